From an optimization exercise on the open Yosys and OpenROAD flow, aimed at small area, a short achievable clock period and few clock cycles; shortcuts taken in it are not production practice. RTL that was checked went through simulation tests only; none was proved equivalent to the original. Runs are listed by start time; runs that overlapped did not see each other's results, and the first one shown may already differ from the original design. Some runs may be left out. An edit can pass the tests and still lose a function that they never use. Function not checked in runs 1 to 8: the RTL went through the layout flow alone.

==> flow/config.mk <==
export PLATFORM = sky130hd
export DESIGN_NAME = vfdc
export DESIGN_NICKNAME = vfdc
export VERILOG_FILES = /design/flow/design.v
export SDC_FILE = /design/flow/constraint.sdc
export NUM_CORES = 4
export LEC_CHECK = 0
export CAP_MARGIN = 20
export CORE_AREA = 5 5 755 755
export DIE_AREA = 0 0 760 760
export PLACE_DENSITY = 0.35
export SLEW_MARGIN = 20
==> flow/constraint.sdc <==
create_clock -name core_clock -period 9.0 [get_ports {clk}]
set_input_delay 1.8000 -clock core_clock [delete_from_list [all_inputs] [get_ports {clk}]]
set_output_delay 1.8000 -clock core_clock [all_outputs]
set_load 0.01 [all_outputs]
==> flow/design.v <==
module vfdc (
    input  wire          clk,
    input  wire          rst,               
    input  wire          cfg_layout_b,      
    input  wire          cfg_halt_policy,   
    input  wire          in_valid,
    input  wire [31:0]   in_data,
    output wire          in_ready,
    output reg           out_valid,
    output reg  [2:0]    out_st,
    output reg  [1:0]    out_kind,
    output reg  [2:0]    out_acc,
    output reg  [23:0]   out_frame24,
    output reg  [7:0]    out_computed,
    output reg           out_msg_valid,
    output reg  [7:0]    out_msg_len,
    output wire [2039:0] out_msg_data,
    output reg           out_key_valid,
    output reg  [7:0]    out_key_code,
    output reg  [4:0]    out_key_flags,
    output wire          viol,
    output wire          halt
);
    localparam [2:0] ST_OK       = 3'd0;
    localparam [2:0] ST_CSUM     = 3'd1;
    localparam [2:0] ST_INV_META = 3'd2;
    localparam [2:0] ST_INV_DATA = 3'd3;
    localparam [2:0] ST_HALTED   = 3'd4;
    localparam [1:0] K_DECL = 2'd0;
    localparam [1:0] K_EOM  = 2'd1;
    localparam [1:0] K_DATA = 2'd2;
    localparam [1:0] K_KEY  = 2'd3;
    localparam [2:0] A_NONE       = 3'd0;
    localparam [2:0] A_DECLARED   = 3'd1;
    localparam [2:0] A_APPENDED   = 3'd2;
    localparam [2:0] A_IGNORED    = 3'd3;
    localparam [2:0] A_COMPLETED  = 3'd4;
    localparam [2:0] A_TERMINATED = 3'd5;
    reg  [7:0] cap_q;           
    reg  [7:0] len_q;           
    reg        viol_q;
    reg        halt_q;
    assign in_ready = 1'b1;
    assign viol     = viol_q;
    assign halt     = halt_q;
    wire fire = in_valid & in_ready;
    wire [23:0] raw = in_data[23:0];
    wire       a_meta    = raw[23];
    wire [3:0] a_type    = raw[22:19];
    wire [3:0] a_seq     = raw[18:15];
    wire [6:0] a_csum    = raw[14:8];
    wire [7:0] a_payload = raw[7:0];
    wire [3:0] b_seq     = raw[23:20];
    wire [6:0] b_csum    = raw[19:13];
    wire [7:0] b_key     = raw[12:5];
    wire [4:0] b_flags   = raw[4:0];
    wire [8:0] a_sum = {8'd0, a_meta} + {5'd0, a_type} + {5'd0, a_seq} + {1'b0, a_payload};
    wire [8:0] b_sum = {5'd0, b_seq} + {1'b0, b_key}
                     + {8'd0, b_flags[4]} + {8'd0, b_flags[3]} + {8'd0, b_flags[2]}
                     + {8'd0, b_flags[1]} + {8'd0, b_flags[0]};
    wire [8:0] a_avg = a_sum / 9'd4;
    wire [8:0] b_avg = b_sum / 9'd7;
    wire [7:0] computed = cfg_layout_b ? b_avg[7:0] : a_avg[7:0];
    wire [6:0] csum     = cfg_layout_b ? b_csum : a_csum;
    wire       csum_ok  = (computed == {1'b0, csum});
    wire is_decl     = a_meta  & (a_type == 4'h0);
    wire is_eom      = a_meta  & (a_type == 4'hF);
    wire is_data     = ~a_meta & (a_type == 4'h0);
    wire is_inv_meta = a_meta  & ~is_decl & ~is_eom;
    reg  [2:0] st;
    reg  [1:0] kind;
    reg  [2:0] acc;
    reg        emit_msg;
    reg        emit_key;
    reg  [7:0] msg_len;
    reg  [7:0] cap_d;
    reg  [7:0] len_d;
    reg        buf_we;
    reg        viol_d;
    reg        halt_d;
    always @(*) begin
        st       = ST_OK;
        kind     = K_DECL;
        acc      = A_NONE;
        emit_msg = 1'b0;
        emit_key = 1'b0;
        msg_len  = 8'd0;
        cap_d    = cap_q;
        len_d    = len_q;
        buf_we   = 1'b0;
        viol_d   = viol_q;
        halt_d   = halt_q;
        if (halt_q) begin
            st = ST_HALTED;
        end else if (!csum_ok) begin
            st = ST_CSUM;
        end else if (cfg_layout_b) begin
            kind     = K_KEY;
            emit_key = 1'b1;
        end else if (is_decl) begin
            kind  = K_DECL;
            acc   = A_DECLARED;
            cap_d = a_payload;
            len_d = 8'd0;
        end else if (is_eom) begin
            kind     = K_EOM;
            acc      = A_TERMINATED;
            emit_msg = 1'b1;
            msg_len  = len_q;
            cap_d    = 8'd0;
            len_d    = 8'd0;
        end else if (is_data) begin
            kind = K_DATA;
            if (len_q >= cap_q) begin
                acc = A_IGNORED;
            end else begin
                buf_we = 1'b1;
                if (len_q + 8'd1 == cap_q) begin
                    acc      = A_COMPLETED;
                    emit_msg = 1'b1;
                    msg_len  = cap_q;
                    cap_d    = 8'd0;
                    len_d    = 8'd0;
                end else begin
                    acc   = A_APPENDED;
                    len_d = len_q + 8'd1;
                end
            end
        end else begin
            st     = is_inv_meta ? ST_INV_META : ST_INV_DATA;
            viol_d = 1'b1;
            if (cfg_halt_policy)
                halt_d = 1'b1;
        end
    end
    always @(posedge clk) begin
        if (rst) begin
            cap_q         <= 8'd0;
            len_q         <= 8'd0;
            viol_q        <= 1'b0;
            halt_q        <= 1'b0;
            out_valid     <= 1'b0;
            out_msg_valid <= 1'b0;
            out_key_valid <= 1'b0;
        end else begin
            out_valid     <= fire;
            out_msg_valid <= fire & emit_msg;
            out_key_valid <= fire & emit_key;
            if (fire) begin
                cap_q  <= cap_d;
                len_q  <= len_d;
                viol_q <= viol_d;
                halt_q <= halt_d;
            end
        end
    end
    always @(posedge clk) begin
        if (fire) begin
            out_st        <= st;
            out_kind      <= kind;
            out_acc       <= acc;
            out_frame24   <= raw;
            out_computed  <= halt_q ? 8'd0 : computed;
            out_msg_len   <= msg_len;
            out_key_code  <= b_key;
            out_key_flags <= b_flags;
        end
    end
    genvar gi;
    generate
        for (gi = 0; gi < 255; gi = gi + 1) begin : g_buf
            reg [7:0] buf_q;
            always @(posedge clk) begin
                if (fire && buf_we && len_q == gi)
                    buf_q <= a_payload;
            end
            assign out_msg_data[gi*8 +: 8] = buf_q;
        end
    endgenerate
endmodule
==> flow/run.sh <==
#!/bin/bash
# synth_recipe.tcl (not shown) runs the flow's synth.tcl, then flattens the netlist and writes it again
# the make line also repeats each setting of config.mk as NAME=value (left out here)
make -C /OpenROAD-flow-scripts/flow DESIGN_CONFIG=/design/flow/config.mk WORK_HOME=/design/flow/orfs CLKGATE_MAP_FILE= SYNTH_SCRIPT=/design/flow/synth_recipe.tcl finish
==> metrics.yaml, run 1 <==
fin_crit_ns: 8.41
cts_made_buffers: 242
rr_endpoint: "g_buf[4].buf_q[2]"
track_usage_pct: 11.2
synth_fp_nets: 3019
overflow: 0
synth_edf_count: 2087
clkSlewWorstSetupHoldPaths_ns: 0.06
cp_top_family: "adder cells"
status: "complete, no violations"
synth_flop_cell: "edfxtp_1"
initial_core_util_pct: 12.1
yosysTopAreaCell: "edfxtp_1"
n_fill_cell: 59832
ant_nets: 0
drt_iter0_drc: 2873
end_kind: "flop"
routabilityCongestion: 0.784
dp_hpwl_microns: 258000
path_buf_inv: 9
path_common_cell: "o21ai_0"
drt_wl_total_microns: 342000
antenna_found_initial: 34
holdCritStartpoint: "cap_q[5]"
num_rows: 275
crit_fanout: 32
crit_type: "in -> reg"
synth_top_area_share_pct: 92.3
clockBufferDepth: 4
htreeDepth: 4
grt_pass1_wl_microns: 437000
arrival_ns: 9.04
cts_resized: 0
die_width_microns: 760
yosys-top-cells-area: "edfxtp_1 92%, nor2_1 1.7%, dfxtp_1 0.62%"
postCtsSetupBuffers: 0
tns_ns: 0
wl_per_cell_microns: 25.7
reg2reg_from: "len_q[0]"
nNetsFinal: 5690
syn_inst: 2945
post-route-util_pct: 19.5
vias_per_cell: 3.02
finalSetupViolCount: 0
clk_latency_ns: 0.95
rsz0062_at_grt: "false"
die_area_sq_mm: 0.578
cts_root_buf: "clkbuf_16"
die_h_microns: 760
first_pass_iters: 7
hp-class: "reg -> reg"
fin_crit_sh_pct: 93.5
async_reset_ff_share_pct: 0
grt_pass1_vias: 40872
finalMaxSlewViolations: 0
hold_viol: 0
syn_to_final_growth_pct: 61.2
relSlewSlack_pct: 21.6
crit_required_ns: 9.62
vias: 40105
crit_start: "in_data[0]"
drive_gt1_share_pct: 13.1
holdBufCountCts: 0
clock_sinks: 2108
cp-start-kind: "input pin"
reg2reg_depth: 17
coreArea_sq_mm: 0.561
io_buffers: 2133
cp.depth: 30
ys_warn_count: 1
clock.fmax_ghz: 0.119
synth_seq_cells: 2108
ys_types: 78
grt_max_degree: 105
cap_violations: 0
ios: 2144
r2r_slack_ns: 4.34
slowest_delay_ns: 0.88
cts_tree: "built"
netlist_area_sq_mm: 0.0679
seq_area_frac_synth_pct: 93.0
fin_skew_ns: 0.105
crit_end: "g_buf[34].buf_q[4]"
drc: 0
crit_path_top_delay_cell: "fa_2"
worstMarginPinSlew_ns: 1.18
syn_avg_cell_area_sq_um: 23.0
routing by layer:
metal | GRT usage, % | vias to the layer above | share of wire, %
li1 | - | 16884 | -
met1 | 12.5 | 21113 | 38
met2 | 20.4 | 1797 | 51
met3 | 3.83 | 309 | 8.4
met4 | 2.39 | 2 | 2.1
met5 | 0 | - | 0.0038
logic make-up (layout without fill, tap and decap cells):
group	Yosys count	count (layout)	share of synthesized area (%)
other	2	11	0.0111
muxes	14	14	0.206
AOI/OAI and AO/OA	123	123	1.34
DFF	2108	2108	93.0
and+or+nand+nor	531	531	3.44
adders and majority gates	38	38	0.785
buffers and inverters	100	2968	0.881
xor gates and xnor gates	29	29	0.374
state kept, by name (all words and copies together) (netlist names), 2 cells and up:
| register | count |
|---|---|
| cap_q | 8 |
| g_buf.buf_q | 2040 |
| len_q | 8 |
| out_msg_len | 8 |
| out_st | 3 |
| out_kind | 2 |
| out_computed | 7 |
| out_acc | 3 |
| out_frame24 | 24 |
area by class of cell:
class / instances / area (sq um) / area share [%]
multi-input combinational: 737 / 4350 / 3.98
timing repair buffer: 2499 / 24700 / 22.5
antenna: 9 / 22.5 / 0.0206
tap: 7479 / 9360 / 8.55
inverter: 28 / 105 / 0.0960
clock buffer: 304 / 6350 / 5.80
clock inverter: 137 / 1490 / 1.36
sequential: 2108 / 63100 / 57.7
cells in the final DEF (no fill, tap or decap), types with 39 or more instances in the layout:
cell type | synthesis | routed
clkdlybuf4s50_1 | 0 | 2124
edfxtp_1 | 2087 | 2087
buf_4 | 16 | 324
nor2_1 | 304 | 290
clkbuf_16 | 0 | 245
nand2_1 | 107 | 107
clkbuf_1 | 25 | 59
clkinv_1 | 1 | 52
buf_12 | 0 | 42
clkinv_2 | 0 | 39
synth_stat cells (all sizes together) (3+ instances only):
library cell	number
edfxtp	2087
nor2	304
nand2	107
buf	47
nor3	31
ha	29
inv	27
o21ai	26
clkbuf	25
a21oi	22
dfxtp	21
xnor2	21
mux2i	14
nand3	14
nor2b	11
nor4	11
a211oi	9
or3	9
a22oi	8
fa	8
xor2	8
and3	7
nand4	7
a21o	6
nand2b	6
o21a	6
nor4b	5
o31ai	5
or4	5
a211o	4
a31oi	4
and2	4
or2	4
a31o	3
o22ai	3
metrics by stage:
stage	area (sq um)	cells	setup WS [ns]	hold slack, ns
floorplan	67900	2945	1.54	0.447
global placement	102000	12851	-0.935	0.467
detailed placement	102000	12851	-0.737	0.479
CTS	109000	13292	0.273	0.490
global route	109000	13293	0.221	0.532
finish	109000	13301	0.585	0.488
tightest hold or removal path, cell delays in order (launching register included):
cell,delay (ns)
dfxtp_1,0.33
nand2_1,0.06
mux2i_1,0.05
worst min path at each step:
stage	to	slack, ns	cells after the start
finish	cap_q[5]	0.49	2
global route	cap_q[7]	0.53	2
CTS	cap_q[5]	0.49	2
detailed placement	cap_q[5]	0.48	2
global placement	cap_q[7]	0.47	2
floorplan	cap_q[5]	0.45	2
Power of run 1 is not shown: the default activity estimate is doubtful for this run.
==> run 2: changes to the inputs <==
==> flow/design.v (replaced) <==
module vfdc (
    input  wire          clk,
    input  wire          rst,               
    input  wire          cfg_layout_b,      
    input  wire          cfg_halt_policy,   
    input  wire          in_valid,
    input  wire [31:0]   in_data,
    output wire          in_ready,
    output reg           out_valid,
    output reg  [2:0]    out_st,
    output reg  [1:0]    out_kind,
    output reg  [2:0]    out_acc,
    output reg  [23:0]   out_frame24,
    output reg  [7:0]    out_computed,
    output reg           out_msg_valid,
    output reg  [7:0]    out_msg_len,
    output wire [2039:0] out_msg_data,
    output reg           out_key_valid,
    output wire [7:0]    out_key_code,
    output wire [4:0]    out_key_flags,
    output wire          viol,
    output wire          halt
);
    localparam [2:0] ST_OK       = 3'd0;
    localparam [2:0] ST_CSUM     = 3'd1;
    localparam [2:0] ST_INV_META = 3'd2;
    localparam [2:0] ST_INV_DATA = 3'd3;
    localparam [2:0] ST_HALTED   = 3'd4;
    localparam [1:0] K_DECL = 2'd0;
    localparam [1:0] K_EOM  = 2'd1;
    localparam [1:0] K_DATA = 2'd2;
    localparam [1:0] K_KEY  = 2'd3;
    localparam [2:0] A_NONE       = 3'd0;
    localparam [2:0] A_DECLARED   = 3'd1;
    localparam [2:0] A_APPENDED   = 3'd2;
    localparam [2:0] A_IGNORED    = 3'd3;
    localparam [2:0] A_COMPLETED  = 3'd4;
    localparam [2:0] A_TERMINATED = 3'd5;
    assign in_ready = 1'b1;
    wire [23:0] raw = in_data[23:0];
    wire       a_meta    = raw[23];
    wire [3:0] a_type    = raw[22:19];
    wire [3:0] a_seq     = raw[18:15];
    wire [6:0] a_csum    = raw[14:8];
    wire [7:0] a_payload = raw[7:0];
    wire [3:0] b_seq     = raw[23:20];
    wire [6:0] b_csum    = raw[19:13];
    wire [7:0] b_key     = raw[12:5];
    wire [4:0] b_flags   = raw[4:0];
    wire [8:0] a_sum = {8'd0, a_meta} + {5'd0, a_type} + {5'd0, a_seq} + {1'b0, a_payload};
    wire [8:0] b_sum = {5'd0, b_seq} + {1'b0, b_key}
                     + {8'd0, b_flags[4]} + {8'd0, b_flags[3]} + {8'd0, b_flags[2]}
                     + {8'd0, b_flags[1]} + {8'd0, b_flags[0]};
    wire [8:0] a_avg = a_sum / 9'd4;
    wire [8:0] b_avg = b_sum / 9'd7;
    wire [7:0] computed = cfg_layout_b ? b_avg[7:0] : a_avg[7:0];
    wire [6:0] csum     = cfg_layout_b ? b_csum : a_csum;
    wire       csum_ok  = (computed == {1'b0, csum});
    reg        s1_valid;
    reg [23:0] s1_raw;
    reg [7:0]  s1_computed;
    reg        s1_ok;
    reg        s1_lb;
    reg        s1_hp;
    always @(posedge clk) begin
        if (rst)
            s1_valid <= 1'b0;
        else
            s1_valid <= in_valid;
        s1_raw      <= raw;
        s1_computed <= computed;
        s1_ok       <= csum_ok;
        s1_lb       <= cfg_layout_b;
        s1_hp       <= cfg_halt_policy;
    end
    reg  [7:0] len_q;           
    reg  [7:0] rem_q;           
    reg        viol_q;
    reg        halt_q;
    assign viol = viol_q;
    assign halt = halt_q;
    wire       p_meta    = s1_raw[23];
    wire [3:0] p_type    = s1_raw[22:19];
    wire [7:0] p_payload = s1_raw[7:0];
    wire is_decl = p_meta  & (p_type == 4'h0);
    wire is_eom  = p_meta  & (p_type == 4'hF);
    wire is_data = ~p_meta & (p_type == 4'h0);
    wire run     = s1_valid & ~halt_q;           
    wire a_ok    = run & s1_ok & ~s1_lb;         
    wire do_decl = a_ok & is_decl;
    wire do_eom  = a_ok & is_eom;
    wire do_data = a_ok & is_data;
    wire do_bad  = a_ok & ~is_decl & ~is_eom & ~is_data;
    wire room    = (rem_q != 8'd0);
    wire last    = (rem_q == 8'd1);
    wire do_wr   = do_data & room;
    wire [7:0] len_inc = len_q + 8'd1;
    reg  [2:0] st;
    reg  [1:0] kind;
    reg  [2:0] acc;
    reg        emit_msg;
    reg  [7:0] msg_len;
    always @(*) begin
        st       = ST_OK;
        kind     = K_DECL;
        acc      = A_NONE;
        emit_msg = 1'b0;
        msg_len  = len_q;
        if (halt_q) begin
            st = ST_HALTED;
        end else if (!s1_ok) begin
            st = ST_CSUM;
        end else if (s1_lb) begin
            kind = K_KEY;
        end else if (is_decl) begin
            acc = A_DECLARED;
        end else if (is_eom) begin
            kind     = K_EOM;
            acc      = A_TERMINATED;
            emit_msg = 1'b1;
        end else if (is_data) begin
            kind = K_DATA;
            if (!room) begin
                acc = A_IGNORED;
            end else if (last) begin
                acc      = A_COMPLETED;
                emit_msg = 1'b1;
                msg_len  = len_inc;
            end else begin
                acc = A_APPENDED;
            end
        end else begin
            st = p_meta ? ST_INV_META : ST_INV_DATA;
        end
    end
    always @(posedge clk) begin
        if (rst) begin
            len_q  <= 8'd0;
            rem_q  <= 8'd0;
            viol_q <= 1'b0;
            halt_q <= 1'b0;
        end else begin
            if (do_decl) begin
                len_q <= 8'd0;
                rem_q <= p_payload;
            end else if (do_eom || (do_wr && last)) begin
                len_q <= 8'd0;
                rem_q <= 8'd0;
            end else if (do_wr) begin
                len_q <= len_inc;
                rem_q <= rem_q - 8'd1;
            end
            if (do_bad) begin
                viol_q <= 1'b1;
                if (s1_hp)
                    halt_q <= 1'b1;
            end
        end
    end
    always @(posedge clk) begin
        if (rst)
            out_valid <= 1'b0;
        else
            out_valid <= s1_valid;
        out_st        <= st;
        out_kind      <= kind;
        out_acc       <= acc;
        out_frame24   <= s1_raw;
        out_computed  <= halt_q ? 8'd0 : s1_computed;
        out_msg_valid <= emit_msg;
        out_msg_len   <= msg_len;
        out_key_valid <= ~halt_q & s1_ok & s1_lb;
    end
    assign out_key_code  = out_frame24[12:5];
    assign out_key_flags = out_frame24[4:0];
    wire clr = do_decl;
    genvar gi;
    generate
        for (gi = 0; gi < 255; gi = gi + 1) begin : g_buf
            reg  [7:0] buf_q;
            wire       we = do_wr & (len_q == gi);
            always @(posedge clk)
                buf_q <= (buf_q & {8{~clr}}) | (p_payload & {8{we}});
            assign out_msg_data[gi*8 +: 8] = buf_q;
        end
    endgenerate
endmodule
--- a/flow/config.mk
+++ b/flow/config.mk
@@ -8,5 +8,6 @@
 export CAP_MARGIN = 20
-export CORE_AREA = 5 5 755 755
-export DIE_AREA = 0 0 760 760
-export PLACE_DENSITY = 0.35
+export CORE_AREA = 5 5 445 445
+export DIE_AREA = 0 0 450 450
+export PLACE_DENSITY = 0.6
+export SETUP_SLACK_MARGIN = 5
 export SLEW_MARGIN = 20
==> run 2 against run 1 <==
Compared with the run above:
- the flow now stops in 3_2_place_iop
- area after synthesis decreased by 2.2%
- synthesized cell count grew 82%
==> metrics.yaml, run 2 <==
synth_fp_nets: 5433  # +80%
num_rows: 161  # -41%
die_width_microns: 450  # -41%
synth_most_common_cell: "dfxtp_1"
synth_seq_cells: 2142  # +1.6%
initial_core_util_pct: 34.5  # +22 points
stop_error: "[ERROR PPL-0024] Number of IO pins (2144) exceeds maximum number of available positions (1628). Increase the die perimeter from 1800.00um to 2915.84um."
synth_comb_area_leader: "compound AO/OA/AOI/OAI gates"
synthSimpleGateAreaFrac_pct: 2.94  # -0.51 points
syn_inst: 5366  # +82%
synthTopCellsByCount: "2142 x dfxtp_1, 2040 x a22o_1, 496 x clkbuf_1"
synth_xor_area_share_pct: 0.475  # +0.10 points
synth_top_area_share_pct: 64.6  # -28 points
async_reset_ff_share_pct: 0  # unchanged
synth_flop_cell: "dfxtp_1"
synth_edf_count: 0  # -100%
syn_avg_cell_area_sq_um: 12.4  # -46%
failed_stage: "3_2_place_iop"
synthAdderAreaFrac_pct: 0.645  # -0.14 points
synth_compound_area_share_pct: 28.1  # +27 points
netlist_area_sq_mm: 0.0664  # -2.2%
ys_types: 60  # -23%
yosys-top-cells-area: "dfxtp_1 65%, a22o_1 27%, clkbuf_1 2.8%"
muxShareOfSynthArea_pct: 0.0452  # -0.16 points
status: "stopped before the end"
ys_warn_count: 1  # unchanged
seq_area_frac_synth_pct: 64.6  # -28 points
die_h_microns: 450  # -41%
yosysTopAreaCell: "dfxtp_1"
run 2: cell count changes after synthesis, moves of 62 or more:
| cell | change |
|---|---|
| dfxtp_1 | +2121 |
| edfxtp_1 | -2087 |
| a22o_1 | +2040 |
| clkbuf_1 | +471 |
| nand2_1 | -62 |
run 2: kinds of logic after synthesis:
| logic type | Yosys count |
|---|---|
| multiplexers | 3 |
| adder cells (fa/ha/maj) | 30 |
| other | 2 |
| XOR/XNOR | 36 |
| flip-flops | 2142 |
| AO/OA/AOI/OAI | 2153 |
| AND/OR/NAND/NOR | 455 |
| buffers and inverters | 545 |
==> run 3: changes to the inputs <==
--- a/flow/config.mk
+++ b/flow/config.mk
@@ -8,5 +8,5 @@
 export CAP_MARGIN = 20
-export CORE_AREA = 5 5 445 445
-export DIE_AREA = 0 0 450 450
-export PLACE_DENSITY = 0.6
+export CORE_AREA = 5 5 755 755
+export DIE_AREA = 0 0 760 760
+export PLACE_DENSITY = 0.35
 export SETUP_SLACK_MARGIN = 5
==> run 3 against run 2 <==
Compared with the run above:
- the run now finishes clean
- synthesized cell count is the same
- area after synthesis stayed put
==> metrics.yaml, run 3 <==
n_fill_cell: 61016
vias: 55740
synth_top_area_share_pct: 64.6  # unchanged
cts_root_buf: "clkbuf_16"
yosys-top-cells-area: "dfxtp_1 65%, a22o_1 27%, clkbuf_1 2.8%"
die_h_microns: 760  # +69%
die_area_sq_mm: 0.578
drive_gt1_share_pct: 10.5
dp_hpwl_microns: 303000
synth_seq_cells: 2142  # unchanged
final_common_cell: "dfxtp_1"
yosysTopAreaCell: "dfxtp_1"
top_regs: "g_buf.buf_q (2040), out_frame24 (24), s1_raw (24)"
grt_pass1_vias: 55529
synthTopCellsByCount: "2142 x dfxtp_1, 2040 x a22o_1, 496 x clkbuf_1"
io_buffers: 2133
crit_type: "in -> reg"
synth_fp_nets: 5433  # unchanged
clockBufferDepth: 4
routabilityCongestion: 0.806
crit_chain: "buf_8, fa_1, inv_2, fa_1, inv_2, fa_2, a21o_4, a2111oi_4, buf_4, xnor2_4, o211a_4, or3_4, nand2_4, a211oi_4, o21ai_2, xnor2_1, ha_1, buf_6, a221oi_2, o31a_1, a21oi_2, o211a_1"
vias_per_cell: 3.68
synth_most_common_cell: "dfxtp_1"
drt_wl_total_microns: 428000
cp_top_family: "compound AO/OA/AOI/OAI gates"
rsz0062_at_grt: "true"
tns_ns: 0
clock.fmax_ghz: 0.171
fin_crit_sh_pct: 64.9
track_usage_pct: 14.0
overflow: 0
ios: 2144
synth_flop_cell: "dfxtp_1"
syn_to_final_growth_pct: 61.5
hold_ws_ns: 0.323
initial_core_util_pct: 11.8  # -23 points
hold_viol: 0
cts_made_buffers: 274
fin_skew_ns: 0.103
die_width_microns: 760  # +69%
htreeDepth: 5
finalMaxSlewViolations: 0
clk_latency_ns: 0.94
end_kind: "flop"
fin_crit_ns: 5.84
crit_required_ns: 9.83
final_cell_mix: "2131 x dfxtp_1, 2100 x clkdlybuf4s50_1, 2040 x a22o_1"
post-route-util_pct: 19.1
grt_pass1_wl_microns: 558000
wl_per_cell_microns: 28.3
slowest_delay_ns: 0.54
cts_tree: "built"
drt_iter0_drc: 3839
hp-class: "reg -> reg"
cp-start-kind: "input pin"
worstMarginPinSlew_ns: 1.25
relSlewSlack_pct: 17.0
clkSlewWorstSetupHoldPaths_ns: 0.06
num_rows: 275  # +71%
arrival_ns: 6.67
ys_types: 60  # unchanged
syn_inst: 5366  # unchanged
ys_warn_count: 1  # unchanged
seq_area_frac_synth_pct: 64.6  # unchanged
largest_register_ffs: 2040
grt_max_degree: 230
nNetsFinal: 7512
cap_violations: 0
syn_avg_cell_area_sq_um: 12.4  # unchanged
coreArea_sq_mm: 0.561
crit_path_top_delay_cell: "fa_1"
netlist_area_sq_mm: 0.0664  # unchanged
synth_edf_count: 0  # unchanged
finalSetupViolCount: 0
drc: 0
crit_fanout: 4
regMostFlops: "g_buf.buf_q"
async_reset_ff_share_pct: 0  # unchanged
antenna_found_initial: 43
ant_nets: 0
clock_sinks: 2142
status: "complete, no violations"
first_pass_iters: 5
path_buf_inv: 5
-- run 3: layout make-up --
class / count / area [sq um] / area share, %
Clock inverter: 91 / 1290 / 1.21
Tap cell: 7479 / 9360 / 8.73
Timing Repair Buffer: 2331 / 23300 / 21.7
Antenna cell: 17 / 42.5 / 0.0397
Sequential cell: 2142 / 42900 / 40.0
Inverter: 17 / 63.8 / 0.0595
Multi-Input combinational cell: 2679 / 22300 / 20.8
Clock buffer: 393 / 7980 / 7.44
-- run 3: what timing repair did --
action,CTS,global route
setup buffers,54,7
hold buffers,0,0
endpoints found under the setup margin,1774,499
pin swaps,29,20
gates resized for setup,106,54
-- run 3: final timing paths --
path,startpoint,end,slack [ns],cells past startpoint
max,in_data[1],s1_ok,3.16,22
min,s1_raw[17],out_frame24[17],0.32,0
max reg2reg,halt_q,g_buf[241].buf_q[2],5.20,8
min reg2reg,s1_raw[17],out_frame24[17],0.32,0
-- run 3: metrics by stage --
stage	area, sq um	setup slack [ns]	std cells
after global placement	96800	1.28	14582
after detailed placement	96900	1.41	14586
after floorplan	66400	2.55	5366
after CTS	107000	3.27	15124
final	107000	3.16	15149
after global routing	107000	3.13	15133
-- run 3: cells by family (layout without fill, tap and decap cells) --
| kind of cell | Yosys count | in the layout | share of synthesized area, % |
|---|---|---|---|
| flip-flops | 2142 | 2142 | 64.6 |
| AND/OR/NAND/NOR | 455 | 455 | 2.94 |
| other | 2 | 19 | 0.0113 |
| adder cells (fa/ha/maj) | 30 | 30 | 0.645 |
| multiplexers | 3 | 3 | 0.0452 |
| buffers and inverters | 545 | 2832 | 3.19 |
| XOR/XNOR | 36 | 36 | 0.475 |
| AO/OA/AOI/OAI | 2153 | 2153 | 28.1 |
-- run 3: metal layers --
metal | track usage (%) | up-vias | part of all wire (%)
met5 | 0 | - | 0.0084
met4 | 4.28 | 6 | 3.2
met3 | 4.34 | 481 | 8.4
met2 | 24.0 | 2343 | 48
met1 | 16.5 | 28293 | 40
li1 | - | 24617 | -
Power of run 3 is not shown: the default activity estimate is doubtful for this run.
==> run 4: changes to the inputs <==
==> flow/flow/run.sh (new file) <==
#!/bin/bash
# Layout flow: the standard flow (standard synthesis unchanged), with
#  - every port buffered by sky130_fd_sc_hd__buf_1 instead of the default
#    buffer cell buffer_ports picks;
#  - pins placed one routing track apart, so that the 2100-odd ports fit on
#    the edge of a die sized for the cells.
# Each make step writes its full log under orfs/logs/; this script's own
# output goes to run_flow.log.
set -euo pipefail
export BUFFER_PORTS_ARGS="-buffer_cell sky130_fd_sc_hd__buf_1"
export PLACE_PINS_ARGS="-min_distance 1 -min_distance_in_tracks"
bash standard.sh finish > run_flow.log 2>&1
==> flow/standard.sh (new file) <==
#!/bin/bash
# synth_recipe.tcl (not shown) runs the flow's synth.tcl, then flattens the netlist and writes it again
# the make line also repeats each setting of config.mk as NAME=value (left out here)
make -C /OpenROAD-flow-scripts/flow DESIGN_CONFIG=/design/flow/config.mk WORK_HOME=/design/flow/orfs CLKGATE_MAP_FILE= SYNTH_SCRIPT=/design/flow/synth_recipe.tcl "${@:-finish}"
--- a/flow/config.mk
+++ b/flow/config.mk
@@ -8,5 +8,5 @@
 export CAP_MARGIN = 20
-export CORE_AREA = 5 5 755 755
-export DIE_AREA = 0 0 760 760
-export PLACE_DENSITY = 0.35
+export CORE_AREA = 5 5 395 395
+export DIE_AREA = 0 0 400 400
+export PLACE_DENSITY = 0.6
 export SETUP_SLACK_MARGIN = 5
removed: flow/run.sh
==> run 4 against run 3 <==
Compared with the run above:
- the run now fails in 5_1_grt
- area after synthesis unchanged
- synthesized cell count did not move
==> metrics.yaml, run 4 <==
seq_area_frac_synth_pct: 64.6  # unchanged
grt_max_degree: 229
die_width_microns: 400  # -47%
placed_cell_area_sq_mm: 0.0757  # -22%
cts_root_buf: "clkbuf_16"
holdBufCountCts: 0  # unchanged
initial_core_util_pct: 43.8  # +32 points
ys_types: 60  # unchanged
synth_most_common_cell: "dfxtp_1"
num_rows: 143  # -48%
grt_pass1_wl_microns: 454000
syn_avg_cell_area_sq_um: 12.4  # unchanged
syn_inst: 5366  # unchanged
track_usage_pct: 40.0
synth_flop_cell: "dfxtp_1"
synth_fp_nets: 5433  # unchanged
async_reset_ff_share_pct: 0  # unchanged
yosys-top-cells-area: "dfxtp_1 65%, a22o_1 27%, clkbuf_1 2.8%"
synth_edf_count: 0  # unchanged
failed_stage: "5_1_grt"
netlist_area_sq_mm: 0.0664  # unchanged
dp.cells: 9059  # -38%
stop_error: "[ERROR GRT-0116] Global routing finished with congestion. Check the congestion regions in the DRC Viewer."
dp_hpwl_microns: 216000  # -29%
synth_seq_cells: 2142  # unchanged
clock_sinks: 2142  # unchanged
overflow: 27
yosysTopAreaCell: "dfxtp_1"
htreeDepth: 4  # -1
io_buffers: 2133  # unchanged
ys_warn_count: 1  # unchanged
cts_made_buffers: 209  # -24%
synthTopCellsByCount: "2142 x dfxtp_1, 2040 x a22o_1, 496 x clkbuf_1"
ios: 2144  # unchanged
grt_pass1_vias: 56840
status: "stopped before the end"
die_h_microns: 400  # -47%
synth_top_area_share_pct: 64.6  # unchanged
clockBufferDepth: 3  # -1
routabilityCongestion: 0.987  # +22%
==> run 4: layer usage <==
| metal | GRT overflow | global-route usage [%] |
|---|---|---|
| met3 | 0 | 19.2 |
| met2 | 15 | 56.2 |
| met1 | 0 | 46.6 |
| met5 | 0 | 2.80 |
| met4 | 12 | 30.7 |
==> run 4: logic make-up after synthesis <==
family	share of synthesized area [%]
compound gates	28.1
fa+ha+maj	0.645
buf+inv	3.19
mux	0.0452
xor+xnor	0.475
flops	64.6
simple gates	2.94
other cells	0.0113
==> run 4: repair_timing <==
item / 4_1_cts
setup buffers: 16
gates resized for setup: 37
cloned: 0
endpoints found under the setup margin: 731
hold endpoints to repair: 0
pin swaps: 21
==> run 4: worst max path at each step <==
stage,from,slack [ns],depth (start not counted),to
4_1_cts,in_data[3],3.19,23,s1_ok
3_3_place_gp,in_data[0],1.82,22,s1_ok
2_1_floorplan,in_data[0],2.55,22,s1_ok
3_5_place_dp,in_data[0],1.85,22,s1_ok
==> run 4: metrics by stage <==
stage / setup slack (ns) / hold slack, ns
floorplan: 2.55 / 0.310
global placement: 1.82 / 0.311
detailed placement: 1.85 / 0.312
CTS: 3.19 / 0.316
==> run 5: changes to the inputs <==
--- a/flow/design.v
+++ b/flow/design.v
@@ -39,3 +39,16 @@
     assign in_ready = 1'b1;
-    wire [23:0] raw = in_data[23:0];
+    reg        s0_valid;
+    reg [23:0] s0_raw;
+    reg        s0_lb;
+    reg        s0_hp;
+    always @(posedge clk) begin
+        if (rst)
+            s0_valid <= 1'b0;
+        else
+            s0_valid <= in_valid;
+        s0_raw <= in_data[23:0];
+        s0_lb  <= cfg_layout_b;
+        s0_hp  <= cfg_halt_policy;
+    end
+    wire [23:0] raw = s0_raw;
     wire       a_meta    = raw[23];
@@ -49,14 +62,119 @@
     wire [4:0] b_flags   = raw[4:0];
-    wire [8:0] a_sum = {8'd0, a_meta} + {5'd0, a_type} + {5'd0, a_seq} + {1'b0, a_payload};
-    wire [8:0] b_sum = {5'd0, b_seq} + {1'b0, b_key}
-                     + {8'd0, b_flags[4]} + {8'd0, b_flags[3]} + {8'd0, b_flags[2]}
-                     + {8'd0, b_flags[1]} + {8'd0, b_flags[0]};
-    wire [8:0] a_avg = a_sum / 9'd4;
-    wire [8:0] b_avg = b_sum / 9'd7;
-    wire [7:0] computed = cfg_layout_b ? b_avg[7:0] : a_avg[7:0];
-    wire [6:0] csum     = cfg_layout_b ? b_csum : a_csum;
-    wire       csum_ok  = (computed == {1'b0, csum});
+    wire cs_0 = raw[0] ^ raw[19] ^ raw[15];
+    wire cs_1 = (raw[0] & raw[19]) | (raw[0] & raw[15]) | (raw[19] & raw[15]);
+    wire cs_2 = raw[1] ^ raw[20] ^ raw[16];
+    wire cs_3 = (raw[1] & raw[20]) | (raw[1] & raw[16]) | (raw[20] & raw[16]);
+    wire cs_4 = raw[2] ^ raw[21] ^ raw[17];
+    wire cs_5 = (raw[2] & raw[21]) | (raw[2] & raw[17]) | (raw[21] & raw[17]);
+    wire cs_6 = ~raw[8] ^ 1'b1 ^ cs_3;
+    wire cs_7 = (~raw[8] & 1'b1) | (~raw[8] & cs_3) | (1'b1 & cs_3);
+    wire cs_8 = raw[3] ^ raw[22] ^ raw[18];
+    wire cs_9 = (raw[3] & raw[22]) | (raw[3] & raw[18]) | (raw[22] & raw[18]);
+    wire cs_10 = ~raw[9] ^ cs_5 ^ cs_8;
+    wire cs_11 = (~raw[9] & cs_5) | (~raw[9] & cs_8) | (cs_5 & cs_8);
+    wire cs_12 = raw[4] ^ ~raw[10] ^ cs_9;
+    wire cs_13 = (raw[4] & ~raw[10]) | (raw[4] & cs_9) | (~raw[10] & cs_9);
+    wire cs_14 = raw[5] ^ ~raw[11] ^ cs_13;
+    wire cs_15 = (raw[5] & ~raw[11]) | (raw[5] & cs_13) | (~raw[11] & cs_13);
+    wire cs_16 = raw[6] ^ ~raw[12] ^ cs_15;
+    wire cs_17 = (raw[6] & ~raw[12]) | (raw[6] & cs_15) | (~raw[12] & cs_15);
+    wire cs_18 = raw[7] ^ ~raw[13] ^ cs_17;
+    wire cs_19 = (raw[7] & ~raw[13]) | (raw[7] & cs_17) | (~raw[13] & cs_17);
+    wire cs_20 = (cs_1 & cs_2) | ((cs_1 ^ cs_2) & raw[23] & cs_0);
+    wire cs_21 = ~(cs_4 ^ cs_6 ^ cs_20);
+    wire cs_22 = (cs_7 ^ cs_10) ~^ (cs_4 | cs_6);
+    wire cs_23 = (cs_11 ^ cs_12) ~^ (cs_7 | cs_10);
+    wire cs_24 = (cs_14 ^ 1'b0) ~^ (cs_11 | cs_12);
+    wire cs_25 = (cs_16 ^ 1'b0) ~^ (cs_14 | 1'b0);
+    wire cs_26 = (cs_18 ^ 1'b0) ~^ (cs_16 | 1'b0);
+    wire cs_27 = (~raw[14] ^ cs_19) ~^ (cs_18 | 1'b0);
+    wire cs_28 = (1'b1 ^ 1'b0) ~^ (~raw[14] | cs_19);
+    wire a_ok = cs_21 & cs_22 & cs_23 & cs_24 & cs_25 & cs_26 & cs_27 & cs_28;
+    wire cs_29 = raw[20] ^ raw[5] ^ raw[0];
+    wire cs_30 = (raw[20] & raw[5]) | (raw[20] & raw[0]) | (raw[5] & raw[0]);
+    wire cs_31 = raw[1] ^ raw[2] ^ raw[3];
+    wire cs_32 = (raw[1] & raw[2]) | (raw[1] & raw[3]) | (raw[2] & raw[3]);
+    wire cs_33 = raw[4] ^ raw[13] ^ cs_29;
+    wire cs_34 = (raw[4] & raw[13]) | (raw[4] & cs_29) | (raw[13] & cs_29);
+    wire cs_35 = raw[21] ^ raw[6] ^ raw[14];
+    wire cs_36 = (raw[21] & raw[6]) | (raw[21] & raw[14]) | (raw[6] & raw[14]);
+    wire cs_37 = cs_30 ^ cs_32 ^ cs_35;
+    wire cs_38 = (cs_30 & cs_32) | (cs_30 & cs_35) | (cs_32 & cs_35);
+    wire cs_39 = raw[22] ^ raw[7] ^ raw[15];
+    wire cs_40 = (raw[22] & raw[7]) | (raw[22] & raw[15]) | (raw[7] & raw[15]);
+    wire cs_41 = cs_36 ^ cs_39 ^ cs_38;
+    wire cs_42 = (cs_36 & cs_39) | (cs_36 & cs_38) | (cs_39 & cs_38);
+    wire cs_43 = raw[23] ^ raw[8] ^ raw[16];
+    wire cs_44 = (raw[23] & raw[8]) | (raw[23] & raw[16]) | (raw[8] & raw[16]);
+    wire cs_45 = ~raw[13] ^ 1'b1 ^ cs_40;
+    wire cs_46 = (~raw[13] & 1'b1) | (~raw[13] & cs_40) | (1'b1 & cs_40);
+    wire cs_47 = cs_43 ^ cs_45 ^ cs_42;
+    wire cs_48 = (cs_43 & cs_45) | (cs_43 & cs_42) | (cs_45 & cs_42);
+    wire cs_49 = raw[9] ^ raw[17] ^ ~raw[14];
+    wire cs_50 = (raw[9] & raw[17]) | (raw[9] & ~raw[14]) | (raw[17] & ~raw[14]);
+    wire cs_51 = cs_44 ^ cs_49 ^ cs_46;
+    wire cs_52 = (cs_44 & cs_49) | (cs_44 & cs_46) | (cs_49 & cs_46);
+    wire cs_53 = raw[10] ^ raw[18] ^ ~raw[15];
+    wire cs_54 = (raw[10] & raw[18]) | (raw[10] & ~raw[15]) | (raw[18] & ~raw[15]);
+    wire cs_55 = cs_50 ^ cs_53 ^ cs_52;
+    wire cs_56 = (cs_50 & cs_53) | (cs_50 & cs_52) | (cs_53 & cs_52);
+    wire cs_57 = raw[11] ^ ~raw[16] ^ cs_54;
+    wire cs_58 = (raw[11] & ~raw[16]) | (raw[11] & cs_54) | (~raw[16] & cs_54);
+    wire cs_59 = raw[12] ^ ~raw[17] ^ cs_58;
+    wire cs_60 = (raw[12] & ~raw[17]) | (raw[12] & cs_58) | (~raw[17] & cs_58);
+    wire cs_61 = cs_31 & cs_33;
+    wire cs_62 = cs_34 & cs_37;
+    wire cs_63 = cs_41 & 1'b0;
+    wire cs_64 = cs_31 ^ cs_33;
+    wire cs_65 = cs_34 ^ cs_37;
+    wire cs_66 = cs_41 ^ 1'b0;
+    wire cs_67 = cs_62 | (cs_65 & cs_61);
+    wire cs_68 = cs_63 | (cs_66 & cs_62) | (cs_66 & cs_65 & cs_61);
+    wire cs_69 = cs_64 & (cs_65 ^ cs_61) & (cs_66 ^ cs_67);
+    wire cs_70 = ~raw[19];
+    wire cs_71 = ~cs_69;
+    wire cs_72 = ~(cs_47 ^ 1'b0 ^ cs_68);
+    wire cs_73 = (cs_48 ^ cs_51) ~^ (cs_47 | 1'b0);
+    wire cs_74 = (cs_55 ^ 1'b0) ~^ (cs_48 | cs_51);
+    wire cs_75 = (cs_56 ^ cs_57) ~^ (cs_55 | 1'b0);
+    wire cs_76 = (cs_59 ^ 1'b0) ~^ (cs_56 | cs_57);
+    wire cs_77 = (~raw[18] ^ cs_60) ~^ (cs_59 | 1'b0);
+    wire cs_78 = (1'b1 ^ 1'b0) ~^ (~raw[18] | cs_60);
+    wire b_ok = cs_70 & cs_71 & cs_72 & cs_73 & cs_74 & cs_75 & cs_76 & cs_77 & cs_78;
+    wire cs_79 = raw[0] ^ raw[19] ^ raw[15];
+    wire cs_80 = (raw[0] & raw[19]) | (raw[0] & raw[15]) | (raw[19] & raw[15]);
+    wire cs_81 = raw[1] ^ raw[20] ^ raw[16];
+    wire cs_82 = (raw[1] & raw[20]) | (raw[1] & raw[16]) | (raw[20] & raw[16]);
+    wire cs_83 = raw[2] ^ raw[21] ^ raw[17];
+    wire cs_84 = (raw[2] & raw[21]) | (raw[2] & raw[17]) | (raw[21] & raw[17]);
+    wire cs_85 = raw[3] ^ raw[22] ^ raw[18];
+    wire cs_86 = (raw[3] & raw[22]) | (raw[3] & raw[18]) | (raw[22] & raw[18]);
+    wire [8:0] a_pu = {1'b0, raw[7], raw[6], raw[5], raw[4], cs_84, cs_82, cs_80, raw[23]};
+    wire [8:0] a_pv = {1'b0, 1'b0, 1'b0, 1'b0, cs_86, cs_85, cs_83, cs_81, cs_79};
+    wire cs_87 = raw[5] ^ raw[8] ^ raw[11];
+    wire cs_88 = (raw[5] & raw[8]) | (raw[5] & raw[11]) | (raw[8] & raw[11]);
+    wire cs_89 = raw[20] ^ raw[0] ^ raw[1];
+    wire cs_90 = (raw[20] & raw[0]) | (raw[20] & raw[1]) | (raw[0] & raw[1]);
+    wire cs_91 = raw[2] ^ raw[3] ^ raw[4];
+    wire cs_92 = (raw[2] & raw[3]) | (raw[2] & raw[4]) | (raw[3] & raw[4]);
+    wire cs_93 = cs_87 ^ cs_89 ^ cs_91;
+    wire cs_94 = (cs_87 & cs_89) | (cs_87 & cs_91) | (cs_89 & cs_91);
+    wire cs_95 = raw[6] ^ raw[9] ^ raw[12];
+    wire cs_96 = (raw[6] & raw[9]) | (raw[6] & raw[12]) | (raw[9] & raw[12]);
+    wire cs_97 = raw[21] ^ cs_88 ^ cs_90;
+    wire cs_98 = (raw[21] & cs_88) | (raw[21] & cs_90) | (cs_88 & cs_90);
+    wire cs_99 = cs_92 ^ cs_95 ^ cs_94;
+    wire cs_100 = (cs_92 & cs_95) | (cs_92 & cs_94) | (cs_95 & cs_94);
+    wire cs_101 = raw[7] ^ raw[10] ^ raw[22];
+    wire cs_102 = (raw[7] & raw[10]) | (raw[7] & raw[22]) | (raw[10] & raw[22]);
+    wire cs_103 = cs_96 ^ cs_101 ^ cs_98;
+    wire cs_104 = (cs_96 & cs_101) | (cs_96 & cs_98) | (cs_101 & cs_98);
+    wire cs_105 = raw[23] ^ cs_102 ^ cs_104;
+    wire cs_106 = (raw[23] & cs_102) | (raw[23] & cs_104) | (cs_102 & cs_104);
+    wire [5:0] b_pu = {1'b0, cs_106, cs_105, cs_100, cs_97, cs_93};
+    wire [5:0] b_pv = {1'b0, 1'b0, 1'b0, cs_103, cs_99, 1'b0};
     reg        s1_valid;
     reg [23:0] s1_raw;
-    reg [7:0]  s1_computed;
+    reg [8:0]  s1_pu;           
+    reg [8:0]  s1_pv;
     reg        s1_ok;
@@ -64,2 +182,7 @@
     reg        s1_hp;
+    reg        s1_decl;         
+    reg        s1_eom;
+    reg        s1_data;
+    reg        s1_pnz;          
+    reg        s1_pone;         
     always @(posedge clk) begin
@@ -68,8 +191,14 @@
         else
-            s1_valid <= in_valid;
-        s1_raw      <= raw;
-        s1_computed <= computed;
-        s1_ok       <= csum_ok;
-        s1_lb       <= cfg_layout_b;
-        s1_hp       <= cfg_halt_policy;
+            s1_valid <= s0_valid;
+        s1_raw  <= raw;
+        s1_pu   <= s0_lb ? {3'd0, b_pu} : a_pu;
+        s1_pv   <= s0_lb ? {3'd0, b_pv} : a_pv;
+        s1_ok   <= s0_lb ? b_ok : a_ok;
+        s1_lb   <= s0_lb;
+        s1_hp   <= s0_hp;
+        s1_decl <= ~s0_lb &  a_meta & (a_type == 4'h0);
+        s1_eom  <= ~s0_lb &  a_meta & (a_type == 4'hF);
+        s1_data <= ~s0_lb & ~a_meta & (a_type == 4'h0);
+        s1_pnz  <= (a_payload != 8'd0);
+        s1_pone <= (a_payload == 8'd1);
     end
@@ -77,2 +206,4 @@
     reg  [7:0] rem_q;           
+    reg        room_q;          
+    reg        last_q;          
     reg        viol_q;
@@ -81,17 +212,9 @@
     assign halt = halt_q;
-    wire       p_meta    = s1_raw[23];
-    wire [3:0] p_type    = s1_raw[22:19];
     wire [7:0] p_payload = s1_raw[7:0];
-    wire is_decl = p_meta  & (p_type == 4'h0);
-    wire is_eom  = p_meta  & (p_type == 4'hF);
-    wire is_data = ~p_meta & (p_type == 4'h0);
     wire run     = s1_valid & ~halt_q;           
-    wire a_ok    = run & s1_ok & ~s1_lb;         
-    wire do_decl = a_ok & is_decl;
-    wire do_eom  = a_ok & is_eom;
-    wire do_data = a_ok & is_data;
-    wire do_bad  = a_ok & ~is_decl & ~is_eom & ~is_data;
-    wire room    = (rem_q != 8'd0);
-    wire last    = (rem_q == 8'd1);
-    wire do_wr   = do_data & room;
+    wire a_go    = run & s1_ok;                  
+    wire do_decl = a_go & s1_decl;
+    wire do_eom  = a_go & s1_eom;
+    wire do_wr   = a_go & s1_data & room_q;
+    wire do_bad  = a_go & ~s1_lb & ~s1_decl & ~s1_eom & ~s1_data;
     wire [7:0] len_inc = len_q + 8'd1;
@@ -114,5 +237,5 @@
             kind = K_KEY;
-        end else if (is_decl) begin
+        end else if (s1_decl) begin
             acc = A_DECLARED;
-        end else if (is_eom) begin
+        end else if (s1_eom) begin
             kind     = K_EOM;
@@ -120,7 +243,7 @@
             emit_msg = 1'b1;
-        end else if (is_data) begin
+        end else if (s1_data) begin
             kind = K_DATA;
-            if (!room) begin
+            if (!room_q) begin
                 acc = A_IGNORED;
-            end else if (last) begin
+            end else if (last_q) begin
                 acc      = A_COMPLETED;
@@ -132,3 +255,3 @@
         end else begin
-            st = p_meta ? ST_INV_META : ST_INV_DATA;
+            st = s1_raw[23] ? ST_INV_META : ST_INV_DATA;
         end
@@ -139,2 +262,4 @@
             rem_q  <= 8'd0;
+            room_q <= 1'b0;
+            last_q <= 1'b0;
             viol_q <= 1'b0;
@@ -143,10 +268,15 @@
             if (do_decl) begin
-                len_q <= 8'd0;
-                rem_q <= p_payload;
-            end else if (do_eom || (do_wr && last)) begin
-                len_q <= 8'd0;
-                rem_q <= 8'd0;
+                len_q  <= 8'd0;
+                rem_q  <= p_payload;
+                room_q <= s1_pnz;
+                last_q <= s1_pone;
+            end else if (do_eom || (do_wr && last_q)) begin
+                len_q  <= 8'd0;
+                rem_q  <= 8'd0;
+                room_q <= 1'b0;
+                last_q <= 1'b0;
             end else if (do_wr) begin
-                len_q <= len_inc;
-                rem_q <= rem_q - 8'd1;
+                len_q  <= len_inc;
+                rem_q  <= rem_q - 8'd1;
+                last_q <= (rem_q == 8'd2);
             end
@@ -159,2 +289,11 @@
     end
+    wire [8:0] a_sum  = s1_pu + s1_pv;
+    wire [5:0] b_r    = s1_pu[5:0] + s1_pv[5:0];
+    wire [2:0] b_r7   = (b_r >= 6'd35) ? 3'd5 : (b_r >= 6'd28) ? 3'd4 :
+                        (b_r >= 6'd21) ? 3'd3 : (b_r >= 6'd14) ? 3'd2 :
+                        (b_r >= 6'd7)  ? 3'd1 : 3'd0;
+    wire [1:0] b_k2   = s1_raw[12:11];
+    wire [2:0] b_k1   = s1_raw[10:8];
+    wire [5:0] b_q    = {1'b0, b_k2, 3'd0} + {4'd0, b_k2} + {3'd0, b_k1} + {3'd0, b_r7};
+    wire [7:0] s2_computed = s1_lb ? {2'b00, b_q} : {1'b0, a_sum[8:2]};
     always @(posedge clk) begin
@@ -168,3 +307,3 @@
         out_frame24   <= s1_raw;
-        out_computed  <= halt_q ? 8'd0 : s1_computed;
+        out_computed  <= halt_q ? 8'd0 : s2_computed;
         out_msg_valid <= emit_msg;
--- a/flow/config.mk
+++ b/flow/config.mk
@@ -8,5 +8,5 @@
 export CAP_MARGIN = 20
-export CORE_AREA = 5 5 395 395
-export DIE_AREA = 0 0 400 400
-export PLACE_DENSITY = 0.6
+export CORE_AREA = 5 5 495 495
+export DIE_AREA = 0 0 500 500
+export PLACE_DENSITY = 0.55
 export SETUP_SLACK_MARGIN = 5
==> run 5 against run 4 <==
Compared with the run above:
- area after synthesis rose by 2.8%
- synthesized cell count increased by 1.7%
- now clean on timing, DRC and antenna
==> metrics.yaml, run 5 <==
dp_hpwl_microns: 229000  # +5.8%
cts_tree: "built"
crit_required_ns: 7.20
drive_gt1_share_pct: 8.75
hold_viol: 0
grt_pass1_vias: 54653
synth_flop_cell: "dfxtp_1"
yosys-top-cells-area: "dfxtp_1 64%, a22o_1 26%, clkbuf_1 2.5%"
clkSlewWorstSetupHoldPaths_ns: 0.07
drt_iter0_drc: 6481
synth_fp_nets: 5563  # +2.4%
clockBufferDepth: 3  # unchanged
ant_nets: 0
nNetsFinal: 7476
ys_types: 56  # -6.7%
htreeDepth: 4  # unchanged
grt_pass1_wl_microns: 466000
relSlewSlack_pct: 11.4
synth_most_common_cell: "dfxtp_1"
arrival_ns: 2.16
yosysTopAreaCell: "dfxtp_1"
finalSetupViolCount: 0
num_rows: 179  # +25%
rsz0062_at_grt: "false"
status: "complete, no violations"
hp-class: "reg -> reg"
cap_violations: 0
antenna_found_initial: 11
wl_per_cell_microns: 32.0
overflow: 0
netlist_area_sq_mm: 0.0682  # +2.8%
ios: 2144  # unchanged
routabilityCongestion: 0.928  # -5.9%
slowest_delay_ns: 0.92
fin_crit_sh_pct: 44.0
fin_crit_ns: 3.96
drc: 0
ys_warn_count: 1  # unchanged
fin_skew_ns: 0.0703
end_kind: "primary output"
seq_area_frac_synth_pct: 64.0  # -0.60 points
reg2reg_depth: 5
cts_root_buf: "clkbuf_16"
clock.fmax_ghz: 0.253
first_pass_iters: 6
die_h_microns: 500  # +25%
die_area_sq_mm: 0.250
path_buf_inv: 1
cp.depth: 1
n_fill_cell: 23755
clock_sinks: 2182  # +1.9%
dp.cells: 10314  # +14%
synthTopCellsByCount: "2182 x dfxtp_1, 2041 x a22o_1, 455 x clkbuf_1"
crit_path_top_delay_cell: "buf_1"
io_buffers: 2133  # unchanged
async_reset_ff_share_pct: 0  # unchanged
cp-start-kind: "flop"
syn_avg_cell_area_sq_um: 12.5  # +1.1%
track_usage_pct: 25.9
crit_chain: "buf_1"
initial_core_util_pct: 28.6  # -15 points
syn_inst: 5459  # +1.7%
largest_register_ffs: 2040
vias_per_cell: 5.43
crit_fanout: 2
vias: 58235
coreArea_sq_mm: 0.239
cp_top_family: "buffers and inverters"
multi_input_area_sq_mm: 0.0225
cts_made_buffers: 222  # +6.2%
final_cells: 10733
final_common_cell: "dfxtp_1"
syn_to_final_growth_pct: 27.1
worstMarginPinSlew_ns: 1.33
final_cell_mix: "2173 x dfxtp_1, 2132 x buf_1, 2041 x a22o_1"
crit_type: "reg -> out"
synth_edf_count: 0  # unchanged
grt_max_degree: 257
ff_latch_area_sq_mm: 0.0437
top_layer: "met5"
regMostFlops: "g_buf.buf_q"
drt_wl_total_microns: 344000
holdBufCountCts: 0  # unchanged
holdPathStages: 0
wl_met3_microns: 39000
clk_latency_ns: 0.89
post-route-util_pct: 36.4
synth_top_area_share_pct: 64.0  # -0.60 points
finalMaxSlewViolations: 0
die_width_microns: 500  # +25%
tns_ns: 0
wl_met2_microns: 141000
synth_seq_cells: 2182  # +1.9%
drt-met1-wl_microns: 127000
-- run 5: cell count changes after synthesis, moves of 7 or more --
cell      previous run  this run
nor2_1             303       112
nor2_2               0       188
nand2_1             45        95
inv_1               17        63
clkbuf_1           496       455
dfxtp_1           2142      2182
buf_2                1        33
fa_1                 7        39
nand3_1             31        13
nor2b_1             19        11
o21ai_0             23        15
and3_1               9         2
xnor2_1             22        15
-- run 5: repair_timing --
action	CTS	global route
setup endpoints to repair	1	1
resized for setup	1	5
setup buffers	0	0
-- run 5: metrics by stage --
stage | area (sq um) | hold WS (ns) | setup WS (ns)
CTS | 86600 | 0.326 | 5.06
global route | 86700 | 0.331 | 5.02
detailed placement | 79100 | 0.312 | 5.00
finish | 86700 | 0.311 | 5.04
floorplan | 68200 | 0.310 | 5.38
global placement | 79100 | 0.312 | 5.05
-- run 5: final cells by class --
| cell class | instances | area share, % |
|---|---|---|
| multi-input cells | 2698 | 25.9 |
| repair buffers | 2204 | 10.1 |
| diodes | 8 | 0.0231 |
| clock buffers | 321 | 7.42 |
| well taps | 3167 | 4.57 |
| clock inverters | 89 | 1.33 |
| flip-flops and latches | 2182 | 50.4 |
| inverters | 64 | 0.277 |
-- run 5: final timing paths --
kind / start / to / slack, ns
worst min-delay path: s1_raw[20] / out_frame24[20] / 0.31
worst min register to register: s1_raw[20] / out_frame24[20] / 0.31
worst max register to register: halt_q / g_buf[134].buf_q[1] / 5.15
worst max-delay path: g_buf[216].buf_q[5] / out_msg_data[1733] / 5.04
-- run 5: layer usage --
layer / global-route usage (%) / up-vias
met2: 36.8 / 3510
met4: 21.3 / 20
met1: 29.5 / 29001
met3: 12.0 / 1326
met5: 1.98 / -
li1: - / 24378
-- run 5: logic make-up (layout without fill, tap and decap cells) --
family	Yosys count	in the layout	share of synthesized area (%)
buffers and inverters	579	2678	3.33
XOR/XNOR	25	25	0.321
multiplexers	6	6	0.0917
flip-flops	2182	2182	64.0
AO/OA/AOI/OAI	2112	2112	26.8
AND/OR/NAND/NOR	485	485	3.71
other	2	10	0.0110
adder cells (fa/ha/maj)	68	68	1.67
Power of run 5 is not shown: the default activity estimate is doubtful for this run.
==> run 6: changes to the inputs <==
==> flow/run.sh (new file) <==
#!/bin/bash
# synth_recipe.tcl (not shown) runs the flow's synth.tcl, then flattens the netlist and writes it again
# the make line also repeats each setting of config.mk as NAME=value (left out here)
make -C /OpenROAD-flow-scripts/flow DESIGN_CONFIG=/design/flow/config.mk WORK_HOME=/design/flow/orfs CLKGATE_MAP_FILE= SYNTH_SCRIPT=/design/flow/synth_recipe.tcl finish
--- a/flow/config.mk
+++ b/flow/config.mk
@@ -8,5 +8,5 @@
 export CAP_MARGIN = 20
-export CORE_AREA = 5 5 495 495
-export DIE_AREA = 0 0 500 500
-export PLACE_DENSITY = 0.55
+export CORE_AREA = 5 5 755 755
+export DIE_AREA = 0 0 760 760
+export PLACE_DENSITY = 0.6
 export SETUP_SLACK_MARGIN = 5
removed: flow/flow/run.sh
removed: flow/standard.sh
==> run 6 against run 5 <==
Compared with the run above:
- register-to-register slack got worse by 0.05 ns
- critical path type is now reg -> reg
- routed wire length shrank 0.88%
- design area is 23% higher
- highest routed layer unchanged
- still clean on timing, DRC and antenna
==> metrics.yaml, run 6 <==
status: "complete, no violations"
synth_top_area_share_pct: 64.0  # unchanged
seq_area_frac_synth_pct: 64.0  # unchanged
n_fill_cell: 60942  # +160%
syn_avg_cell_area_sq_um: 12.5  # unchanged
drive_gt1_share_pct: 9.85  # +1.1 points
cts_tree: "built"
clockBufferDepth: 4  # +1
crit_fanout: 4  # +2
grt_max_degree: 210  # -18%
ys_warn_count: 1  # unchanged
grt_pass1_vias: 53135  # -2.8%
vias_per_cell: 3.64  # -33%
relSlewSlack_pct: 16.3  # +4.9 points
drc: 0  # unchanged
htreeDepth: 4  # unchanged
first_pass_iters: 5  # -1
synth_most_common_cell: "dfxtp_1"
synth_seq_cells: 2182  # unchanged
wl_per_cell_microns: 22.5  # -30%
num_rows: 275  # +54%
final_cell_mix: "2172 x dfxtp_1, 2123 x clkdlybuf4s50_1, 2041 x a22o_1"
synth_fp_nets: 5563  # unchanged
hold_viol: 0  # unchanged
fin_crit_ns: 3.90  # -0.0589 ns
arrival_ns: 4.64  # +2.48 ns
ios: 2144  # unchanged
dp_hpwl_microns: 246000  # +7.5%
ant_nets: 0  # unchanged
yosysTopAreaCell: "dfxtp_1"
synth_flop_cell: "dfxtp_1"
holdBufCountCts: 0  # unchanged
grt_pass1_wl_microns: 458000  # -1.8%
regMostFlops: "g_buf.buf_q"
die_width_microns: 760  # +52%
crit_required_ns: 9.74  # +2.54 ns
hp-class: "reg -> reg"
coreArea_sq_mm: 0.561  # +140%
final_common_cell: "dfxtp_1"
multi_input_area_sq_mm: 0.0226  # +0.62%
clock_sinks: 2182  # unchanged
tns_ns: 0  # unchanged
die_h_microns: 760  # +52%
cap_violations: 0  # unchanged
netlist_area_sq_mm: 0.0682  # unchanged
fin_crit_sh_pct: 43.3  # -0.65 points
syn_to_final_growth_pct: 56.1
clock.fmax_ghz: 0.256  # +1.5%
synthTopCellsByCount: "2182 x dfxtp_1, 2041 x a22o_1, 455 x clkbuf_1"
finalSetupViolCount: 0  # unchanged
yosys-top-cells-area: "dfxtp_1 64%, a22o_1 26%, clkbuf_1 2.5%"
overflow: 0  # unchanged
track_usage_pct: 11.0  # -15 points
cp-start-kind: "flop"
cts_made_buffers: 229  # +3.2%
die_area_sq_mm: 0.578  # +130%
async_reset_ff_share_pct: 0  # unchanged
end_kind: "flop"
fin_skew_ns: 0.114  # +0.0434 ns
ff_latch_area_sq_mm: 0.0437  # about the same
hold_ws_ns: 0.319  # +0.00793 ns
syn_inst: 5459  # unchanged
routabilityCongestion: 0.771  # -17%
crit_type: "reg -> reg"
ys_types: 56  # unchanged
io_buffers: 2133  # unchanged
worstMarginPinSlew_ns: 1.26  # -0.0741 ns
initial_core_util_pct: 12.2  # -16 points
clk_latency_ns: 0.97  # +0.08 ns
drt_iter0_drc: 3903  # -40%
antenna_found_initial: 42  # +31
nNetsFinal: 7539  # +0.84%
vias: 55000  # -5.6%
largest_register_ffs: 2040  # unchanged
synth_edf_count: 0  # unchanged
finalMaxSlewViolations: 0  # unchanged
drt_wl_total_microns: 341000  # -0.88%
clkSlewWorstSetupHoldPaths_ns: 0.06  # about the same
cts_root_buf: "clkbuf_16"
rsz0062_at_grt: "true"
## run 6: cell families after synthesis
kind of cell    count (synthesis)  share of synthesized area [%]
other cells                     2                         0.0110
fa+ha+maj                      68                           1.67
buf+inv                       579                           3.33
flops                        2182                           64.0
xor+xnor                       25                          0.321
mux                             6                         0.0917
compound gates               2112                           26.8
simple gates                  485                           3.71
## run 6: worst paths after layout
check	startpoint	endpoint	slack [ns]	cells after the start
min reg2reg	s1_raw[14]	out_frame24[14]	0.32	0
max	s0_raw[18]	s1_ok	5.10	12
min	s1_raw[14]	out_frame24[14]	0.32	0
max reg2reg	s0_raw[18]	s1_ok	5.10	12
## run 6: per-layer routing
metal  GRT usage, %  part of all wire [%]  vias to the layer above
met5              0                0.0038                        -
met4           3.96                   3.8                        2
met3           3.56                   9.0                      514
met2           18.4                    47                     2353
met1           13.2                    40                    27632
li1               -                     -                    24499
## run 6: worst max-delay path: stages (launching register included)
cell,delay (ns)
dfxtp_1,0.30
buf_4,0.18
fa_2,0.38
fa_1,0.39
fa_1,0.39
fa_1,0.40
fa_1,0.37
inv_1,0.07
ha_1,0.23
or4b_2,0.67
o21ai_1,0.14
nand3_1,0.13
o41ai_1,0.11
## run 6: timing repair
action | CTS | global route
endpoints found under the setup margin | 233 | 8
gates resized for setup | 21 | 8
setup buffers | 4 | 2
pin swaps | 4 | 1
cloned | 1 | 0
## run 6: through the flow
step	instances	instance area [sq um]	setup slack, ns	utilization [%]
final	15126	107000	5.10	19.0
after global routing	15105	106000	4.96	19.0
after CTS	15101	106000	5.00	19.0
after detailed placement	14676	98500	4.39	17.6
after global placement	14675	98400	4.44	17.6
after floorplan	5459	68200	5.38	-
## run 6: cell type report
cell class	count	area share, %
repair buffers	2259	21.3
flip-flops and latches	2182	41.0
clock buffers	352	6.58
diodes	23	0.0540
clock inverters	68	0.826
well taps	7479	8.79
inverters	64	0.226
multi-input cells	2699	21.2
Power of run 6 is not shown: the default activity estimate is doubtful for this run.
==> run 7: changes to the inputs <==
==> flow/design.v (replaced) <==
module vfdc (
    input  wire          clk,
    input  wire          rst,               
    input  wire          cfg_layout_b,      
    input  wire          cfg_halt_policy,   
    input  wire          in_valid,
    input  wire [31:0]   in_data,
    output wire          in_ready,
    output reg           out_valid,
    output reg  [2:0]    out_st,
    output reg  [1:0]    out_kind,
    output reg  [2:0]    out_acc,
    output reg  [23:0]   out_frame24,
    output reg  [7:0]    out_computed,
    output reg           out_msg_valid,
    output reg  [7:0]    out_msg_len,
    output wire [2039:0] out_msg_data,
    output reg           out_key_valid,
    output wire [7:0]    out_key_code,
    output wire [4:0]    out_key_flags,
    output wire          viol,
    output wire          halt
);
    localparam [2:0] ST_OK       = 3'd0;
    localparam [2:0] ST_CSUM     = 3'd1;
    localparam [2:0] ST_INV_META = 3'd2;
    localparam [2:0] ST_INV_DATA = 3'd3;
    localparam [2:0] ST_HALTED   = 3'd4;
    localparam [1:0] K_DECL = 2'd0;
    localparam [1:0] K_EOM  = 2'd1;
    localparam [1:0] K_DATA = 2'd2;
    localparam [1:0] K_KEY  = 2'd3;
    localparam [2:0] A_NONE       = 3'd0;
    localparam [2:0] A_DECLARED   = 3'd1;
    localparam [2:0] A_APPENDED   = 3'd2;
    localparam [2:0] A_IGNORED    = 3'd3;
    localparam [2:0] A_COMPLETED  = 3'd4;
    localparam [2:0] A_TERMINATED = 3'd5;
    assign in_ready = 1'b1;
    reg        s0_valid;
    reg [23:0] s0_raw;
    reg        s0_lb;
    reg        s0_hp;
    reg [2:0]  s0_pc;           
    always @(posedge clk) begin
        if (rst)
            s0_valid <= 1'b0;
        else
            s0_valid <= in_valid;
        s0_raw <= in_data[23:0];
        s0_lb  <= cfg_layout_b;
        s0_hp  <= cfg_halt_policy;
        s0_pc  <= {2'd0, in_data[4]} + {2'd0, in_data[3]} + {2'd0, in_data[2]}
                + {2'd0, in_data[1]} + {2'd0, in_data[0]};
    end
    wire [23:0] raw = s0_raw;
    wire       a_meta    = raw[23];
    wire [3:0] a_type    = raw[22:19];
    wire [3:0] a_seq     = raw[18:15];
    wire [6:0] a_csum    = raw[14:8];
    wire [7:0] a_payload = raw[7:0];
    wire [3:0] b_seq     = raw[23:20];
    wire [6:0] b_csum    = raw[19:13];
    wire [7:0] b_key     = raw[12:5];
    wire [4:0] b_flags   = raw[4:0];
    wire cs_0 = raw[0] ^ raw[19];
    wire cs_1 = raw[0] & raw[19];
    wire cs_2 = raw[1] ^ raw[20];
    wire cs_3 = raw[1] & raw[20];
    wire cs_4 = raw[2] ^ raw[21];
    wire cs_5 = raw[2] & raw[21];
    wire cs_6 = raw[3] ^ raw[22];
    wire cs_7 = raw[3] & raw[22];
    wire cs_8 = cs_0 ^ raw[15];
    wire cs_9 = cs_0 & raw[15];
    wire cs_10 = cs_1 ^ cs_2 ^ raw[16];
    wire cs_11 = (cs_1 & cs_2) | (cs_1 & raw[16]) | (cs_2 & raw[16]);
    wire cs_12 = cs_3 ^ cs_4 ^ raw[17];
    wire cs_13 = (cs_3 & cs_4) | (cs_3 & raw[17]) | (cs_4 & raw[17]);
    wire cs_14 = cs_5 ^ cs_6 ^ raw[18];
    wire cs_15 = (cs_5 & cs_6) | (cs_5 & raw[18]) | (cs_6 & raw[18]);
    wire cs_16 = cs_7 ^ raw[4];
    wire cs_17 = cs_7 & raw[4];
    wire cs_18 = (cs_9 & cs_10) | ((cs_9 ^ cs_10) & cs_8 & raw[23]);
    wire cs_19 = ~(cs_11 ^ cs_12 ^ raw[8] ^ cs_18);
    wire cs_20 = (cs_13 ^ cs_14 ^ raw[9]) ~^ ((cs_11 & cs_12) | ((cs_11 ^ cs_12) & ~raw[8]));
    wire cs_21 = (cs_15 ^ cs_16 ^ raw[10]) ~^ ((cs_13 & cs_14) | ((cs_13 ^ cs_14) & ~raw[9]));
    wire cs_22 = (cs_17 ^ raw[5] ^ raw[11]) ~^ ((cs_15 & cs_16) | ((cs_15 ^ cs_16) & ~raw[10]));
    wire cs_23 = (raw[6] ^ 1'b0 ^ raw[12]) ~^ ((cs_17 & raw[5]) | ((cs_17 ^ raw[5]) & ~raw[11]));
    wire cs_24 = (raw[7] ^ 1'b0 ^ raw[13]) ~^ ((raw[6] & 1'b0) | ((raw[6] ^ 1'b0) & ~raw[12]));
    wire cs_25 = (1'b0 ^ 1'b0 ^ raw[14]) ~^ ((raw[7] & 1'b0) | ((raw[7] ^ 1'b0) & ~raw[13]));
    wire a_ok = cs_19 & cs_20 & cs_21 & cs_22 & cs_23 & cs_24 & cs_25;
    wire cs_26 = raw[20] ^ raw[5];
    wire cs_27 = raw[20] & raw[5];
    wire cs_28 = raw[21] ^ raw[6] ^ s0_pc[1];
    wire cs_29 = (raw[21] & raw[6]) | (raw[21] & s0_pc[1]) | (raw[6] & s0_pc[1]);
    wire cs_30 = raw[22] ^ raw[7] ^ s0_pc[2];
    wire cs_31 = (raw[22] & raw[7]) | (raw[22] & s0_pc[2]) | (raw[7] & s0_pc[2]);
    wire cs_32 = raw[23] ^ raw[8];
    wire cs_33 = raw[23] & raw[8];
    wire cs_34 = cs_26 ^ s0_pc[0];
    wire cs_35 = cs_26 & s0_pc[0];
    wire cs_36 = cs_27 ^ cs_28 ^ raw[14];
    wire cs_37 = (cs_27 & cs_28) | (cs_27 & raw[14]) | (cs_28 & raw[14]);
    wire cs_38 = cs_29 ^ cs_30 ^ raw[15];
    wire cs_39 = (cs_29 & cs_30) | (cs_29 & raw[15]) | (cs_30 & raw[15]);
    wire cs_40 = cs_31 ^ cs_32 ^ raw[16];
    wire cs_41 = (cs_31 & cs_32) | (cs_31 & raw[16]) | (cs_32 & raw[16]);
    wire cs_42 = cs_33 ^ raw[9] ^ raw[17];
    wire cs_43 = (cs_33 & raw[9]) | (cs_33 & raw[17]) | (raw[9] & raw[17]);
    wire cs_44 = raw[10] ^ raw[18];
    wire cs_45 = raw[10] & raw[18];
    wire cs_46 = cs_34 & raw[13];
    wire cs_47 = cs_35 & cs_36;
    wire cs_48 = cs_37 & cs_38;
    wire cs_49 = cs_34 ^ raw[13];
    wire cs_50 = cs_35 ^ cs_36;
    wire cs_51 = cs_37 ^ cs_38;
    wire cs_52 = cs_47 | (cs_50 & cs_46);
    wire cs_53 = cs_48 | (cs_51 & cs_47) | (cs_51 & cs_50 & cs_46);
    wire cs_54 = cs_49 & (cs_50 ^ cs_46) & (cs_51 ^ cs_52);
    wire cs_55 = ~raw[19];
    wire cs_56 = ~cs_54;
    wire cs_57 = ~(cs_39 ^ cs_40 ^ raw[13] ^ cs_53);
    wire cs_58 = (cs_41 ^ cs_42 ^ raw[14]) ~^ ((cs_39 & cs_40) | ((cs_39 ^ cs_40) & ~raw[13]));
    wire cs_59 = (cs_43 ^ cs_44 ^ raw[15]) ~^ ((cs_41 & cs_42) | ((cs_41 ^ cs_42) & ~raw[14]));
    wire cs_60 = (cs_45 ^ raw[11] ^ raw[16]) ~^ ((cs_43 & cs_44) | ((cs_43 ^ cs_44) & ~raw[15]));
    wire cs_61 = (raw[12] ^ 1'b0 ^ raw[17]) ~^ ((cs_45 & raw[11]) | ((cs_45 ^ raw[11]) & ~raw[16]));
    wire cs_62 = (1'b0 ^ 1'b0 ^ raw[18]) ~^ ((raw[12] & 1'b0) | ((raw[12] ^ 1'b0) & ~raw[17]));
    wire b_ok = cs_55 & cs_56 & cs_57 & cs_58 & cs_59 & cs_60 & cs_61 & cs_62;
    wire [8:0] a_sum = {8'd0, a_meta} + {5'd0, a_type} + {5'd0, a_seq} + {1'b0, a_payload};
    wire [5:0] b_r   = {4'd0, b_key[7:6]} + {3'd0, b_key[5:3]} + {3'd0, b_key[2:0]}
                     + {2'd0, b_seq} + {3'd0, s0_pc};
    reg        s1_valid;
    reg [23:0] s1_raw;
    reg [8:0]  s1_sum;          
    reg        s1_ok;
    reg        s1_lb;
    reg        s1_hp;
    reg        s1_decl;         
    reg        s1_eom;
    reg        s1_data;
    reg        s1_pnz;          
    reg        s1_pone;         
    always @(posedge clk) begin
        if (rst)
            s1_valid <= 1'b0;
        else
            s1_valid <= s0_valid;
        s1_raw  <= raw;
        s1_sum  <= s0_lb ? {3'd0, b_r} : a_sum;
        s1_ok   <= s0_lb ? b_ok : a_ok;
        s1_lb   <= s0_lb;
        s1_hp   <= s0_hp;
        s1_decl <= ~s0_lb &  a_meta & (a_type == 4'h0);
        s1_eom  <= ~s0_lb &  a_meta & (a_type == 4'hF);
        s1_data <= ~s0_lb & ~a_meta & (a_type == 4'h0);
        s1_pnz  <= (a_payload != 8'd0);
        s1_pone <= (a_payload == 8'd1);
    end
    reg  [7:0] len_q;           
    reg  [7:0] rem_q;           
    reg        room_q;          
    reg        last_q;          
    reg        viol_q;
    reg        halt_q;
    assign viol = viol_q;
    assign halt = halt_q;
    wire [7:0] p_payload = s1_raw[7:0];
    wire run     = s1_valid & ~halt_q;           
    wire a_go    = run & s1_ok;                  
    wire do_decl = a_go & s1_decl;
    wire do_eom  = a_go & s1_eom;
    wire do_wr   = a_go & s1_data & room_q;
    wire do_bad  = a_go & ~s1_lb & ~s1_decl & ~s1_eom & ~s1_data;
    wire [7:0] len_inc = len_q + 8'd1;
    reg  [2:0] st;
    reg  [1:0] kind;
    reg  [2:0] acc;
    reg        emit_msg;
    reg  [7:0] msg_len;
    always @(*) begin
        st       = ST_OK;
        kind     = K_DECL;
        acc      = A_NONE;
        emit_msg = 1'b0;
        msg_len  = len_q;
        if (halt_q) begin
            st = ST_HALTED;
        end else if (!s1_ok) begin
            st = ST_CSUM;
        end else if (s1_lb) begin
            kind = K_KEY;
        end else if (s1_decl) begin
            acc = A_DECLARED;
        end else if (s1_eom) begin
            kind     = K_EOM;
            acc      = A_TERMINATED;
            emit_msg = 1'b1;
        end else if (s1_data) begin
            kind = K_DATA;
            if (!room_q) begin
                acc = A_IGNORED;
            end else if (last_q) begin
                acc      = A_COMPLETED;
                emit_msg = 1'b1;
                msg_len  = len_inc;
            end else begin
                acc = A_APPENDED;
            end
        end else begin
            st = s1_raw[23] ? ST_INV_META : ST_INV_DATA;
        end
    end
    always @(posedge clk) begin
        if (rst) begin
            len_q  <= 8'd0;
            rem_q  <= 8'd0;
            room_q <= 1'b0;
            last_q <= 1'b0;
            viol_q <= 1'b0;
            halt_q <= 1'b0;
        end else begin
            if (do_decl) begin
                len_q  <= 8'd0;
                rem_q  <= p_payload;
                room_q <= s1_pnz;
                last_q <= s1_pone;
            end else if (do_eom || (do_wr && last_q)) begin
                len_q  <= 8'd0;
                rem_q  <= 8'd0;
                room_q <= 1'b0;
                last_q <= 1'b0;
            end else if (do_wr) begin
                len_q  <= len_inc;
                rem_q  <= rem_q - 8'd1;
                last_q <= (rem_q == 8'd2);
            end
            if (do_bad) begin
                viol_q <= 1'b1;
                if (s1_hp)
                    halt_q <= 1'b1;
            end
        end
    end
    wire [5:0] s2_r   = s1_sum[5:0];
    wire [2:0] b_r7   = (s2_r >= 6'd35) ? 3'd5 : (s2_r >= 6'd28) ? 3'd4 :
                        (s2_r >= 6'd21) ? 3'd3 : (s2_r >= 6'd14) ? 3'd2 :
                        (s2_r >= 6'd7)  ? 3'd1 : 3'd0;
    wire [1:0] b_k2   = s1_raw[12:11];
    wire [2:0] b_k1   = s1_raw[10:8];
    wire [5:0] b_q    = {1'b0, b_k2, 3'd0} + {4'd0, b_k2} + {3'd0, b_k1} + {3'd0, b_r7};
    wire [7:0] s2_computed = s1_lb ? {2'b00, b_q} : {1'b0, s1_sum[8:2]};
    always @(posedge clk) begin
        if (rst)
            out_valid <= 1'b0;
        else
            out_valid <= s1_valid;
        out_st        <= st;
        out_kind      <= kind;
        out_acc       <= acc;
        out_frame24   <= s1_raw;
        out_computed  <= halt_q ? 8'd0 : s2_computed;
        out_msg_valid <= emit_msg;
        out_msg_len   <= msg_len;
        out_key_valid <= ~halt_q & s1_ok & s1_lb;
    end
    assign out_key_code  = out_frame24[12:5];
    assign out_key_flags = out_frame24[4:0];
    wire clr = do_decl;
    genvar gi;
    generate
        for (gi = 0; gi < 255; gi = gi + 1) begin : g_buf
            reg  [7:0] buf_q;
            wire       we = do_wr & (len_q == gi);
            always @(posedge clk)
                buf_q <= (buf_q & {8{~clr}}) | (p_payload & {8{we}});
            assign out_msg_data[gi*8 +: 8] = buf_q;
        end
    endgenerate
endmodule
==> flow/flow/run.sh (new file) <==
#!/bin/bash
# Layout flow: the standard flow (standard synthesis unchanged), with
#  - every port buffered by sky130_fd_sc_hd__buf_1 instead of the default
#    buffer cell buffer_ports picks;
#  - pins placed one routing track apart, so that the 2100-odd ports fit on
#    the edge of a die sized for the cells;
#  - timing repair aiming for 6 ns of setup slack at the 9 ns clock.
# Each make step writes its full log under orfs/logs/; this script's own
# output goes to run_flow.log.
set -euo pipefail
export BUFFER_PORTS_ARGS="-buffer_cell sky130_fd_sc_hd__buf_1"
export PLACE_PINS_ARGS="-min_distance 1 -min_distance_in_tracks"
export SETUP_SLACK_MARGIN=6
bash standard.sh finish > run_flow.log 2>&1
==> flow/standard.sh (new file) <==
#!/bin/bash
# synth_recipe.tcl (not shown) runs the flow's synth.tcl, then flattens the netlist and writes it again
# the make line also repeats each setting of config.mk as NAME=value (left out here)
make -C /OpenROAD-flow-scripts/flow DESIGN_CONFIG=/design/flow/config.mk WORK_HOME=/design/flow/orfs CLKGATE_MAP_FILE= SYNTH_SCRIPT=/design/flow/synth_recipe.tcl "${@:-finish}"
--- a/flow/config.mk
+++ b/flow/config.mk
@@ -8,6 +8,5 @@
 export CAP_MARGIN = 20
-export CORE_AREA = 5 5 755 755
-export DIE_AREA = 0 0 760 760
-export PLACE_DENSITY = 0.6
-export SETUP_SLACK_MARGIN = 5
+export CORE_AREA = 5 5 495 495
+export DIE_AREA = 0 0 500 500
+export PLACE_DENSITY = 0.55
 export SLEW_MARGIN = 20
removed: flow/run.sh
==> run 7 against run 6 <==
Compared with the run above:
- the run now fails in 5_1_grt
- area after synthesis up 1.0%
- synthesized cell count down 0.29%
==> metrics.yaml, run 7 <==
grt_max_degree: 192
htreeDepth: 4  # unchanged
status: "stopped before the end"
grt_pass1_wl_microns: 533000
synth_top_area_share_pct: 63.3  # -0.69 points
cts_made_buffers: 220  # -3.9%
synth_flop_cell: "dfxtp_1"
seq_area_frac_synth_pct: 63.3  # -0.69 points
ios: 2144  # unchanged
syn_inst: 5443  # -0.29%
cts_root_buf: "clkbuf_16"
synth_edf_count: 0  # unchanged
synth_fp_nets: 5553  # -0.18%
die_h_microns: 500  # -34%
yosys-top-cells-area: "dfxtp_1 63%, a22o_1 26%, clkbuf_1 2.4%"
clockBufferDepth: 3  # -1
ys_types: 55  # -1.8%
dp_hpwl_microns: 229000  # -6.7%
netlist_area_sq_mm: 0.0690  # +1.0%
overflow: 60
ys_warn_count: 1  # unchanged
async_reset_ff_share_pct: 0  # unchanged
holdBufCountCts: 0  # unchanged
grt_pass1_vias: 64973
clock_sinks: 2181  # -0.046%
failed_stage: "5_1_grt"
syn_avg_cell_area_sq_um: 12.7  # +1.3%
initial_core_util_pct: 28.9  # +17 points
num_rows: 179  # -35%
synthTopCellsByCount: "2181 x dfxtp_1, 2041 x a22o_1, 445 x clkbuf_1"
io_buffers: 2133  # unchanged
track_usage_pct: 29.8
preCtsSetupSlack_ns: 4.96  # +0.567 ns
dp.cells: 10300  # -30%
synth_most_common_cell: "dfxtp_1"
stop_error: "[ERROR GRT-0116] Global routing finished with congestion. Check the congestion regions in the DRC Viewer."
die_width_microns: 500  # -34%
routabilityCongestion: 0.952  # +23%
yosysTopAreaCell: "dfxtp_1"
synth_seq_cells: 2181  # -0.046%
==> run 7: cell count changes after synthesis, sizes merged, moves of 5 or more <==
cell,change
buf,+10
nand3,-8
ha,+9
nand2,-13
a21o,+5
a21oi,+7
xor2,+9
inv,-18
clkbuf,-8
==> run 7: kinds of logic after synthesis <==
group	count (synthesis)	share of synthesized area, %
fa+ha+maj	73	1.72
simple gates	460	4.47
flops	2181	63.3
compound gates	2124	26.7
buf+inv	563	3.29
mux	6	0.0907
other cells	2	0.0109
xor+xnor	34	0.432
==> run 7: timing repair <==
item,CTS
setup buffers,434
gates cloned,2
endpoints found under the setup margin,3847
gates resized for setup,7575
pin swaps,5
==> run 7: how the worst max path moves through the flow <==
stage	end	cells after the start	slack [ns]	from
floorplan	s0_pc[1]	3	5.99	in_data[0]
global placement	g_buf[126].buf_q[2]	6	4.98	halt_q
detailed placement	g_buf[126].buf_q[7]	6	4.96	halt_q
CTS	out_msg_data[0]	1	5.75	g_buf[0].buf_q[0]
==> run 7: per-layer routing <==
layer,overflow,GRT usage (%)
met1,2,34.5
met2,47,42.8
met3,1,14.6
met4,10,20.8
met5,0,2.70
==> run 7: through the flow <==
| stage | hold WS, ns | instance area, sq um |
|---|---|---|
| 2_1_floorplan | 0.310 | 69000 |
| 3_3_place_gp | 0.312 | 79800 |
| 3_5_place_dp | 0.312 | 79800 |
| 4_1_cts | 0.326 | 109000 |
==> run 8: changes to the inputs <==
--- a/flow/config.mk
+++ b/flow/config.mk
@@ -9,2 +9,5 @@
 export CORE_AREA = 5 5 495 495
+export CTS_BUF_LIST = sky130_fd_sc_hd__clkbuf_8
+export CTS_CLUSTER_DIAMETER = 80
+export CTS_CLUSTER_SIZE = 30
 export DIE_AREA = 0 0 500 500
==> run 8 against run 7 <==
Compared with the run above:
- the run again fails in 5_1_grt
- area after synthesis unchanged
- synthesized cell count stayed put
==> metrics.yaml, run 8 <==
ys_types: 55  # unchanged
io_buffers: 2133  # unchanged
synth_edf_count: 0  # unchanged
num_rows: 179  # unchanged
grt_pass1_wl_microns: 505000
synthTopCellsByCount: "2181 x dfxtp_1, 2041 x a22o_1, 445 x clkbuf_1"
routabilityCongestion: 0.952  # unchanged
holdBufCountCts: 0  # unchanged
cts_made_buffers: 100  # -55%
cts_root_buf: "clkbuf_8"
stop_error: "[ERROR GRT-0116] Global routing finished with congestion. Check the congestion regions in the DRC Viewer."
die_h_microns: 500  # unchanged
status: "stopped before the end"
htreeDepth: 3  # -1
die_width_microns: 500  # unchanged
ios: 2144  # unchanged
syn_inst: 5443  # unchanged
synth_most_common_cell: "dfxtp_1"
yosysTopAreaCell: "dfxtp_1"
yosys-top-cells-area: "dfxtp_1 63%, a22o_1 26%, clkbuf_1 2.4%"
netlist_area_sq_mm: 0.0690  # unchanged
async_reset_ff_share_pct: 0  # unchanged
synth_seq_cells: 2181  # unchanged
overflow: 19
clockBufferDepth: 3  # unchanged
initial_core_util_pct: 28.9  # unchanged
failed_stage: "5_1_grt"
synth_flop_cell: "dfxtp_1"
grt_max_degree: 192
syn_avg_cell_area_sq_um: 12.7  # unchanged
seq_area_frac_synth_pct: 63.3  # unchanged
clock_sinks: 2181  # unchanged
synth_fp_nets: 5553  # unchanged
preCtsSetupSlack_ns: 4.96  # unchanged
track_usage_pct: 28.2
ys_warn_count: 1  # unchanged
synth_top_area_share_pct: 63.3  # unchanged
dp_hpwl_microns: 229000  # unchanged
dp.cells: 10300  # unchanged
grt_pass1_vias: 62424
==> run 8: cell counts after synthesis <==
Identical to the previous run, type by type.
==> run 8: cells by family after synthesis <==
logic type      count (synthesis)  share of synthesized area [%]
flops                        2181                           63.3
buf+inv                       563                           3.29
other cells                     2                         0.0109
fa+ha+maj                      73                           1.72
simple gates                  460                           4.47
mux                             6                         0.0907
xor+xnor                       34                          0.432
compound gates               2124                           26.7
==> run 8: per-layer routing <==
metal / global-route usage [%] / overflow
met5: 2.26 / 0
met4: 22.2 / 5
met3: 12.8 / 0
met2: 41.1 / 14
met1: 31.7 / 0
==> run 8: how the worst max path moves through the flow <==
stage                              startpoint                   to  slack, ns  cells after the start
after floorplan                    in_data[0]             s0_pc[1]       5.99                      3
after global placement                 halt_q  g_buf[126].buf_q[2]       4.98                      6
after detailed placement               halt_q  g_buf[126].buf_q[7]       4.96                      6
after CTS                 g_buf[124].buf_q[2]    out_msg_data[994]       5.51                      1
==> run 8: timing repair <==
action / 4_1_cts
cloned: 3
setup buffers: 392
resized for setup: 7759
pin swaps: 6
endpoints found under the setup margin: 3858
==> run 8: stage by stage <==
stage          cell area [sq um]  hold WS (ns)
2_1_floorplan              69000         0.310
3_3_place_gp               79800         0.312
3_5_place_dp               79800         0.312
4_1_cts                   104000         0.334
==> run 9: changes to the inputs <==
--- a/flow/design.v
+++ b/flow/design.v
@@ -41,4 +41,2 @@
     reg [23:0] s0_raw;
-    reg        s0_lb;
-    reg        s0_hp;
     reg [2:0]  s0_pc;           
@@ -50,4 +48,2 @@
         s0_raw <= in_data[23:0];
-        s0_lb  <= cfg_layout_b;
-        s0_hp  <= cfg_halt_policy;
         s0_pc  <= {2'd0, in_data[4]} + {2'd0, in_data[3]} + {2'd0, in_data[2]}
@@ -137,4 +133,2 @@
     reg        s1_ok;
-    reg        s1_lb;
-    reg        s1_hp;
     reg        s1_decl;         
@@ -142,4 +136,2 @@
     reg        s1_data;
-    reg        s1_pnz;          
-    reg        s1_pone;         
     always @(posedge clk) begin
@@ -150,11 +142,7 @@
         s1_raw  <= raw;
-        s1_sum  <= s0_lb ? {3'd0, b_r} : a_sum;
-        s1_ok   <= s0_lb ? b_ok : a_ok;
-        s1_lb   <= s0_lb;
-        s1_hp   <= s0_hp;
-        s1_decl <= ~s0_lb &  a_meta & (a_type == 4'h0);
-        s1_eom  <= ~s0_lb &  a_meta & (a_type == 4'hF);
-        s1_data <= ~s0_lb & ~a_meta & (a_type == 4'h0);
-        s1_pnz  <= (a_payload != 8'd0);
-        s1_pone <= (a_payload == 8'd1);
+        s1_sum  <= cfg_layout_b ? {3'd0, b_r} : a_sum;
+        s1_ok   <= cfg_layout_b ? b_ok : a_ok;
+        s1_decl <= ~cfg_layout_b &  a_meta & (a_type == 4'h0);
+        s1_eom  <= ~cfg_layout_b &  a_meta & (a_type == 4'hF);
+        s1_data <= ~cfg_layout_b & ~a_meta & (a_type == 4'h0);
     end
@@ -174,3 +162,3 @@
     wire do_wr   = a_go & s1_data & room_q;
-    wire do_bad  = a_go & ~s1_lb & ~s1_decl & ~s1_eom & ~s1_data;
+    wire do_bad  = a_go & ~cfg_layout_b & ~s1_decl & ~s1_eom & ~s1_data;
     wire [7:0] len_inc = len_q + 8'd1;
@@ -191,3 +179,3 @@
             st = ST_CSUM;
-        end else if (s1_lb) begin
+        end else if (cfg_layout_b) begin
             kind = K_KEY;
@@ -226,4 +214,4 @@
                 rem_q  <= p_payload;
-                room_q <= s1_pnz;
-                last_q <= s1_pone;
+                room_q <= (p_payload != 8'd0);
+                last_q <= (p_payload == 8'd1);
             end else if (do_eom || (do_wr && last_q)) begin
@@ -240,3 +228,3 @@
                 viol_q <= 1'b1;
-                if (s1_hp)
+                if (cfg_halt_policy)
                     halt_q <= 1'b1;
@@ -252,3 +240,3 @@
     wire [5:0] b_q    = {1'b0, b_k2, 3'd0} + {4'd0, b_k2} + {3'd0, b_k1} + {3'd0, b_r7};
-    wire [7:0] s2_computed = s1_lb ? {2'b00, b_q} : {1'b0, s1_sum[8:2]};
+    wire [7:0] s2_computed = cfg_layout_b ? {2'b00, b_q} : {1'b0, s1_sum[8:2]};
     always @(posedge clk) begin
@@ -265,3 +253,3 @@
         out_msg_len   <= msg_len;
-        out_key_valid <= ~halt_q & s1_ok & s1_lb;
+        out_key_valid <= ~halt_q & s1_ok & cfg_layout_b;
     end
--- a/flow/flow/run.sh
+++ b/flow/flow/run.sh
@@ -5,4 +5,3 @@
 #  - pins placed one routing track apart, so that the 2100-odd ports fit on
-#    the edge of a die sized for the cells;
-#  - timing repair aiming for 6 ns of setup slack at the 9 ns clock.
+#    the edge of a die sized for the cells.
 # Each make step writes its full log under orfs/logs/; this script's own
@@ -12,3 +11,2 @@
 export PLACE_PINS_ARGS="-min_distance 1 -min_distance_in_tracks"
-export SETUP_SLACK_MARGIN=6
 bash standard.sh finish > run_flow.log 2>&1
--- a/flow/config.mk
+++ b/flow/config.mk
@@ -9,7 +9,5 @@
 export CORE_AREA = 5 5 495 495
-export CTS_BUF_LIST = sky130_fd_sc_hd__clkbuf_8
-export CTS_CLUSTER_DIAMETER = 80
-export CTS_CLUSTER_SIZE = 30
 export DIE_AREA = 0 0 500 500
 export PLACE_DENSITY = 0.55
+export SETUP_SLACK_MARGIN = 5
 export SLEW_MARGIN = 20
==> run 9 against run 8 <==
Compared with the run above:
- the run again fails in 5_1_grt
- area after synthesis grew 0.86%
- synthesized cell count about the same
==> metrics.yaml, run 9 <==
yosys-top-cells-area: "dfxtp_1 63%, a22o_1 26%, nor2_4 2.9%"
grt_max_degree: 234
dp_hpwl_microns: 232000  # +1.0%
synth_most_common_cell: "dfxtp_1"
initial_core_util_pct: 29.2  # +0.25 points
grt_pass1_wl_microns: 475000
cts_resized: 1  # -100%
postCtsSetupBuffers: 0  # -100%
ys_types: 58  # +5.5%
synth_fp_nets: 5558  # +0.090%
yosysTopAreaCell: "dfxtp_1"
grt_pass1_vias: 58228
async_reset_ff_share_pct: 0  # unchanged
overflow: 4
ys_warn_count: 1  # unchanged
clock_sinks: 2175  # -0.28%
clockBufferDepth: 3  # unchanged
stop_error: "[ERROR GRT-0116] Global routing finished with congestion. Check the congestion regions in the DRC Viewer."
netlist_area_sq_mm: 0.0695  # +0.86%
cts_root_buf: "clkbuf_16"
status: "stopped before the end"
synth_flop_cell: "dfxtp_1"
die_width_microns: 500  # unchanged
dp.cells: 10296  # -0.039%
synth_seq_cells: 2175  # -0.28%
num_rows: 179  # unchanged
die_h_microns: 500  # unchanged
synthTopCellsByCount: "2175 x dfxtp_1, 2041 x a22o_1, 310 x clkbuf_1"
cts_made_buffers: 222  # +120%
seq_area_frac_synth_pct: 62.6  # -0.71 points
htreeDepth: 4  # +1
holdBufCountCts: 0  # unchanged
synth_edf_count: 0  # unchanged
routabilityCongestion: 0.946  # -0.62%
io_buffers: 2133  # unchanged
failed_stage: "5_1_grt"
track_usage_pct: 26.7
syn_avg_cell_area_sq_um: 12.8  # +0.77%
ios: 2144  # unchanged
syn_inst: 5448  # +0.092%
synth_top_area_share_pct: 62.6  # -0.71 points
run 9: metal layers:
layer  global-route usage [%]  GRT overflow
met1                     29.8             0
met2                     38.0             3
met3                     12.8             0
met4                     22.3             1
met5                     1.56             0
run 9: worst min-delay path by stage:
| stage | from | end | slack [ns] | cells past startpoint |
|---|---|---|---|---|
| floorplan | s1_raw[13] | out_frame24[13] | 0.31 | 0 |
| global placement | s1_raw[21] | out_frame24[21] | 0.31 | 0 |
| detailed placement | s1_raw[14] | out_frame24[14] | 0.31 | 0 |
| CTS | s1_raw[13] | out_frame24[13] | 0.33 | 0 |
run 9: logic make-up after synthesis:
| family | Yosys count | share of synthesized area, % |
|---|---|---|
| DFF | 2175 | 62.6 |
| AOI/OAI and AO/OA | 2121 | 26.4 |
| muxes | 6 | 0.0900 |
| other | 2 | 0.0108 |
| and+or+nand+nor | 468 | 5.17 |
| buffers and inverters | 569 | 3.59 |
| adders and majority gates | 73 | 1.70 |
| xor gates and xnor gates | 34 | 0.428 |
run 9: through the flow:
step,area (sq um),setup WS (ns)
2_1_floorplan,69500,5.96
3_3_place_gp,80000,4.87
4_1_cts,87800,5.12
3_5_place_dp,80000,4.85
Testbench counts for the RTL of run 9, summed over its fixed seeds: cycles 40,048.
==> run 10: changes to the inputs <==
--- a/flow/flow/run.sh
+++ b/flow/flow/run.sh
@@ -11,2 +11,3 @@
 export PLACE_PINS_ARGS="-min_distance 1 -min_distance_in_tracks"
+export SETUP_SLACK_MARGIN=5.6
 bash standard.sh finish > run_flow.log 2>&1
--- a/flow/config.mk
+++ b/flow/config.mk
@@ -11,3 +11,2 @@
 export PLACE_DENSITY = 0.55
-export SETUP_SLACK_MARGIN = 5
 export SLEW_MARGIN = 20
==> run 10 against run 9 <==
Compared with the run above:
- the run again fails in 5_1_grt
- area after synthesis is the same
- synthesized cell count is the same
==> metrics.yaml, run 10 <==
status: "stopped before the end"
failed_stage: "5_1_grt"
stop_error: "[ERROR GRT-0116] Global routing finished with congestion. Check the congestion regions in the DRC Viewer."
placed_cell_area_sq_mm: 0.0800  # unchanged
seq_area_frac_synth_pct: 62.6  # unchanged
synthTopCellsByCount: "2175 x dfxtp_1, 2041 x a22o_1, 310 x clkbuf_1"
synth_seq_cells: 2175  # unchanged
netlist_area_sq_mm: 0.0695  # unchanged
grt_pass1_wl_microns: 478000
synth_top_area_share_pct: 62.6  # unchanged
grt_max_degree: 234
synth_edf_count: 0  # unchanged
ios: 2144  # unchanged
track_usage_pct: 26.9
cts_made_buffers: 222  # unchanged
async_reset_ff_share_pct: 0  # unchanged
dp_hpwl_microns: 232000  # unchanged
die_width_microns: 500  # unchanged
cts_root_buf: "clkbuf_16"
synth_flop_cell: "dfxtp_1"
die_h_microns: 500  # unchanged
overflow: 5
ys_types: 58  # unchanged
grt_pass1_vias: 58261
yosys-top-cells-area: "dfxtp_1 63%, a22o_1 26%, nor2_4 2.9%"
clock_sinks: 2175  # unchanged
num_rows: 179  # unchanged
synth_most_common_cell: "dfxtp_1"
syn_inst: 5448  # unchanged
synth_fp_nets: 5558  # unchanged
syn_avg_cell_area_sq_um: 12.8  # unchanged
clockBufferDepth: 3  # unchanged
io_buffers: 2133  # unchanged
initial_core_util_pct: 29.2  # unchanged
ys_warn_count: 1  # unchanged
routabilityCongestion: 0.946  # unchanged
htreeDepth: 4  # unchanged
yosysTopAreaCell: "dfxtp_1"
[run 10: metrics by stage]
step	utilization (%)	hold slack (ns)	worst slack, ns	std cells
2_1_floorplan	-	0.310	5.96	5448
3_5_place_dp	33.6	0.312	4.85	10296
3_3_place_gp	33.6	0.312	4.87	10296
4_1_cts	36.9	0.326	5.59	10714
[run 10: how the worst max path moves through the flow]
stage                    endpoint                start  slack [ns]
2_1_floorplan            s0_pc[1]           in_data[0]        5.96
4_1_cts        out_msg_data[1724]  g_buf[215].buf_q[4]        5.59
3_3_place_gp    g_buf[4].buf_q[2]               halt_q        4.87
3_5_place_dp    g_buf[4].buf_q[1]               halt_q        4.85
[run 10: cell families after synthesis]
kind of cell	Yosys count	share of synthesized area [%]
flops	2175	62.6
mux	6	0.0900
fa+ha+maj	73	1.70
xor+xnor	34	0.428
simple gates	468	5.17
other cells	2	0.0108
buf+inv	569	3.59
compound gates	2121	26.4
[run 10: what timing repair did]
| action | CTS |
|---|---|
| pin swaps | 1 |
| resized for setup | 74 |
| hold buffers | 0 |
| cloned | 1 |
| endpoints found under the setup margin | 226 |
| setup buffers | 2 |
[run 10: per-layer routing]
layer,global-route usage [%],GRT overflow
met1,30.1,0
met5,1.54,0
met2,38.2,3
met4,22.2,2
met3,13.3,0
==> run 11: changes to the inputs <==
--- a/flow/flow/run.sh
+++ b/flow/flow/run.sh
@@ -4,4 +4,5 @@
 #    buffer cell buffer_ports picks;
-#  - pins placed one routing track apart, so that the 2100-odd ports fit on
-#    the edge of a die sized for the cells.
+#  - pins on met3 (left, right) and on met2 and met4 (top, bottom), one
+#    routing track apart, so that the 2100-odd ports fit on the edge of a
+#    die sized for the cells.
 # Each make step writes its full log under orfs/logs/; this script's own
@@ -11,3 +12,4 @@
 export PLACE_PINS_ARGS="-min_distance 1 -min_distance_in_tracks"
-export SETUP_SLACK_MARGIN=5.6
+export IO_PLACER_H="met3"
+export IO_PLACER_V="met2 met4"
 bash standard.sh finish > run_flow.log 2>&1
--- a/flow/config.mk
+++ b/flow/config.mk
@@ -11,2 +11,3 @@
 export PLACE_DENSITY = 0.55
+export SETUP_SLACK_MARGIN = 5
 export SLEW_MARGIN = 20
==> run 11 against run 10 <==
Compared with the run above:
- the flow again stops in 5_1_grt
- synthesized cell count unchanged
- area after synthesis stayed put
==> metrics.yaml, run 11 <==
status: "stopped before the end"
failed_stage: "5_1_grt"
stop_error: "[ERROR GRT-0116] Global routing finished with congestion. Check the congestion regions in the DRC Viewer."
netlist_area_sq_mm: 0.0695  # unchanged
htreeDepth: 4  # unchanged
yosysTopAreaCell: "dfxtp_1"
die_width_microns: 500  # unchanged
placed_cell_area_sq_mm: 0.0799  # -0.12%
seq_area_frac_synth_pct: 62.6  # unchanged
synth_flop_cell: "dfxtp_1"
ios: 2144  # unchanged
io_buffers: 2133  # unchanged
cts_root_buf: "clkbuf_16"
dp_hpwl_microns: 250000  # +8.1%
async_reset_ff_share_pct: 0  # unchanged
postCtsSetupBuffers: 0  # -2
syn_inst: 5448  # unchanged
syn_avg_cell_area_sq_um: 12.8  # unchanged
synth_seq_cells: 2175  # unchanged
routabilityCongestion: 1.08  # +14%
initial_core_util_pct: 29.2  # unchanged
grt_max_degree: 249
ys_types: 58  # unchanged
dp.cells: 10280  # -0.16%
overflow: 568
clockBufferDepth: 3  # unchanged
ys_warn_count: 1  # unchanged
clock_sinks: 2175  # unchanged
holdBufCountCts: 0  # unchanged
grt_pass1_vias: 61272
synth_edf_count: 0  # unchanged
synthTopCellsByCount: "2175 x dfxtp_1, 2041 x a22o_1, 310 x clkbuf_1"
track_usage_pct: 33.6
yosys-top-cells-area: "dfxtp_1 63%, a22o_1 26%, nor2_4 2.9%"
grt_pass1_wl_microns: 592000
cts_resized: 0  # -100%
cts_made_buffers: 223  # +0.45%
num_rows: 179  # unchanged
die_h_microns: 500  # unchanged
synth_fp_nets: 5558  # unchanged
synth_top_area_share_pct: 62.6  # unchanged
synth_most_common_cell: "dfxtp_1"
==> run 11: kinds of logic after synthesis <==
family,share of synthesized area (%)
compound gates,26.4
xor+xnor,0.428
fa+ha+maj,1.70
buf+inv,3.59
flops,62.6
mux,0.0900
other cells,0.0108
simple gates,5.17
==> run 11: worst max path at each step <==
stage                                    from            endpoint  slack, ns  cells past startpoint
after floorplan                    in_data[0]            s0_pc[1]       5.96                      3
after global placement           cfg_layout_b      out_msg_len[7]       5.30                      7
after detailed placement               halt_q   g_buf[5].buf_q[3]       5.30                      8
after CTS                 g_buf[241].buf_q[7]  out_msg_data[1935]       5.20                      1
==> run 11: stage by stage <==
stage	setup WS [ns]	hold slack, ns
floorplan	5.96	0.310
global placement	5.30	0.314
detailed placement	5.30	0.313
CTS	5.20	0.323
==> run 11: per-layer routing <==
| metal | GRT overflow | track usage, % |
|---|---|---|
| met1 | 55 | 42.3 |
| met2 | 298 | 46.4 |
| met3 | 40 | 17.1 |
| met4 | 169 | 16.5 |
| met5 | 6 | 5.73 |
==> run 12: changes to the inputs <==
--- a/flow/flow/run.sh
+++ b/flow/flow/run.sh
@@ -4,2 +4,4 @@
 #    buffer cell buffer_ports picks;
+#  - timing repair aiming for 5.6 ns of setup slack, and clock sinks
+#    clustered 40 to a buffer;
 #  - pins on met3 (left, right) and on met2 and met4 (top, bottom), one
@@ -14,2 +16,4 @@
 export IO_PLACER_V="met2 met4"
+export SETUP_SLACK_MARGIN=5.6
+export CTS_ARGS="-sink_clustering_enable -repair_clock_nets -sink_clustering_size 40 -sink_clustering_max_diameter 100"
 bash standard.sh finish > run_flow.log 2>&1
--- a/flow/config.mk
+++ b/flow/config.mk
@@ -11,3 +11,2 @@
 export PLACE_DENSITY = 0.55
-export SETUP_SLACK_MARGIN = 5
 export SLEW_MARGIN = 20
==> run 12 against run 11 <==
Compared with the run above:
- the run again fails in 5_1_grt
- synthesized cell count did not move
- area after synthesis did not move
==> metrics.yaml, run 12 <==
synthSimpleGateAreaFrac_pct: 5.17  # unchanged
synthTopCellsByCount: "2175 x dfxtp_1, 2041 x a22o_1, 310 x clkbuf_1"
syn_inst: 5448  # unchanged
seq_area_frac_synth_pct: 62.6  # unchanged
failed_stage: "5_1_grt"
holdBufCountCts: 0  # unchanged
overflow: 536
netlist_area_sq_mm: 0.0695  # unchanged
die_h_microns: 500  # unchanged
routabilityCongestion: 1.08  # unchanged
synth_comb_area_leader: "compound AO/OA/AOI/OAI gates"
io_buffers: 2133  # unchanged
stop_error: "[ERROR GRT-0116] Global routing finished with congestion. Check the congestion regions in the DRC Viewer."
synth_compound_area_share_pct: 26.4  # unchanged
async_reset_ff_share_pct: 0  # unchanged
muxShareOfSynthArea_pct: 0.0900  # unchanged
synth_seq_cells: 2175  # unchanged
synth_most_common_cell: "dfxtp_1"
ios: 2144  # unchanged
grt_pass1_wl_microns: 583000
syn_avg_cell_area_sq_um: 12.8  # unchanged
ys_types: 58  # unchanged
num_rows: 179  # unchanged
initial_core_util_pct: 29.2  # unchanged
cts_root_buf: "clkbuf_16"
synthAdderAreaFrac_pct: 1.70  # unchanged
clock_sinks: 2175  # unchanged
clockBufferDepth: 3  # unchanged
track_usage_pct: 33.1
status: "stopped before the end"
cts_made_buffers: 91  # -59%
ys_warn_count: 1  # unchanged
grt_max_degree: 249
die_width_microns: 500  # unchanged
synth_fp_nets: 5558  # unchanged
synth_xor_area_share_pct: 0.428  # unchanged
grt_pass1_vias: 59471
yosysTopAreaCell: "dfxtp_1"
synth_edf_count: 0  # unchanged
synth_top_area_share_pct: 62.6  # unchanged
synth_flop_cell: "dfxtp_1"
dp_hpwl_microns: 250000  # unchanged
htreeDepth: 3  # -1
yosys-top-cells-area: "dfxtp_1 63%, a22o_1 26%, nor2_4 2.9%"
==> run 12: cell counts after synthesis <==
No cell type changed its count.
==> run 12: metal layers <==
metal	GRT overflow	GRT usage, %
met1	31	41.9
met2	308	46.0
met3	40	16.7
met4	148	15.5
met5	9	4.57
==> run 12: worst max path at each step <==
stage                             from           endpoint  slack, ns  depth (start not counted)
floorplan                   in_data[0]           s0_pc[1]       5.96                          3
global placement          cfg_layout_b     out_msg_len[7]       5.30                          7
detailed placement              halt_q  g_buf[5].buf_q[3]       5.30                          8
CTS                 g_buf[82].buf_q[6]  out_msg_data[662]       5.60                          1
==> run 12: what timing repair did <==
| item | CTS |
|---|---|
| setup buffers | 0 |
| setup endpoints to repair | 338 |
| gates cloned | 0 |
| resized for setup | 80 |
==> run 12: metrics by stage <==
| step | setup WS [ns] | std cells | area [sq um] |
|---|---|---|---|
| floorplan | 5.96 | 5448 | 69500 |
| global placement | 5.30 | 10280 | 79900 |
| detailed placement | 5.30 | 10280 | 79900 |
| CTS | 5.60 | 10442 | 83600 |
==> run 12: logic make-up after synthesis <==
kind of cell             Yosys count
XOR/XNOR                          34
AND/OR/NAND/NOR                  468
multiplexers                       6
AO/OA/AOI/OAI                   2121
other                              2
buffers and inverters            569
flip-flops                      2175
adder cells (fa/ha/maj)           73
==> run 13: changes to the inputs <==
==> flow/run.sh (new file) <==
#!/bin/bash
# synth_recipe.tcl (not shown) runs the flow's synth.tcl, then flattens the netlist and writes it again
# the make line also repeats each setting of config.mk as NAME=value (left out here)
make -C /OpenROAD-flow-scripts/flow DESIGN_CONFIG=/design/flow/config.mk WORK_HOME=/design/flow/orfs CLKGATE_MAP_FILE= SYNTH_SCRIPT=/design/flow/synth_recipe.tcl finish
--- a/flow/config.mk
+++ b/flow/config.mk
@@ -8,5 +8,6 @@
 export CAP_MARGIN = 20
-export CORE_AREA = 5 5 495 495
-export DIE_AREA = 0 0 500 500
-export PLACE_DENSITY = 0.55
+export CORE_AREA = 5 5 755 755
+export DIE_AREA = 0 0 760 760
+export PLACE_DENSITY = 0.6
+export SETUP_SLACK_MARGIN = 5
 export SLEW_MARGIN = 20
removed: flow/flow/run.sh
removed: flow/standard.sh
==> run 13 against run 12 <==
Compared with the run above:
- the run now finishes clean
- synthesized cell count is the same
- area after synthesis is the same
==> metrics.yaml, run 13 <==
fin_crit_ns: 3.82
yosysTopAreaCell: "dfxtp_1"
synth_edf_count: 0  # unchanged
ys_warn_count: 1  # unchanged
overflow: 0
grt_max_degree: 227
nNetsFinal: 7526
ff_latch_area_sq_mm: 0.0436
fin_skew_ns: 0.0991
slowest_delay_ns: 0.68
first_pass_iters: 5
die_h_microns: 760  # +52%
tns_ns: 0
finalMaxSlewViolations: 0
drt_wl_total_microns: 347000
crit_start: "out_acc[2]"
multi_input_area_sq_mm: 0.0237
htreeDepth: 4  # +1
arrival_ns: 2.02
crit_chain: "clkdlybuf4s50_1"
n_fill_cell: 60742
cp-start-kind: "flop"
die_width_microns: 760  # +52%
hold_viol: 0
synth_fp_nets: 5558  # unchanged
status: "complete, no violations"
ant_nets: 0
cts_made_buffers: 232  # +150%
end_kind: "primary output"
drive_gt1_share_pct: 10.8
yosys-top-cells-area: "dfxtp_1 63%, a22o_1 26%, nor2_4 2.9%"
rr_endpoint: "g_buf[91].buf_q[6]"
cap_violations: 0
netlist_area_sq_mm: 0.0695  # unchanged
final_cell_mix: "2159 x dfxtp_1, 2121 x clkdlybuf4s50_1, 2041 x a22o_1"
crit_end: "out_msg_valid"
clk_latency_ns: 0.94
crit_fanout: 3
num_rows: 275  # +54%
rsz0062_at_grt: "false"
initial_core_util_pct: 12.4  # -17 points
dp_hpwl_microns: 255000  # +1.9%
final_common_cell: "dfxtp_1"
clock_sinks: 2175  # unchanged
wl_per_cell_microns: 23.0
syn_to_final_growth_pct: 54.4
synth_most_common_cell: "dfxtp_1"
largest_register_ffs: 2040
die_area_sq_mm: 0.578
finalSetupViolCount: 0
reg2reg_from: "len_q[3]"
io_buffers: 2133  # unchanged
crit_type: "reg -> out"
cp.depth: 1
stdcell_area_sq_mm: 0.107
crit_required_ns: 7.20
worstMarginPinSlew_ns: 1.29
synth_flop_cell: "dfxtp_1"
synthTopCellsByCount: "2175 x dfxtp_1, 2041 x a22o_1, 310 x clkbuf_1"
vias_per_cell: 3.66
post-route-util_pct: 19.1
relSlewSlack_pct: 14.0
grt_pass1_wl_microns: 465000
ios: 2144  # unchanged
cp_top_family: "buffers and inverters"
synth_seq_cells: 2175  # unchanged
ys_types: 58  # unchanged
coreArea_sq_mm: 0.561
path_buf_inv: 1
placed_cell_area_sq_mm: 0.0994  # +24%
regMostFlops: "g_buf.buf_q"
drt_iter0_drc: 4219
clock.fmax_ghz: 0.262
routabilityCongestion: 0.767  # -29%
clockBufferDepth: 4  # +1
clkSlewWorstSetupHoldPaths_ns: 0.06
reg2reg_depth: 5
preCtsSetupSlack_ns: 4.60  # -0.693 ns
cts_tree: "built"
r2r_slack_ns: 5.25
drc: 0
track_usage_pct: 11.2
antenna_found_initial: 47
setup_ws_ns: 5.18
crit_path_top_delay_cell: "clkdlybuf4s50_1"
cts_root_buf: "clkbuf_16"
async_reset_ff_share_pct: 0  # unchanged
vias: 55205
fin_crit_sh_pct: 42.4
syn_inst: 5448  # unchanged
grt_pass1_vias: 53346
seq_area_frac_synth_pct: 62.6  # unchanged
hp-class: "reg -> reg"
synth_top_area_share_pct: 62.6  # unchanged
syn_avg_cell_area_sq_um: 12.8  # unchanged
-- run 13: cell counts after synthesis --
No cell type changed its count.
-- run 13: kinds of logic after synthesis --
family	share of synthesized area, %
flops	62.6
compound gates	26.4
buf+inv	3.59
simple gates	5.17
fa+ha+maj	1.70
xor+xnor	0.428
mux	0.0900
other cells	0.0108
-- run 13: worst min path at each step --
stage	startpoint	to	slack, ns	cells after the start
final	s1_raw[15]	out_frame24[15]	0.33	0
after global routing	s1_raw[15]	out_frame24[15]	0.33	0
after CTS	s1_raw[17]	out_frame24[17]	0.33	0
after detailed placement	s1_raw[17]	out_frame24[17]	0.31	0
after global placement	s1_raw[13]	out_frame24[13]	0.31	0
after floorplan	s1_raw[13]	out_frame24[13]	0.31	0
-- run 13: area by class of cell --
cell class	count	area share, %
Sequential cell	2175	40.6
Inverter	46	0.161
Multi-Input combinational cell	2704	22.1
Timing Repair Buffer	2257	21.1
Tap cell	7479	8.72
Antenna cell	11	0.0256
Clock buffer	327	6.24
Clock inverter	99	1.03
-- run 13: layer usage --
| layer | global-route usage, % | wire length [microns] |
|---|---|---|
| met5 | 0 | 36 |
| met3 | 2.98 | 25600 |
| met4 | 3.50 | 11000 |
| met1 | 14.0 | 147000 |
| met2 | 18.8 | 163000 |
-- run 13: stage by stage --
step                hold WS, ns  instances
floorplan                 0.310       5448
global placement          0.312      14651
detailed placement        0.312      14651
CTS                       0.327      15086
global route              0.332      15088
finish                    0.326      15098
-- run 13: timing repair --
item | 4_1_cts | 5_1_grt
setup buffers | 9 | 0
endpoints found under the hold margin | 0 | 0
hold buffers | 0 | 0
gates resized for setup | 28 | 0
setup endpoints to repair | 41 | 0
Power of run 13 is not shown: the default activity estimate is doubtful for this run.

-- port drivers added, routing unchanged --
In the flow no input, the clock included, has a driving cell. The finished layouts below were timed again as built, in two steps. Step 1 assumes that a clkbuf_16 drives the clock port and a buf_2 every other input. Step 2 moves the port delays by t, midway between the first and last clock arrival at a register: inputs arrive t later, outputs are due t later. That takes back most of the time a late clock gives input paths. Three values: ideal, step 1, step 2; two values: the first two.
| run | t, ns | slack for setup (ns) | worst setup path after step 2 | slew at the worst register clock pin (ns) |
|---|---|---|---|---|
| run 1 | 0.994 | 0.585 / 0.625 / -0.369 | input to register | 0.06 / 0.06 |
| run 3 | 0.978 | 3.162 / 3.180 / 2.202 | input to register | 0.07 / 0.07 |
| run 5 | 0.935 | 5.042 / 4.965 / 5.147 | register to register | 0.07 / 0.07 |
| run 6 | 0.989 | 5.101 / 5.086 / 5.101 | register to register | 0.07 / 0.07 |
| run 13 | 0.988 | 5.183 / 5.084 / 4.985 | input to register | 0.08 / 0.08 |
With both steps, setup timing fails in run 1, where it was met with ideal ports. For run 3, which loses most, drivers alone change the setup slack by +0.018 ns; drivers and shift together by -0.960 ns.
